What follows belongs to an exercise in optimizing a design on an open flow for small area; a production flow would make more cautious choices.
Function was checked by simulation only, so behaviour that the tests miss may differ from the original.
Order is by start time. A run may have started before the one above it ended, and the first run may already hold edits.
The series may have gaps, and a smaller design here may also do less where the tests do not look.
Power and IR drop assume default switching activity.

==> flow/design.v <==
module scs_core (
    input  wire        clk,
    input  wire        rst,           
    output wire [15:0] imem_addr,
    input  wire [31:0] imem_rdata,
    input  wire        plen_we,       
    input  wire [15:0] plen_wdata,
    input  wire        start,         
    input  wire        exec_valid,    
    input  wire [31:0] exec_word,
    output wire [1:0]  state,
    output wire [3:0]  cause,
    output wire        busy,
    input  wire [4:0]  dbg_sel,
    output wire [31:0] dbg_data
);
    localparam [1:0] ST_IDLE    = 2'd0;
    localparam [1:0] ST_RUNNING = 2'd1;
    localparam [1:0] ST_HALTED  = 2'd2;
    localparam [1:0] ST_FAULTED = 2'd3;
    localparam [3:0] F_NONE       = 4'd0;
    localparam [3:0] F_ILLEGAL    = 4'd1;
    localparam [3:0] F_INVALID    = 4'd2;
    localparam [3:0] F_INCOMPLETE = 4'd3;
    localparam [3:0] F_ARITY      = 4'd4;
    localparam [3:0] F_UNDERFLOW  = 4'd5;
    localparam [3:0] F_OVERFLOW   = 4'd6;
    localparam [3:0] F_DIVZERO    = 4'd7;
    localparam [3:0] F_JUMPOOB    = 4'd8;
    localparam [3:0] F_NEGSHIFT   = 4'd9;
    localparam [4:0] OP_PUSH = 5'd1,  OP_POP  = 5'd2,  OP_ADD  = 5'd3,  OP_SUB  = 5'd4;
    localparam [4:0] OP_INC  = 5'd5,  OP_DEC  = 5'd6,  OP_IMUL = 5'd7,  OP_IDIV = 5'd8;
    localparam [4:0] OP_AND  = 5'd9,  OP_OR   = 5'd10, OP_XOR  = 5'd11, OP_SHL  = 5'd12;
    localparam [4:0] OP_SHR  = 5'd13, OP_CMP  = 5'd14, OP_JE   = 5'd15, OP_JMA  = 5'd16;
    localparam [4:0] OP_JNE  = 5'd17, OP_SKIP = 5'd18;
    localparam [4:0] A_SP = 5'd8, A_FL = 5'd9, A_PC = 5'd10, A_PLEN = 5'd11,
                     A_ST = 5'd12, A_IMM = 5'd13;
    localparam [4:0] M_IDLE = 5'd0,  M_START = 5'd1, M_INC  = 5'd2,  M_CHK  = 5'd3,
                     M_EX0  = 5'd4,  M_BIN2  = 5'd5, M_MUL1 = 5'd6,  M_MULL = 5'd7,
                     M_DIV1 = 5'd8,  M_DIV2  = 5'd9, M_DIV3 = 5'd10, M_DIV4 = 5'd11,
                     M_DIV5 = 5'd12, M_DIVL  = 5'd13, M_DIV6 = 5'd14, M_DIVS = 5'd15,
                     M_DIV7 = 5'd16, M_DIV8  = 5'd17, M_SH1  = 5'd18, M_SH2  = 5'd19,
                     M_SHL  = 5'd20, M_J2    = 5'd21, M_JS1  = 5'd22, M_JS2  = 5'd23,
                     M_JS3  = 5'd24;
    localparam [1:0] P_RD = 2'd0, P_SH = 2'd1, P_Z = 2'd2;
    localparam [1:0] R_SUM = 2'd0, R_AND = 2'd1, R_OR = 2'd2, R_XOR = 2'd3;
    reg [31:0] xr [0:7];      
    reg [31:0] sk [0:15];     
    reg [7:0]  xv;            
    reg [2:0]  off;
    reg [4:0]  sp;            
    reg        z, pf;
    reg [15:0] pc;
    reg [15:0] plen;
    reg [1:0]  st;
    reg [3:0]  cs;
    reg        exm;           
    reg [4:0]  ms;
    reg [5:0]  cnt;
    reg [31:0] ir;
    reg [31:0] t;
    reg [31:0] u;
    reg        f1, f2;
    assign imem_addr = pc;
    assign state     = st;
    assign cause     = cs;
    assign busy      = (ms != M_IDLE);
    wire [4:0]  op    = ir[4:0];
    wire [2:0]  fm    = ir[7:5];
    wire [2:0]  rs1   = ir[10:8];
    wire [2:0]  rs2   = ir[13:11];
    wire [2:0]  rd    = ir[16:14];
    wire [15:0] imm16 = ir[31:16];
    wire is_binop = (op == OP_ADD) || (op == OP_SUB) || (op == OP_IMUL) || (op == OP_IDIV) ||
                    (op == OP_AND) || (op == OP_OR)  || (op == OP_XOR)  || (op == OP_SHL)  ||
                    (op == OP_SHR);
    wire is_unop  = (op == OP_INC) || (op == OP_DEC);
    wire is_jump  = (op == OP_JE)  || (op == OP_JMA) || (op == OP_JNE);
    wire is_shift = (op == OP_SHL) || (op == OP_SHR);
    wire is_sub   = (op == OP_SUB) || (op == OP_CMP);
    localparam [2:0] C_EXEC = 3'd0, C_INCOMPLETE = 3'd1, C_ARITY = 3'd2, C_BADLIT = 3'd3, C_ILLEGAL = 3'd4;
    localparam [2:0] FMT_N = 3'd0, FMT_R1 = 3'd1, FMT_R2 = 3'd2, FMT_R3 = 3'd3, FMT_I = 3'd4;
    reg [2:0] cls_t;
    reg [2:0] fmt;
    always @(*) begin
        cls_t = C_ILLEGAL;
        fmt   = FMT_N;
        if (fm == 3'd6 || fm == 3'd7) begin
            cls_t = C_ILLEGAL;
        end else if (op == OP_PUSH || is_jump) begin
            case (fm)
                3'd0: cls_t = C_EXEC;
                3'd1: begin cls_t = C_EXEC; fmt = FMT_I; end
                3'd5: cls_t = C_BADLIT;
                default: cls_t = C_ARITY;
            endcase
        end else if (op == OP_POP || op == OP_SKIP) begin
            case (fm)
                3'd0: cls_t = C_EXEC;
                3'd5: cls_t = C_ILLEGAL;
                default: cls_t = C_ARITY;
            endcase
        end else if (is_binop) begin
            case (fm)
                3'd0: cls_t = C_EXEC;
                3'd1, 3'd2: cls_t = C_INCOMPLETE;
                3'd3: begin cls_t = C_EXEC; fmt = FMT_R3; end
                3'd4: cls_t = C_ARITY;
                default: cls_t = C_ILLEGAL;
            endcase
        end else if (is_unop) begin
            case (fm)
                3'd0: cls_t = C_EXEC;
                3'd1: begin cls_t = C_EXEC; fmt = FMT_R1; end
                3'd5: cls_t = C_ILLEGAL;
                default: cls_t = C_ARITY;
            endcase
        end else if (op == OP_CMP) begin
            case (fm)
                3'd0: cls_t = C_EXEC;
                3'd1: cls_t = C_INCOMPLETE;
                3'd2: begin cls_t = C_EXEC; fmt = FMT_R2; end
                3'd5: cls_t = C_ILLEGAL;
                default: cls_t = C_ARITY;
            endcase
        end
    end
    reg [31:0] mbz;
    always @(*) begin
        case (fmt)
            FMT_R1:  mbz = 32'hFFFFF800;
            FMT_R2:  mbz = 32'hFFFFC000;
            FMT_R3:  mbz = 32'hFFFE0000;
            FMT_I:   mbz = 32'h0000FF00;
            default: mbz = 32'hFFFFFF00;
        endcase
    end
    wire [2:0] cls = (cls_t == C_ILLEGAL)                        ? C_ILLEGAL :
                     ((ir & mbz) != 32'd0)                       ? C_ILLEGAL :
                     (fmt == FMT_I && is_jump && imm16 == 16'd0) ? C_ILLEGAL :
                     cls_t;
    wire sf     = (fm == 3'd0);             
    wire sp_emp = sp[4];                    
    wire sp_lt2 = sp[4] | (sp == 5'd0);     
    wire sp_ful = (sp == 5'd15);            
    reg [3:0] dfault;
    always @(*) begin
        dfault = F_NONE;
        case (cls)
            C_ILLEGAL:    dfault = F_ILLEGAL;
            C_INCOMPLETE: dfault = F_INCOMPLETE;
            C_ARITY:      dfault = F_ARITY;
            C_BADLIT:     dfault = F_INVALID;
            default: begin
                if (op == OP_PUSH) begin
                    if (sp_ful) dfault = F_OVERFLOW;
                end else if (op == OP_POP) begin
                    if (sp_emp) dfault = F_UNDERFLOW;
                end else if (is_binop || op == OP_CMP) begin
                    if (sf && sp_lt2) dfault = F_UNDERFLOW;
                end else if (is_unop || is_jump) begin
                    if (sf && sp_emp) dfault = F_UNDERFLOW;
                end
            end
        endcase
    end
    wire jcond = (op == OP_JE) ? z : ~z;
    wire [3:0] spm1 = sp[3:0] - 4'd1;
    wire [3:0] spp1 = sp[3:0] + 4'd1;
    wire [4:0] a_addr = sf ? {1'b1, spm1}    : {2'b00, rs1};    
    wire [4:0] b_addr = sf ? {1'b1, sp[3:0]} : {2'b00, rs2};    
    wire [4:0] d_addr = sf ? {1'b1, spm1}    : {2'b00, rd};     
    wire [4:0] u_addr = sf ? {1'b1, sp[3:0]} : {2'b00, rs1};    
    reg  [4:0]  fra;                                    
    wire [4:0]  ra    = busy ? fra : dbg_sel;
    wire [2:0]  rslot = ra[2:0] + off;
    reg [31:0] rdata;
    always @(*) begin
        if (ra[4]) begin
            rdata = sk[ra[3:0]];
        end else if (!ra[3]) begin
            rdata = xr[rslot] & {32{xv[rslot]}};
        end else begin
            case (ra[2:0])
                3'd0:    rdata = {{27{sp[4]}}, sp};
                3'd1:    rdata = {30'd0, pf, z};
                3'd2:    rdata = {16'd0, pc};
                3'd3:    rdata = {16'd0, plen};
                3'd4:    rdata = {16'd0, 10'd0, cs, st};
                default: rdata = {{16{imm16[15]}}, imm16};
            endcase
        end
    end
    assign dbg_data = rdata;
    reg [1:0] pm;
    reg       pbit_en, qen, qinv, cin;
    reg [1:0] rsel;
    wire [31:0] P = (pm == P_Z)  ? 32'd0 :
                    (pm == P_SH) ? {rdata[30:0], pbit_en & u[31]} : rdata;
    wire [31:0] Q = ({32{qen}} & t) ^ {32{qinv}};
    wire [32:0] s = {1'b0, P} + {1'b0, Q} + {32'd0, cin};
    wire        cout = s[32];
    wire        zero = (s[31:0] == 32'd0);
    wire        lt   = P[31] ^ Q[31] ^ cout;             
    reg [31:0] R;
    always @(*) begin
        case (rsel)
            R_AND:   R = P & Q;
            R_OR:    R = P | Q;
            R_XOR:   R = P ^ Q;
            default: R = s[31:0];
        endcase
    end
    reg       we;
    reg [4:0] wa;
    reg       t_ld, u_ld, u_sh;
    always @(*) begin
        fra = 5'd0; pm = P_RD; pbit_en = 1'b0; qen = 1'b0; qinv = 1'b0; cin = 1'b0;
        rsel = R_SUM; we = 1'b0; wa = 5'd0; t_ld = 1'b0; u_ld = 1'b0; u_sh = 1'b0;
        case (ms)
            M_START: begin fra = A_PC; t_ld = 1'b1; end
            M_INC:   begin fra = A_PC; cin = 1'b1; we = 1'b1; wa = A_PC; end
            M_CHK:   begin fra = A_PLEN; qen = 1'b1; qinv = 1'b1; cin = 1'b1; end
            M_EX0: begin
                if (op == OP_PUSH) begin
                    fra = sf ? 5'd0 : A_IMM;
                    we = (dfault == F_NONE); wa = {1'b1, spp1};
                end else if (op == OP_POP) begin
                    fra = {1'b1, sp[3:0]};
                    we = (dfault == F_NONE); wa = 5'd7;
                end else if (is_unop) begin
                    fra = u_addr; qinv = (op == OP_DEC); cin = (op == OP_INC);
                    we = (dfault == F_NONE); wa = u_addr;
                end else if (op == OP_IDIV) begin
                    fra = a_addr; t_ld = 1'b1;
                end else if (is_binop || op == OP_CMP) begin
                    fra = b_addr; t_ld = 1'b1;
                end else if (is_jump) begin
                    if (sf) begin
                        fra = A_PC; t_ld = 1'b1;
                    end else begin
                        fra = A_IMM; qinv = 1'b1;
                        we = (dfault == F_NONE) && jcond; wa = A_PC;
                    end
                end
            end
            M_BIN2: begin
                fra = a_addr; qen = 1'b1; qinv = is_sub; cin = is_sub;
                case (op)
                    OP_AND:  rsel = R_AND;
                    OP_OR:   rsel = R_OR;
                    OP_XOR:  rsel = R_XOR;
                    default: rsel = R_SUM;
                endcase
                we = (op != OP_CMP); wa = d_addr;
            end
            M_MUL1: begin fra = a_addr; u_ld = 1'b1; end
            M_MULL: begin
                fra = d_addr; pm = (cnt == 6'd31) ? P_Z : P_SH; qen = u[31];
                we = 1'b1; wa = d_addr; u_sh = 1'b1;
            end
            M_DIV1, M_DIV4: begin pm = P_Z; qen = 1'b1; qinv = t[31]; cin = t[31]; t_ld = 1'b1; end
            M_DIV2: begin pm = P_Z; qen = 1'b1; u_ld = 1'b1; end
            M_DIV3: begin fra = b_addr; t_ld = 1'b1; end
            M_DIV5: begin pm = P_Z; we = 1'b1; wa = d_addr; end
            M_DIVL: begin
                fra = d_addr; pm = P_SH; pbit_en = 1'b1; qen = 1'b1;
                qinv = ~rdata[31]; cin = ~rdata[31];
                we = 1'b1; wa = d_addr; u_sh = 1'b1;
            end
            M_DIV6: begin fra = d_addr; qen = rdata[31]; end
            M_DIVS: begin
                fra = d_addr; pm = P_SH; pbit_en = 1'b1;
                we = 1'b1; wa = d_addr; u_sh = 1'b1;
            end
            M_DIV7: begin fra = d_addr; t_ld = 1'b1; end
            M_DIV8: begin
                pm = P_Z; qen = 1'b1; qinv = f1; cin = f1 & ~f2;
                we = 1'b1; wa = d_addr;
            end
            M_SH1: begin
                fra = a_addr;
                if (op == OP_SHL) begin we = 1'b1; wa = d_addr; end
                else u_ld = 1'b1;
            end
            M_SH2: begin pm = P_Z; qinv = u[31]; we = 1'b1; wa = d_addr; end
            M_SHL: begin
                fra = d_addr; pm = P_SH; pbit_en = (op == OP_SHR);
                we = (cnt != 6'd0); wa = d_addr; u_sh = 1'b1;
            end
            M_J2:  begin fra = A_PC; qinv = 1'b1; we = 1'b1; wa = A_PC; end
            M_JS1: begin fra = {1'b1, sp[3:0]}; qen = 1'b1; t_ld = 1'b1; end
            M_JS2: begin fra = A_PLEN; qen = 1'b1; qinv = 1'b1; cin = 1'b1; end
            M_JS3: begin pm = P_Z; qen = 1'b1; we = 1'b1; wa = A_PC; end
            default: ;
        endcase
    end
    wire       we_x  = we && (wa[4:3] == 2'b00);
    wire       we_s  = we && wa[4];
    wire [2:0] wslot = wa[2:0] + off;
    always @(posedge clk) begin
        if (we_s) sk[wa[3:0]] <= R;
        if (we_x) xr[wslot] <= R;
    end
    wire [5:0] sh_k = (rdata[30:5] != 26'd0) ? 6'd32 : {1'b0, rdata[4:0]};
    wire [5:0] sh_n = (op == OP_SHL) ? sh_k : (6'd32 - sh_k);
    always @(posedge clk) begin
        if (t_ld) t <= R;
        if (u_ld) u <= R;
        else if (u_sh) u <= {u[30:0], ~s[31]};
        if (rst) begin
            xv   <= 8'd0;
            sp   <= 5'h1f;
            z    <= 1'b0;
            pf   <= 1'b0;
            pc   <= 16'd0;
            plen <= 16'd0;
            st   <= ST_IDLE;
            cs   <= F_NONE;
            exm  <= 1'b0;
            ms   <= M_IDLE;
        end else begin
            if (we && wa == A_PC) pc <= R[15:0];
            if (we_x) xv[wslot] <= 1'b1;
            case (ms)
                M_IDLE: begin
                    if (st == ST_IDLE) begin
                        if (plen_we) begin
                            plen <= plen_wdata;
                        end else if (start) begin
                            st <= ST_RUNNING;
                            ms <= M_START;
                        end else if (exec_valid) begin
                            ir  <= exec_word;
                            exm <= 1'b1;
                            ms  <= M_EX0;
                        end
                    end
                end
                M_START: ms <= M_CHK;
                M_INC:   ms <= M_START;
                M_CHK: begin
                    if (!cout || zero) begin
                        st <= ST_HALTED;
                        ms <= M_IDLE;
                    end else begin
                        ir <= imem_rdata;
                        ms <= M_EX0;
                    end
                end
                M_EX0: begin
                    if (dfault != F_NONE) begin
                        st <= ST_FAULTED; cs <= dfault; exm <= 1'b0; ms <= M_IDLE;
                    end else if (op == OP_PUSH) begin
                        sp <= sp + 5'd1;
                        if (sf) begin
                            off     <= off + 3'd1;
                            xv[off] <= 1'b0;
                        end
                        ms <= exm ? M_IDLE : M_INC; exm <= 1'b0;
                    end else if (op == OP_POP) begin
                        sp  <= sp - 5'd1;
                        off <= off - 3'd1;
                        ms <= exm ? M_IDLE : M_INC; exm <= 1'b0;
                    end else if (op == OP_IMUL) begin
                        ms <= M_MUL1;
                    end else if (op == OP_IDIV) begin
                        f1 <= rdata[31];
                        ms <= M_DIV1;
                    end else if (is_shift) begin
                        if (rdata[31]) begin
                            st <= ST_FAULTED; cs <= F_NEGSHIFT; exm <= 1'b0; ms <= M_IDLE;
                        end else begin
                            cnt <= sh_n;
                            ms  <= M_SH1;
                        end
                    end else if (is_binop || op == OP_CMP) begin
                        ms <= M_BIN2;
                    end else if (is_jump) begin
                        if (sf)          ms <= M_JS1;
                        else if (jcond)  ms <= M_J2;
                        else begin ms <= exm ? M_IDLE : M_INC; exm <= 1'b0; end
                    end else begin
                        ms <= exm ? M_IDLE : M_INC; exm <= 1'b0;
                    end
                end
                M_BIN2: begin
                    if (op == OP_CMP) begin
                        z  <= zero;
                        pf <= ~lt & ~zero;
                    end else if (sf) begin
                        sp <= sp - 5'd1;
                    end
                    ms <= exm ? M_IDLE : M_INC; exm <= 1'b0;
                end
                M_MUL1: begin cnt <= 6'd31; ms <= M_MULL; end
                M_MULL: begin
                    cnt <= cnt - 6'd1;
                    if (cnt == 6'd0) begin
                        if (sf) sp <= sp - 5'd1;
                        ms <= exm ? M_IDLE : M_INC; exm <= 1'b0;
                    end
                end
                M_DIV1: ms <= M_DIV2;
                M_DIV2: ms <= M_DIV3;
                M_DIV3: begin
                    if (zero) begin
                        st <= ST_FAULTED; cs <= F_DIVZERO; exm <= 1'b0; ms <= M_IDLE;
                    end else begin
                        f1 <= f1 ^ rdata[31];
                        ms <= M_DIV4;
                    end
                end
                M_DIV4: ms <= M_DIV5;
                M_DIV5: begin cnt <= 6'd31; ms <= M_DIVL; end
                M_DIVL: begin
                    cnt <= cnt - 6'd1;
                    if (cnt == 6'd0) ms <= M_DIV6;
                end
                M_DIV6: begin f2 <= ~zero; cnt <= 6'd31; ms <= M_DIVS; end
                M_DIVS: begin
                    cnt <= cnt - 6'd1;
                    if (cnt == 6'd0) ms <= M_DIV7;
                end
                M_DIV7: ms <= M_DIV8;
                M_DIV8: begin
                    if (sf) sp <= sp - 5'd1;
                    ms <= exm ? M_IDLE : M_INC; exm <= 1'b0;
                end
                M_SH1: ms <= (op == OP_SHL) ? M_SHL : M_SH2;
                M_SH2: ms <= M_SHL;
                M_SHL: begin
                    if (cnt == 6'd0) begin
                        if (sf) sp <= sp - 5'd1;
                        ms <= exm ? M_IDLE : M_INC; exm <= 1'b0;
                    end else begin
                        cnt <= cnt - 6'd1;
                    end
                end
                M_J2: begin ms <= exm ? M_IDLE : M_INC; exm <= 1'b0; end
                M_JS1: begin f1 <= rdata[31] & ~cout; ms <= M_JS2; end
                M_JS2: begin
                    if (f1 || !cout || zero) begin
                        st <= ST_FAULTED; cs <= F_JUMPOOB; exm <= 1'b0; ms <= M_IDLE;
                    end else begin
                        sp <= sp - 5'd1;
                        if (jcond) ms <= M_JS3;
                        else begin ms <= exm ? M_IDLE : M_INC; exm <= 1'b0; end
                    end
                end
                M_JS3: begin ms <= exm ? M_IDLE : M_INC; exm <= 1'b0; end
                default: ms <= M_IDLE;
            endcase
        end
    end
endmodule
==> flow/run.sh <==
#!/bin/bash
# synth_recipe.tcl (not shown) runs the flow's synth.tcl, then flattens the netlist and writes it again
# the make line also repeats each setting of config.mk as NAME=value (left out here)
make -C /OpenROAD-flow-scripts/flow DESIGN_CONFIG=/design/flow/config.mk WORK_HOME=/design/flow/orfs CLKGATE_MAP_FILE= SYNTH_SCRIPT=/design/flow/synth_recipe.tcl finish
==> flow/config.mk <==
export PLATFORM = sky130hd
export DESIGN_NAME = scs_core
export DESIGN_NICKNAME = scs_core
export VERILOG_FILES = /design/flow/design.v
export SDC_FILE = /design/flow/constraint.sdc
export NUM_CORES = 4
export LEC_CHECK = 0
export ABC_AREA = 1
export CAP_MARGIN = 20
export CORE_MARGIN = 2
export CORE_UTILIZATION = 40
export SLEW_MARGIN = 20
==> flow/constraint.sdc <==
create_clock -name core_clock -period 13.0 [get_ports {clk}]
set_input_delay 2.6000 -clock core_clock [delete_from_list [all_inputs] [get_ports {clk}]]
set_output_delay 2.6000 -clock core_clock [all_outputs]
set_load 0.01 [all_outputs]
==> results of run 1 <==
per-stage QoR:
| step | hold slack, ns | util, % | instance area, µm² | std cells | setup WS (ns) |
|---|---|---|---|---|---|
| 2_1_floorplan | 0.433 | - | 45500 | 4735 | 1.41 |
| 3_3_place_gp | 0.465 | 43.4 | 48900 | 6239 | 1.37 |
| 3_5_place_dp | 0.474 | 43.5 | 48900 | 6241 | 1.18 |
| 4_1_cts | 0.487 | 46.1 | 52000 | 6410 | 1.87 |
| 5_1_grt | 0.505 | 46.2 | 52000 | 6411 | 1.11 |
| 6_report | 0.479 | 46.2 | 52000 | 6419 | 1.79 |
registers in the layout, summed over array words and instances (netlist names), 2 cells and up:
register	flops
sk	512
xr	256
ir	32
t	32
u	32
pc	16
plen	16
xv	8
cnt	6
ms	5
sp	5
cs	4
off	3
st	2
kinds of logic after synthesis:
family | count (synthesis) | synth area share [%]
and+or+nand+nor | 2436 | 22.2
DFF | 934 | 60.3
buffers and inverters | 537 | 4.69
xor gates and xnor gates | 108 | 2.08
adders and majority gates | 86 | 2.45
AOI/OAI and AO/OA | 634 | 8.26
cells in the mapped netlist (all sizes together), types with 8 or more instances:
master / number
buf: 84
o21ai: 278
nand3: 314
a31oi: 10
nand4: 134
nor2: 359
xor2: 71
ha: 81
dfxtp: 59
inv: 298
nand2: 1578
a21oi: 152
nor4: 20
o22ai: 45
edfxtp: 875
a32oi: 8
nor3: 22
o211ai: 28
a221oi: 13
o221ai: 12
a32o: 18
clkbuf: 149
xnor2: 37
a22oi: 20
cell type report:
cell class                 instances  area, µm²  area share (%)
inverter                         304       1150            2.21
timing repair buffer             240       2190            4.20
clock inverter                    52        438           0.842
multi-input combinational       3264      16300            31.4
tap                             1500       1880            3.61
antenna                            8       20.0          0.0385
sequential                       934      27500            52.8
clock buffer                     117       2590            4.97
per-layer routing:
layer / wire length (µm) / part of all wire (%) / vias to the layer above
li1: - / - / 16500
met1: 66100 / 43 / 17700
met5: 13 / 0.0085 / -
met4: 4650 / 3.1 / 2
met3: 12200 / 8.0 / 254
met2: 69400 / 46 / 1630
worst max-delay path: cells and delay by family:
family,cells,cell delay [ns]
AOI/OAI and AO/OA,10,2.79
xor gates and xnor gates,3,0.88
adders and majority gates,4,1.34
buffers and inverters,6,1.55
and+or+nand+nor,15,2.29
final timing paths:
check	startpoint	end	slack, ns
max reg2reg	ir[4]	ir[23]	1.94
min reg2reg	xv[5]	xv[5]	0.48
min	xv[5]	xv[5]	0.48
max	dbg_sel[0]	ir[23]	1.79
==> results.toml, run 1 <==
[layout]
layout_commonest_cell = "nand2_1"
drive_above_1_share_pct = 7.35
area_delta_synth_final_pct = 14.3
fillers = 10600
layout.nets = 5017
layout_common_cells = "1,569 x nand2_1, 875 x edfxtp_1, 317 x nor2_1, 309 x nand3_1, 259 x inv_1"

[detailed_routing]
drt-pass1-iter-count = 6
routedWlPerCell_um = 23.7
drc_errors = 0
viasPerCell = 5.63
finalWirelength_mm = 152
final_antenna_net_count = 0
drt-initial-drc-count = 4290
num_vias = 36100

[critical_path]
crit_path_frequent_cell = "nand2_1"
crit_arrival_ns = 11.53
crit_path_start_kind = "input pin"
critPathKind = "in2reg"
required_ns = 13.32
critical_path.slowest_cell = "a2111oi_4"
end_kind = "flop"
cp_max_fo = 31
reg2regPathDepth = 47
cp_slowest_stage_delay_ns = 0.51

[synth]
syn_area_per_cell_um2 = 9.61
synth-seq-cells = 934
async_flop_share_pct = 0
synth_top_area_cell = "edfxtp_1"
syn-cell-area_mm2 = 0.0455
synth_cells = 4735
ys.flop_type = "edfxtp_1"
yosysTopAreaCellShare_pct = 57.7
synth.distinct_cells = 62
yosysSeqAreaShare_pct = 60.3
synth_edf_count = 875
synthTopCellsByArea = "edfxtp_1 58%, nand2_1 13%, nand3_1 3.4%"
ys_warn_count = 1

[sta]
hold_viol = 0
finalSetupViolCount = 0
rsz0062_at_grt = "no"
slew_headroom_pct = 27.9
tightest_slew_ns = 1.07
slew_violations = 0
timing.final.crit_share_pct = 86.3
skew_ns = 0.0505
tns_ns = 0
timing.fmax_ghz = 0.0892
period_needed_ns = 11.21

[clock_tree]
cts_buffers = 97
htreeDepth = 3
clk_pin_slew_worst_paths_ns = 0.06
cts_resized = 0
clock_latency_ns = 0.71
cts_buffer_depth = 3
cts_setup_buffers = 0
ctsHoldBuffers = 0
cts_tree = "done"
cts_root_buffer = "clkbuf_16"
cts_sinks = 934

[global_route]
use_met3_pct = 3.40
antenna_found_initial = 4
grt_max_degree = 95
overflow = 0
top_usage_layer = "met2"
use_met1_pct = 37.0
grt_pass1_vias = 33500
grt_pass1_wl_mm = 223
gr-usage-all-layers_pct = 25.6
gr-usage-met2_pct = 39.9

[place]
place_congestion = 0.984
hpwl_mm = 95.0
numPortBuffers = 144

[run]
drv_cap = 0

[min_path]
hold_depth = 2
hold_path.class = "reg2reg"

[floorplan]
die-area_mm2 = 0.117
start_util_pct = 40.4
die_h_um = 341
rows = 123
io_pins = 145
coreArea_mm2 = 0.113
die_w_um = 341

[outcome]
run_status = "timing/DRC/antenna clean"
Power of run 1 is not shown: the default activity estimate is doubtful for this run.
==> inputs of run 2 (changes only) <==
--- a/flow/design.v
+++ b/flow/design.v
@@ -35,5 +35,5 @@
     localparam [4:0] OP_JNE  = 5'd17, OP_SKIP = 5'd18;
     localparam [4:0] A_SP = 5'd8, A_FL = 5'd9, A_PC = 5'd10, A_PLEN = 5'd11,
-                     A_ST = 5'd12, A_IMM = 5'd13;
+                     A_ST = 5'd12, A_IMM = 5'd13, A_ZERO = 5'd14;
     localparam [4:0] M_IDLE = 5'd0,  M_START = 5'd1, M_INC  = 5'd2,  M_CHK  = 5'd3,
                      M_EX0  = 5'd4,  M_BIN2  = 5'd5, M_MUL1 = 5'd6,  M_MULL = 5'd7,
@@ -42,5 +42,5 @@
                      M_DIV7 = 5'd16, M_DIV8  = 5'd17, M_SH1  = 5'd18, M_SH2  = 5'd19,
                      M_SHL  = 5'd20, M_J2    = 5'd21, M_JS1  = 5'd22, M_JS2  = 5'd23,
-                     M_JS3  = 5'd24;
+                     M_JS3  = 5'd24, M_J1 = 5'd25;
     localparam [1:0] P_RD = 2'd0, P_SH = 2'd1, P_Z = 2'd2;
     localparam [1:0] R_SUM = 2'd0, R_AND = 2'd1, R_OR = 2'd2, R_XOR = 2'd3;
@@ -58,5 +58,5 @@
     reg [4:0]  ms;
     reg [5:0]  cnt;
-    reg [31:0] ir;
+    reg [16:0] ir;            
     reg [31:0] t;
     reg [31:0] u;
@@ -71,5 +71,6 @@
     wire [2:0]  rs2   = ir[13:11];
     wire [2:0]  rd    = ir[16:14];
-    wire [15:0] imm16 = ir[31:16];
+    wire [15:0] imm16 = t[15:0];      
+    wire [31:0] iw    = {t[15:0], ir[15:0]};
     wire is_binop = (op == OP_ADD) || (op == OP_SUB) || (op == OP_IMUL) || (op == OP_IDIV) ||
                     (op == OP_AND) || (op == OP_OR)  || (op == OP_XOR)  || (op == OP_SHL)  ||
@@ -137,5 +138,5 @@
     end
     wire [2:0] cls = (cls_t == C_ILLEGAL)                        ? C_ILLEGAL :
-                     ((ir & mbz) != 32'd0)                       ? C_ILLEGAL :
+                     ((iw & mbz) != 32'd0)                       ? C_ILLEGAL :
                      (fmt == FMT_I && is_jump && imm16 == 16'd0) ? C_ILLEGAL :
                      cls_t;
@@ -188,5 +189,5 @@
                 3'd3:    rdata = {16'd0, plen};
                 3'd4:    rdata = {16'd0, 10'd0, cs, st};
-                default: rdata = {{16{imm16[15]}}, imm16};
+                default: rdata = 32'd0;
             endcase
         end
@@ -196,6 +197,5 @@
     reg       pbit_en, qen, qinv, cin;
     reg [1:0] rsel;
-    wire [31:0] P = (pm == P_Z)  ? 32'd0 :
-                    (pm == P_SH) ? {rdata[30:0], pbit_en & u[31]} : rdata;
+    wire [31:0] P = (pm == P_SH) ? {rdata[30:0], pbit_en & u[31]} : rdata;
     wire [31:0] Q = ({32{qen}} & t) ^ {32{qinv}};
     wire [32:0] s = {1'b0, P} + {1'b0, Q} + {32'd0, cin};
@@ -215,4 +215,6 @@
     reg [4:0] wa;
     reg       t_ld, u_ld, u_sh;
+    wire [31:0] iw_in = (ms == M_CHK) ? imem_rdata : exec_word;
+    wire        t_imm = (ms == M_CHK) || (ms == M_IDLE && exec_valid);
     always @(*) begin
         fra = 5'd0; pm = P_RD; pbit_en = 1'b0; qen = 1'b0; qinv = 1'b0; cin = 1'b0;
@@ -224,5 +226,5 @@
             M_EX0: begin
                 if (op == OP_PUSH) begin
-                    fra = sf ? 5'd0 : A_IMM;
+                    fra = sf ? 5'd0 : A_ZERO; qen = ~sf;
                     we = (dfault == F_NONE); wa = {1'b1, spp1};
                 end else if (op == OP_POP) begin
@@ -240,5 +242,5 @@
                         fra = A_PC; t_ld = 1'b1;
                     end else begin
-                        fra = A_IMM; qinv = 1'b1;
+                        fra = A_ZERO; qen = 1'b1;
                         we = (dfault == F_NONE) && jcond; wa = A_PC;
                     end
@@ -257,11 +259,11 @@
             M_MUL1: begin fra = a_addr; u_ld = 1'b1; end
             M_MULL: begin
-                fra = d_addr; pm = (cnt == 6'd31) ? P_Z : P_SH; qen = u[31];
+                fra = (cnt == 6'd31) ? A_ZERO : d_addr; pm = P_SH; qen = u[31];
                 we = 1'b1; wa = d_addr; u_sh = 1'b1;
             end
-            M_DIV1, M_DIV4: begin pm = P_Z; qen = 1'b1; qinv = t[31]; cin = t[31]; t_ld = 1'b1; end
-            M_DIV2: begin pm = P_Z; qen = 1'b1; u_ld = 1'b1; end
+            M_DIV1, M_DIV4: begin fra = A_ZERO; qen = 1'b1; qinv = t[31]; cin = t[31]; t_ld = 1'b1; end
+            M_DIV2: begin fra = A_ZERO; qen = 1'b1; u_ld = 1'b1; end
             M_DIV3: begin fra = b_addr; t_ld = 1'b1; end
-            M_DIV5: begin pm = P_Z; we = 1'b1; wa = d_addr; end
+            M_DIV5: begin fra = A_ZERO; we = 1'b1; wa = d_addr; end
             M_DIVL: begin
                 fra = d_addr; pm = P_SH; pbit_en = 1'b1; qen = 1'b1;
@@ -276,5 +278,5 @@
             M_DIV7: begin fra = d_addr; t_ld = 1'b1; end
             M_DIV8: begin
-                pm = P_Z; qen = 1'b1; qinv = f1; cin = f1 & ~f2;
+                fra = A_ZERO; qen = 1'b1; qinv = f1; cin = f1 & ~f2;
                 we = 1'b1; wa = d_addr;
             end
@@ -284,13 +286,13 @@
                 else u_ld = 1'b1;
             end
-            M_SH2: begin pm = P_Z; qinv = u[31]; we = 1'b1; wa = d_addr; end
+            M_SH2: begin fra = A_ZERO; qinv = u[31]; we = 1'b1; wa = d_addr; end
             M_SHL: begin
                 fra = d_addr; pm = P_SH; pbit_en = (op == OP_SHR);
                 we = (cnt != 6'd0); wa = d_addr; u_sh = 1'b1;
             end
-            M_J2:  begin fra = A_PC; qinv = 1'b1; we = 1'b1; wa = A_PC; end
+            M_J1, M_J2:  begin fra = A_PC; qinv = 1'b1; we = 1'b1; wa = A_PC; end
             M_JS1: begin fra = {1'b1, sp[3:0]}; qen = 1'b1; t_ld = 1'b1; end
             M_JS2: begin fra = A_PLEN; qen = 1'b1; qinv = 1'b1; cin = 1'b1; end
-            M_JS3: begin pm = P_Z; qen = 1'b1; we = 1'b1; wa = A_PC; end
+            M_JS3: begin fra = A_ZERO; qen = 1'b1; we = 1'b1; wa = A_PC; end
             default: ;
         endcase
@@ -306,5 +308,6 @@
     wire [5:0] sh_n = (op == OP_SHL) ? sh_k : (6'd32 - sh_k);
     always @(posedge clk) begin
-        if (t_ld) t <= R;
+        if (t_imm) t <= {{16{iw_in[31]}}, iw_in[31:16]};
+        else if (t_ld) t <= R;
         if (u_ld) u <= R;
         else if (u_sh) u <= {u[30:0], ~s[31]};
@@ -332,5 +335,5 @@
                             ms <= M_START;
                         end else if (exec_valid) begin
-                            ir  <= exec_word;
+                            ir  <= exec_word[16:0];
                             exm <= 1'b1;
                             ms  <= M_EX0;
@@ -345,5 +348,5 @@
                         ms <= M_IDLE;
                     end else begin
-                        ir <= imem_rdata;
+                        ir <= imem_rdata[16:0];
                         ms <= M_EX0;
                     end
@@ -379,5 +382,5 @@
                     end else if (is_jump) begin
                         if (sf)          ms <= M_JS1;
-                        else if (jcond)  ms <= M_J2;
+                        else if (jcond)  ms <= M_J1;
                         else begin ms <= exm ? M_IDLE : M_INC; exm <= 1'b0; end
                     end else begin
@@ -438,4 +441,5 @@
                     end
                 end
+                M_J1: ms <= M_J2;
                 M_J2: begin ms <= exm ? M_IDLE : M_INC; exm <= 1'b0; end
                 M_JS1: begin f1 <= rdata[31] & ~cout; ms <= M_JS2; end
==> flow/flow/run.sh (new file) <==
#!/bin/bash
# Own layout flow: the standard synthesis, then an area-oriented re-mapping
# of the combinational logic with ABC (flip-flops are left untouched: same
# instances, names and cell types), then the standard layout steps.
# Each tool's output goes to a flow_*.log file in the work folder.
set -euo pipefail
cd "$(dirname "$0")/.."
WORK=$(pwd)
FLOW_HOME=${FLOW_HOME:-/OpenROAD-flow-scripts/flow}
YOSYS=$FLOW_HOME/../tools/install/yosys/bin/yosys
[[ -x $YOSYS ]] || YOSYS=yosys
RES=$WORK/orfs/results/sky130hd/scs_core/base

# 1. standard synthesis
bash standard.sh synth > $WORK/flow_synth.log 2>&1

# 2. re-map the combinational logic
cp $RES/1_2_yosys.v $WORK/std_1_2_yosys.v
LIB=$FLOW_HOME/platforms/sky130hd/lib/sky130_fd_sc_hd__tt_025C_1v80.lib
DU=$(grep -o 'sky130_fd_sc_hd__lpflow[a-z0-9_]*\|sky130_fd_sc_hd__probe[a-z0-9_]*' $FLOW_HOME/platforms/sky130hd/config.mk | sed 's/^/-dont_use /' | tr '\n' ' ')
cat > $WORK/remap.ys <<EOS
read_liberty -ignore_miss_func $LIB
blackbox sky130_fd_sc_hd__edfxtp_1 sky130_fd_sc_hd__dfxtp_1 sky130_fd_sc_hd__dfrtp_1 sky130_fd_sc_hd__dfstp_1 sky130_fd_sc_hd__conb_1
read_verilog $WORK/std_1_2_yosys.v
hierarchy -top scs_core
flatten
opt_clean -purge
abc -liberty $LIB $DU -script "+strash;&get -n;&fraig -x;&put;scorr;dc2;dretime;strash;&get -n;&dch -f;&nf -R 1000;&put"
opt_clean -purge
hilomap -singleton -hicell sky130_fd_sc_hd__conb_1 HI -locell sky130_fd_sc_hd__conb_1 LO
insbuf -buf sky130_fd_sc_hd__buf_4 A X
opt_clean -purge
tee -o $WORK/remap_check.txt check
tee -o $WORK/remap_stat.txt stat -liberty $LIB
write_verilog -noattr -nohex -nodec $WORK/remap_1_2_yosys.v
EOS
$YOSYS -s $WORK/remap.ys > $WORK/flow_remap.log 2>&1

# same flip-flop instances, by name and cell type, as the standard synthesis
ffs() { grep -oE '^\s*sky130_fd_sc_hd__(edfxtp|dfxtp|dfrtp|dfstp)_[0-9]+ \S+' "$1" | awk '{print $1, $2}' | sort; }
if ! diff <(ffs $WORK/std_1_2_yosys.v) <(ffs $WORK/remap_1_2_yosys.v) > $WORK/flow_ffdiff.log; then
  echo "flip-flops differ after re-mapping" >&2; exit 1
fi

cp $WORK/remap_1_2_yosys.v $RES/1_2_yosys.v
rm -f $RES/1_synth.odb $RES/1_synth.sdc

# 3. standard layout, with smaller port buffers and a clock tree built from
#    larger sink clusters without dummy loads
export BUFFER_PORTS_ARGS="-buffer_cell sky130_fd_sc_hd__buf_1"
export CTS_ARGS="-sink_clustering_enable -repair_clock_nets -dont_use_dummy_load -sink_clustering_size 20 -sink_clustering_max_diameter 100"
bash standard.sh finish > $WORK/flow_layout.log 2>&1
==> flow/standard.sh (new file) <==
#!/bin/bash
# synth_recipe.tcl (not shown) runs the flow's synth.tcl, then flattens the netlist and writes it again
# the make line also repeats each setting of config.mk as NAME=value (left out here)
make -C /OpenROAD-flow-scripts/flow DESIGN_CONFIG=/design/flow/config.mk WORK_HOME=/design/flow/orfs CLKGATE_MAP_FILE= SYNTH_SCRIPT=/design/flow/synth_recipe.tcl "${@:-finish}"
--- a/flow/config.mk
+++ b/flow/config.mk
@@ -9,4 +9,5 @@
 export CAP_MARGIN = 20
 export CORE_MARGIN = 2
-export CORE_UTILIZATION = 40
+export CORE_UTILIZATION = 55
+export PLACE_DENSITY = 0.7
 export SLEW_MARGIN = 20
removed: flow/run.sh
==> results.toml, run 2 <==
[critical_path]
crit_path_start_kind = "flop"
critical_path.slowest_cell = "edfxtp_1"
crit_arrival_ns = 12.67
required_ns = 13.45
critPathTopFamily = "simple AND/OR/NAND/NOR gates"
critPathKind = "reg2reg"
end_kind = "flop"
path_buf_inv = 4
cp_slowest_stage_delay_ns = 0.66
cp_max_fo = 40

[global_route]
overflow = 0
grt_pass1_wl_mm = 193
gr-usage-all-layers_pct = 35.0
grt_max_degree = 87
grt_pass1_vias = 29500
antenna_found_initial = 3

[floorplan]
start_util_pct = 55.6
coreArea_mm2 = 0.0716
rows = 98
io_pins = 145
die_w_um = 273
die-area_mm2 = 0.0746
die_h_um = 273

[clock_tree]
clock_latency_ns = 0.66
htreeDepth = 2
cts_setup_buffers = 0
cts_root_buffer = "clkbuf_16"
clk_pin_slew_worst_paths_ns = 0.08
ctsHoldBuffers = 0
cts_sinks = 919
cts_buffer_depth = 3
cts_buffers = 53
cts_tree = "done"
cts_resized = 0

[layout]
layout_common_cells = "860 x edfxtp_1, 466 x nand2_1, 382 x a21oi_1, 310 x nor2_1, 226 x o21ai_0"
layout.nets = 3652
area_delta_synth_final_pct = 11.3
stdcell_area_mm2 = 0.0444
fillers = 5675
drive_above_1_share_pct = 7.64
layout_commonest_cell = "edfxtp_1"
largest_reg_flops = 512
stdcell_count = 4512

[synth]
synth_cells = 3254
ys_warn_count = 1
syn-cell-area_mm2 = 0.0398
syn_area_per_cell_um2 = 12.2

[place]
numPortBuffers = 144
hpwl_mm = 86.9
place_congestion = 0.969
place_area_mm2 = 0.0430
place_inst = 4457

[sta]
hold_viol = 0
timing.fmax_ghz = 0.0819
slew_violations = 0
period_needed_ns = 12.21
timing.final.crit_share_pct = 93.9
tightest_slew_ns = 1.16
skew_ns = 0.0858
slew_headroom_pct = 22.8
rsz0062_at_grt = "no"
finalSetupViolCount = 0

[detailed_routing]
finalWirelength_mm = 132
drc_errors = 0
drt-initial-drc-count = 4508
num_vias = 30600
drt-pass1-iter-count = 8
viasPerCell = 6.78
final_antenna_net_count = 0
routedWlPerCell_um = 29.2

[run]
drv_cap = 0

[min_path]
hold_path.class = "reg2reg"

[outcome]
run_status = "timing/DRC/antenna clean"
[run 2: cell count changes in the layout (fill, tap and decap cells not counted), moves of 143 or more]
cell	delta
inv_1	-259
a21oi_1	+233
clkdlybuf4s50_1	-144
buf_1	+143
nand2_1	-1103
nand3_1	-258
[run 2: metrics by stage]
stage	utilization [%]	worst slack, ns	setup TNS, ns	hold WS, ns
2_1_floorplan	-	-1.07	-18.15	0.430
3_3_place_gp	60.0	0.753	0	0.448
4_1_cts	61.9	0.993	0	0.464
6_report	62.0	0.788	0	0.462
3_5_place_dp	60.1	0.534	0	0.452
5_1_grt	61.9	0.0569	0	0.476
[run 2: worst reg2reg max path: cells and delay by family (launching register included)]
family	cells	cell delay [ns]
multiplexers	1	0.19
buffers and inverters	4	1.11
XOR/XNOR	3	0.67
flip-flops	1	0.66
AND/OR/NAND/NOR	33	7.47
AO/OA/AOI/OAI	10	1.98
[run 2: metal layers]
layer  GRT usage, %  vias to the layer above  wire [µm]
li1               -                    13300          -
met3           5.18                      299      14100
met2           54.4                     1942      59900
met4           15.1                        0       6450
met1           49.6                    15000      51200
met5              0                        -          0
[run 2: worst paths after layout]
path	cells after the start	slack, ns	to	startpoint
worst max-delay path	51	0.79	cs[1]	ir[0]
worst min-delay path	2	0.46	plen[6]	plen[6]
worst max register to register	51	0.79	cs[1]	ir[0]
worst min register to register	2	0.46	plen[6]	plen[6]
[run 2: final cells by class]
cell class	instances	area, µm²	share of cell area [%]
well taps	950	1190	2.68
flip-flops and latches	919	27000	60.9
multi-input cells	2266	13100	29.5
clock buffers	53	1330	2.99
diodes	2	5.00	0.0113
repair buffers	275	1550	3.49
inverters	47	181	0.409
Power of run 2 is not shown: default switching activity piles up to over one toggle a cycle in this logic, so the estimate is an artifact.
==> inputs of run 3 (changes only) <==
--- a/flow/design.v
+++ b/flow/design.v
@@ -55,5 +55,4 @@
     reg [1:0]  st;
     reg [3:0]  cs;
-    reg        exm;           
     reg [4:0]  ms;
     reg [5:0]  cnt;
@@ -66,4 +65,5 @@
     assign cause     = cs;
     assign busy      = (ms != M_IDLE);
+    wire [4:0] done_ms = (st == ST_IDLE) ? M_IDLE : M_INC;
     wire [4:0]  op    = ir[4:0];
     wire [2:0]  fm    = ir[7:5];
@@ -177,19 +177,16 @@
     wire [2:0]  rslot = ra[2:0] + off;
     reg [31:0] rdata;
+    integer k;
     always @(*) begin
-        if (ra[4]) begin
-            rdata = sk[ra[3:0]];
-        end else if (!ra[3]) begin
-            rdata = xr[rslot] & {32{xv[rslot]}};
-        end else begin
-            case (ra[2:0])
-                3'd0:    rdata = {{27{sp[4]}}, sp};
-                3'd1:    rdata = {30'd0, pf, z};
-                3'd2:    rdata = {16'd0, pc};
-                3'd3:    rdata = {16'd0, plen};
-                3'd4:    rdata = {16'd0, 10'd0, cs, st};
-                default: rdata = 32'd0;
-            endcase
-        end
+        rdata = 32'd0;
+        for (k = 0; k < 8; k = k + 1)
+            rdata = rdata | (xr[k] & {32{(ra[4:3] == 2'b00) && (rslot == k) && xv[k]}});
+        for (k = 0; k < 16; k = k + 1)
+            rdata = rdata | (sk[k] & {32{ra[4] && (ra[3:0] == k)}});
+        rdata = rdata | ({{27{sp[4]}}, sp} & {32{ra == 5'd8}})
+                      | ({30'd0, pf, z} & {32{ra == 5'd9}})
+                      | ({16'd0, pc} & {32{ra == 5'd10}})
+                      | ({16'd0, plen} & {32{ra == 5'd11}})
+                      | ({16'd0, 10'd0, cs, st} & {32{ra == 5'd12}});
     end
     assign dbg_data = rdata;
@@ -203,13 +200,8 @@
     wire        zero = (s[31:0] == 32'd0);
     wire        lt   = P[31] ^ Q[31] ^ cout;             
-    reg [31:0] R;
-    always @(*) begin
-        case (rsel)
-            R_AND:   R = P & Q;
-            R_OR:    R = P | Q;
-            R_XOR:   R = P ^ Q;
-            default: R = s[31:0];
-        endcase
-    end
+    wire        mh = (rsel != R_AND);
+    wire        mg = (rsel == R_AND) || (rsel == R_OR);
+    wire [31:0] R  = (rsel == R_SUM) ? s[31:0] :
+                     (((P ^ Q) & {32{mh}}) | (P & Q & {32{mg}}));
     reg       we;
     reg [4:0] wa;
@@ -321,5 +313,4 @@
             st   <= ST_IDLE;
             cs   <= F_NONE;
-            exm  <= 1'b0;
             ms   <= M_IDLE;
         end else begin
@@ -336,5 +327,4 @@
                         end else if (exec_valid) begin
                             ir  <= exec_word[16:0];
-                            exm <= 1'b1;
                             ms  <= M_EX0;
                         end
@@ -354,5 +344,5 @@
                 M_EX0: begin
                     if (dfault != F_NONE) begin
-                        st <= ST_FAULTED; cs <= dfault; exm <= 1'b0; ms <= M_IDLE;
+                        st <= ST_FAULTED; cs <= dfault; ms <= M_IDLE;
                     end else if (op == OP_PUSH) begin
                         sp <= sp + 5'd1;
@@ -361,9 +351,9 @@
                             xv[off] <= 1'b0;
                         end
-                        ms <= exm ? M_IDLE : M_INC; exm <= 1'b0;
+                        ms <= done_ms;
                     end else if (op == OP_POP) begin
                         sp  <= sp - 5'd1;
                         off <= off - 3'd1;
-                        ms <= exm ? M_IDLE : M_INC; exm <= 1'b0;
+                        ms <= done_ms;
                     end else if (op == OP_IMUL) begin
                         ms <= M_MUL1;
@@ -373,5 +363,5 @@
                     end else if (is_shift) begin
                         if (rdata[31]) begin
-                            st <= ST_FAULTED; cs <= F_NEGSHIFT; exm <= 1'b0; ms <= M_IDLE;
+                            st <= ST_FAULTED; cs <= F_NEGSHIFT; ms <= M_IDLE;
                         end else begin
                             cnt <= sh_n;
@@ -383,7 +373,7 @@
                         if (sf)          ms <= M_JS1;
                         else if (jcond)  ms <= M_J1;
-                        else begin ms <= exm ? M_IDLE : M_INC; exm <= 1'b0; end
+                        else begin ms <= done_ms; end
                     end else begin
-                        ms <= exm ? M_IDLE : M_INC; exm <= 1'b0;
+                        ms <= done_ms;
                     end
                 end
@@ -395,5 +385,5 @@
                         sp <= sp - 5'd1;
                     end
-                    ms <= exm ? M_IDLE : M_INC; exm <= 1'b0;
+                    ms <= done_ms;
                 end
                 M_MUL1: begin cnt <= 6'd31; ms <= M_MULL; end
@@ -402,5 +392,5 @@
                     if (cnt == 6'd0) begin
                         if (sf) sp <= sp - 5'd1;
-                        ms <= exm ? M_IDLE : M_INC; exm <= 1'b0;
+                        ms <= done_ms;
                     end
                 end
@@ -409,5 +399,5 @@
                 M_DIV3: begin
                     if (zero) begin
-                        st <= ST_FAULTED; cs <= F_DIVZERO; exm <= 1'b0; ms <= M_IDLE;
+                        st <= ST_FAULTED; cs <= F_DIVZERO; ms <= M_IDLE;
                     end else begin
                         f1 <= f1 ^ rdata[31];
@@ -429,5 +419,5 @@
                 M_DIV8: begin
                     if (sf) sp <= sp - 5'd1;
-                    ms <= exm ? M_IDLE : M_INC; exm <= 1'b0;
+                    ms <= done_ms;
                 end
                 M_SH1: ms <= (op == OP_SHL) ? M_SHL : M_SH2;
@@ -436,5 +426,5 @@
                     if (cnt == 6'd0) begin
                         if (sf) sp <= sp - 5'd1;
-                        ms <= exm ? M_IDLE : M_INC; exm <= 1'b0;
+                        ms <= done_ms;
                     end else begin
                         cnt <= cnt - 6'd1;
@@ -442,16 +432,16 @@
                 end
                 M_J1: ms <= M_J2;
-                M_J2: begin ms <= exm ? M_IDLE : M_INC; exm <= 1'b0; end
+                M_J2: begin ms <= done_ms; end
                 M_JS1: begin f1 <= rdata[31] & ~cout; ms <= M_JS2; end
                 M_JS2: begin
                     if (f1 || !cout || zero) begin
-                        st <= ST_FAULTED; cs <= F_JUMPOOB; exm <= 1'b0; ms <= M_IDLE;
+                        st <= ST_FAULTED; cs <= F_JUMPOOB; ms <= M_IDLE;
                     end else begin
                         sp <= sp - 5'd1;
                         if (jcond) ms <= M_JS3;
-                        else begin ms <= exm ? M_IDLE : M_INC; exm <= 1'b0; end
+                        else begin ms <= done_ms; end
                     end
                 end
-                M_JS3: begin ms <= exm ? M_IDLE : M_INC; exm <= 1'b0; end
+                M_JS3: begin ms <= done_ms; end
                 default: ms <= M_IDLE;
             endcase
==> results.toml, run 3 <==
[critical_path]
critPathTopFamily = "simple AND/OR/NAND/NOR gates"
crit_path_start_kind = "flop"
cp_slowest_stage_delay_ns = 0.69
critPathKind = "reg2reg"
crit_arrival_ns = 12.47
path_buf_inv = 4
required_ns = 13.44
end_kind = "flop"
cp_max_fo = 31
critical_path.slowest_cell = "or4_1"

[layout]
n_antenna_cell = 0
layout.nets = 3296
layout_commonest_cell = "edfxtp_1"
largest_reg_flops = 512
drive_above_1_share_pct = 7.40
layout_common_cells = "860 x edfxtp_1, 427 x nand2_1, 267 x nor2_1, 153 x a222oi_1, 143 x buf_1"
stdcell_count = 4144
area_delta_synth_final_pct = 10.9
fillers = 5421

[detailed_routing]
drt-initial-drc-count = 5012
finalWirelength_mm = 133
num_vias = 28800
final_antenna_net_count = 0
routedWlPerCell_um = 32.1
viasPerCell = 6.94
drc_errors = 0
drt-pass1-iter-count = 6

[sta]
period_needed_ns = 12.03
timing.final.crit_share_pct = 92.6
skew_ns = 0.0752
tightest_slew_ns = 1.24
rsz0062_at_grt = "no"
slew_headroom_pct = 16.6
slew_violations = 0
finalSetupViolCount = 0
tns_ns = 0
timing.fmax_ghz = 0.0831
hold_viol = 0

[place]
numPortBuffers = 144
place_inst = 4088
hpwl_mm = 81.9
place_congestion = 0.999

[global_route]
gr-usage-all-layers_pct = 36.6
grt_pass1_vias = 26900
grt_pass1_wl_mm = 188
grt_max_degree = 61
antenna_found_initial = 2
overflow = 0

[run]
drv_cap = 0

[synth]
syn_area_per_cell_um2 = 13.2
syn-cell-area_mm2 = 0.0385
ys_warn_count = 1
synth_cells = 2919

[clock_tree]
cts_buffers = 53
clock_latency_ns = 0.65
cts_tree = "done"
htreeDepth = 2
ctsHoldBuffers = 0
cts_sinks = 918
cts_buffer_depth = 3
clk_pin_slew_worst_paths_ns = 0.08
cts_root_buffer = "clkbuf_16"

[outcome]
run_status = "timing/DRC/antenna clean"

[floorplan]
rows = 97
die_w_um = 269
coreArea_mm2 = 0.0697
io_pins = 145
die_h_um = 269
start_util_pct = 55.3
die-area_mm2 = 0.0722

[min_path]
hold_path.class = "reg2reg"
run 3: through the flow:
stage               hold WS [ns]  worst slack [ns]  util [%]  area, µm²
finish                     0.469             0.967      61.4      42700
global route               0.482            0.0125      61.4      42700
CTS                        0.467            0.0879      61.2      42600
detailed placement         0.451            0.0956      59.3      41300
global placement           0.446             0.387      59.3      41300
floorplan                  0.430             0.288         -      38500
run 3: tightest hold or removal path: stages (launching register included):
cell,delay (ns)
dfxtp_1,0.32
nand2_1,0.05
a21oi_1,0.05
run 3: layout make-up:
cell class                 count  area [µm²]  area share (%)
multi-input combinational   1911       11600            27.2
sequential                   918       27000            63.1
timing repair buffer         254        1380            3.23
clock buffer                  53        1330            3.10
inverter                      68         255           0.597
tap                          940        1180            2.75
run 3: what timing repair did:
| action | in CTS | in global routing |
|---|---|---|
| setup buffers | 0 | 0 |
| endpoints found under the setup margin | 0 | 177 |
| resized for setup | 0 | 13 |
run 3: path summary, 6_finish.rpt:
| check | slack [ns] | endpoint | cells after the start | start |
|---|---|---|---|---|
| worst max register to register | 0.97 | cs[1] | 53 | ir[4] |
| worst max-delay path | 0.97 | cs[1] | 53 | ir[4] |
| worst min register to register | 0.47 | plen[3] | 2 | plen[3] |
| worst min-delay path | 0.47 | plen[3] | 2 | plen[3] |
run 3: layer usage:
layer  track usage [%]  routed length [µm]  vias up
met1              49.8               48200    14200
met5                 0                  36        -
li1                  -                   -    12100
met4              17.5                7530        4
met2              57.0               60500     2068
met3              7.00               16800      408
Power of run 3 is not shown: the default activity estimate is doubtful for this run.
==> inputs of run 4 (changes only) <==
--- a/flow/flow/run.sh
+++ b/flow/flow/run.sh
@@ -49,4 +49,5 @@
 #    larger sink clusters without dummy loads
 export BUFFER_PORTS_ARGS="-buffer_cell sky130_fd_sc_hd__buf_1"
-export CTS_ARGS="-sink_clustering_enable -repair_clock_nets -dont_use_dummy_load -sink_clustering_size 20 -sink_clustering_max_diameter 100"
+export CTS_ARGS="-sink_clustering_enable -repair_clock_nets -dont_use_dummy_load -sink_clustering_size 25 -sink_clustering_max_diameter 100"
+export REMOVE_ABC_BUFFERS=1
 bash standard.sh finish > $WORK/flow_layout.log 2>&1
==> results.toml, run 4 <==
[outcome]
run_status = "timing/DRC/antenna clean"

[clock_tree]
htreeDepth = 2
ctsHoldBuffers = 0
cts_tree = "done"
clk_pin_slew_worst_paths_ns = 0.09
cts_root_buffer = "clkbuf_16"
cts_buffer_depth = 3
cts_buffers = 45
clock_latency_ns = 0.66
cts_sinks = 918

[sta]
slew_violations = 0
timing.final.crit_share_pct = 94.2
period_needed_ns = 12.25
slew_headroom_pct = 25.6
timing.fmax_ghz = 0.0816
hold_viol = 0
finalSetupViolCount = 0
tns_ns = 0
tightest_slew_ns = 1.12
finalWorstSetupSlack_ns = 0.748
skew_ns = 0.101
rsz0062_at_grt = "no"

[critical_path]
end_kind = "flop"
cp_slowest_stage_delay_ns = 0.57
crit_path_start_kind = "flop"
crit_arrival_ns = 12.72
cp_max_fo = 12
reg2regPathDepth = 55
critPathKind = "reg2reg"
required_ns = 13.47
critical_path.slowest_cell = "a2111o_1"
crit_path_frequent_cell = "nor2_1"

[detailed_routing]
routedWlPerCell_um = 32.8
num_vias = 28900
finalWirelength_mm = 136
drt-pass1-iter-count = 9
final_antenna_net_count = 0
drc_errors = 0
viasPerCell = 6.95
drt-initial-drc-count = 4984

[floorplan]
die_w_um = 269
coreArea_mm2 = 0.0697
rows = 97
die_h_um = 269
die-area_mm2 = 0.0722
start_util_pct = 55.3
io_pins = 145

[layout]
area_delta_synth_final_pct = 10.7
layout_commonest_cell = "edfxtp_1"
multi_input_area_mm2 = 0.0116
largest_reg_flops = 512
layout.nets = 3308
fillers = 5468
layout_common_cells = "860 x edfxtp_1, 426 x nand2_1, 267 x nor2_1, 153 x a222oi_1, 143 x buf_1"
stdcell_count = 4156
drive_above_1_share_pct = 7.59
n_antenna_cell = 0
regArea_mm2 = 0.0270

[synth]
synth_cells = 2919
ys_warn_count = 1
syn-cell-area_mm2 = 0.0385
syn_area_per_cell_um2 = 13.2

[global_route]
grt_pass1_vias = 27000
antenna_found_initial = 1
grt_pass1_wl_mm = 191
overflow = 0
grt_max_degree = 61
gr-usage-all-layers_pct = 37.5

[run]
drv_cap = 0

[min_path]
hold_depth = 2
hold_path.class = "reg2reg"

[place]
place_congestion = 0.993
place_ws_ns = 0.180
hpwl_mm = 85.3
numPortBuffers = 144
place_inst = 4103
-- run 4: timing repair --
item	in CTS	in global routing
setup buffers	0	7
endpoints found under the setup margin	0	53
resized for setup	0	10
-- run 4: routing by layer --
| metal | wire length [µm] | up-vias | track usage (%) |
|---|---|---|---|
| met5 | 13 | - | 0 |
| met4 | 6730 | 2 | 16.5 |
| met3 | 17100 | 331 | 6.91 |
| met2 | 62500 | 2083 | 58.8 |
| met1 | 50000 | 14300 | 51.6 |
| li1 | - | 12100 | - |
-- run 4: layout make-up --
class                   instances  share of cell area, %
clock buffers                  45                   2.64
inverters                      68                  0.598
multi-input cells            1911                   27.2
flip-flops and latches        918                   63.3
well taps                     940                   2.76
repair buffers                274                   3.58
-- run 4: final timing paths --
check | start | end | slack (ns)
worst max-delay path | ir[3] | cs[0] | 0.75
worst min-delay path | plen[10] | plen[10] | 0.47
worst max register to register | ir[3] | cs[0] | 0.75
worst min register to register | plen[10] | plen[10] | 0.47
-- run 4: per-stage QoR --
step           utilization [%]  cell area, µm²  hold slack (ns)
3_3_place_gp              59.4           41400            0.449
5_1_grt                   61.2           42700            0.500
3_5_place_dp              59.4           41400            0.456
2_1_floorplan                -           38400            0.430
4_1_cts                   61.1           42500            0.469
6_report                  61.2           42700            0.469
-- run 4: critical path: cells and delay by family (launching register included) --
kind	cells	cell delay [ns]
AOI/OAI and AO/OA	21	5.29
xor gates and xnor gates	2	0.52
buffers and inverters	5	0.79
and+or+nand+nor	27	5.02
DFF	1	0.47
Power of run 4 is not shown: the default activity estimate is doubtful for this run.
==> inputs of run 5 (changes only) <==
--- a/flow/design.v
+++ b/flow/design.v
@@ -57,5 +57,5 @@
     reg [4:0]  ms;
     reg [5:0]  cnt;
-    reg [16:0] ir;            
+    reg [14:0] ir;            
     reg [31:0] t;
     reg [31:0] u;
@@ -66,18 +66,13 @@
     assign busy      = (ms != M_IDLE);
     wire [4:0] done_ms = (st == ST_IDLE) ? M_IDLE : M_INC;
-    wire [4:0]  op    = ir[4:0];
-    wire [2:0]  fm    = ir[7:5];
-    wire [2:0]  rs1   = ir[10:8];
-    wire [2:0]  rs2   = ir[13:11];
-    wire [2:0]  rd    = ir[16:14];
-    wire [15:0] imm16 = t[15:0];      
-    wire [31:0] iw    = {t[15:0], ir[15:0]};
-    wire is_binop = (op == OP_ADD) || (op == OP_SUB) || (op == OP_IMUL) || (op == OP_IDIV) ||
-                    (op == OP_AND) || (op == OP_OR)  || (op == OP_XOR)  || (op == OP_SHL)  ||
-                    (op == OP_SHR);
-    wire is_unop  = (op == OP_INC) || (op == OP_DEC);
-    wire is_jump  = (op == OP_JE)  || (op == OP_JMA) || (op == OP_JNE);
-    wire is_shift = (op == OP_SHL) || (op == OP_SHR);
-    wire is_sub   = (op == OP_SUB) || (op == OP_CMP);
+    wire [31:0] iw_in = (ms == M_CHK) ? imem_rdata : exec_word;
+    wire [4:0]  d_op  = iw_in[4:0];
+    wire [2:0]  d_fm  = iw_in[7:5];
+    wire [15:0] d_imm = iw_in[31:16];
+    wire d_binop = (d_op == OP_ADD) || (d_op == OP_SUB) || (d_op == OP_IMUL) || (d_op == OP_IDIV) ||
+                   (d_op == OP_AND) || (d_op == OP_OR)  || (d_op == OP_XOR)  || (d_op == OP_SHL)  ||
+                   (d_op == OP_SHR);
+    wire d_unop  = (d_op == OP_INC) || (d_op == OP_DEC);
+    wire d_jump  = (d_op == OP_JE)  || (d_op == OP_JMA) || (d_op == OP_JNE);
     localparam [2:0] C_EXEC = 3'd0, C_INCOMPLETE = 3'd1, C_ARITY = 3'd2, C_BADLIT = 3'd3, C_ILLEGAL = 3'd4;
     localparam [2:0] FMT_N = 3'd0, FMT_R1 = 3'd1, FMT_R2 = 3'd2, FMT_R3 = 3'd3, FMT_I = 3'd4;
@@ -87,8 +82,8 @@
         cls_t = C_ILLEGAL;
         fmt   = FMT_N;
-        if (fm == 3'd6 || fm == 3'd7) begin
+        if (d_fm == 3'd6 || d_fm == 3'd7) begin
             cls_t = C_ILLEGAL;
-        end else if (op == OP_PUSH || is_jump) begin
-            case (fm)
+        end else if (d_op == OP_PUSH || d_jump) begin
+            case (d_fm)
                 3'd0: cls_t = C_EXEC;
                 3'd1: begin cls_t = C_EXEC; fmt = FMT_I; end
@@ -96,12 +91,12 @@
                 default: cls_t = C_ARITY;
             endcase
-        end else if (op == OP_POP || op == OP_SKIP) begin
-            case (fm)
+        end else if (d_op == OP_POP || d_op == OP_SKIP) begin
+            case (d_fm)
                 3'd0: cls_t = C_EXEC;
                 3'd5: cls_t = C_ILLEGAL;
                 default: cls_t = C_ARITY;
             endcase
-        end else if (is_binop) begin
-            case (fm)
+        end else if (d_binop) begin
+            case (d_fm)
                 3'd0: cls_t = C_EXEC;
                 3'd1, 3'd2: cls_t = C_INCOMPLETE;
@@ -110,6 +105,6 @@
                 default: cls_t = C_ILLEGAL;
             endcase
-        end else if (is_unop) begin
-            case (fm)
+        end else if (d_unop) begin
+            case (d_fm)
                 3'd0: cls_t = C_EXEC;
                 3'd1: begin cls_t = C_EXEC; fmt = FMT_R1; end
@@ -117,6 +112,6 @@
                 default: cls_t = C_ARITY;
             endcase
-        end else if (op == OP_CMP) begin
-            case (fm)
+        end else if (d_op == OP_CMP) begin
+            case (d_fm)
                 3'd0: cls_t = C_EXEC;
                 3'd1: cls_t = C_INCOMPLETE;
@@ -137,9 +132,9 @@
         endcase
     end
-    wire [2:0] cls = (cls_t == C_ILLEGAL)                        ? C_ILLEGAL :
-                     ((iw & mbz) != 32'd0)                       ? C_ILLEGAL :
-                     (fmt == FMT_I && is_jump && imm16 == 16'd0) ? C_ILLEGAL :
+    wire [2:0] cls = (cls_t == C_ILLEGAL)                          ? C_ILLEGAL :
+                     ((iw_in & mbz) != 32'd0)                      ? C_ILLEGAL :
+                     (fmt == FMT_I && d_jump && d_imm == 16'd0)    ? C_ILLEGAL :
                      cls_t;
-    wire sf     = (fm == 3'd0);             
+    wire d_sf   = (d_fm == 3'd0);           
     wire sp_emp = sp[4];                    
     wire sp_lt2 = sp[4] | (sp == 5'd0);     
@@ -154,16 +149,29 @@
             C_BADLIT:     dfault = F_INVALID;
             default: begin
-                if (op == OP_PUSH) begin
+                if (d_op == OP_PUSH) begin
                     if (sp_ful) dfault = F_OVERFLOW;
-                end else if (op == OP_POP) begin
+                end else if (d_op == OP_POP) begin
                     if (sp_emp) dfault = F_UNDERFLOW;
-                end else if (is_binop || op == OP_CMP) begin
-                    if (sf && sp_lt2) dfault = F_UNDERFLOW;
-                end else if (is_unop || is_jump) begin
-                    if (sf && sp_emp) dfault = F_UNDERFLOW;
+                end else if (d_binop || d_op == OP_CMP) begin
+                    if (d_sf && sp_lt2) dfault = F_UNDERFLOW;
+                end else if (d_unop || d_jump) begin
+                    if (d_sf && sp_emp) dfault = F_UNDERFLOW;
                 end
             end
         endcase
     end
+    wire [14:0] ir_in = {iw_in[16:8], d_sf, d_op};
+    wire [4:0]  op    = ir[4:0];
+    wire        sf    = ir[5];
+    wire [2:0]  rs1   = ir[8:6];
+    wire [2:0]  rs2   = ir[11:9];
+    wire [2:0]  rd    = ir[14:12];
+    wire is_binop = (op == OP_ADD) || (op == OP_SUB) || (op == OP_IMUL) || (op == OP_IDIV) ||
+                    (op == OP_AND) || (op == OP_OR)  || (op == OP_XOR)  || (op == OP_SHL)  ||
+                    (op == OP_SHR);
+    wire is_unop  = (op == OP_INC) || (op == OP_DEC);
+    wire is_jump  = (op == OP_JE)  || (op == OP_JMA) || (op == OP_JNE);
+    wire is_shift = (op == OP_SHL) || (op == OP_SHR);
+    wire is_sub   = (op == OP_SUB) || (op == OP_CMP);
     wire jcond = (op == OP_JE) ? z : ~z;
     wire [3:0] spm1 = sp[3:0] - 4'd1;
@@ -207,5 +215,4 @@
     reg [4:0] wa;
     reg       t_ld, u_ld, u_sh;
-    wire [31:0] iw_in = (ms == M_CHK) ? imem_rdata : exec_word;
     wire        t_imm = (ms == M_CHK) || (ms == M_IDLE && exec_valid);
     always @(*) begin
@@ -219,11 +226,11 @@
                 if (op == OP_PUSH) begin
                     fra = sf ? 5'd0 : A_ZERO; qen = ~sf;
-                    we = (dfault == F_NONE); wa = {1'b1, spp1};
+                    we = 1'b1; wa = {1'b1, spp1};
                 end else if (op == OP_POP) begin
                     fra = {1'b1, sp[3:0]};
-                    we = (dfault == F_NONE); wa = 5'd7;
+                    we = 1'b1; wa = 5'd7;
                 end else if (is_unop) begin
                     fra = u_addr; qinv = (op == OP_DEC); cin = (op == OP_INC);
-                    we = (dfault == F_NONE); wa = u_addr;
+                    we = 1'b1; wa = u_addr;
                 end else if (op == OP_IDIV) begin
                     fra = a_addr; t_ld = 1'b1;
@@ -235,5 +242,5 @@
                     end else begin
                         fra = A_ZERO; qen = 1'b1;
-                        we = (dfault == F_NONE) && jcond; wa = A_PC;
+                        we = jcond; wa = A_PC;
                     end
                 end
@@ -326,6 +333,10 @@
                             ms <= M_START;
                         end else if (exec_valid) begin
-                            ir  <= exec_word[16:0];
-                            ms  <= M_EX0;
+                            if (dfault != F_NONE) begin
+                                st <= ST_FAULTED; cs <= dfault;
+                            end else begin
+                                ir <= ir_in;
+                                ms <= M_EX0;
+                            end
                         end
                     end
@@ -337,13 +348,13 @@
                         st <= ST_HALTED;
                         ms <= M_IDLE;
+                    end else if (dfault != F_NONE) begin
+                        st <= ST_FAULTED; cs <= dfault; ms <= M_IDLE;
                     end else begin
-                        ir <= imem_rdata[16:0];
+                        ir <= ir_in;
                         ms <= M_EX0;
                     end
                 end
                 M_EX0: begin
-                    if (dfault != F_NONE) begin
-                        st <= ST_FAULTED; cs <= dfault; ms <= M_IDLE;
-                    end else if (op == OP_PUSH) begin
+                    if (op == OP_PUSH) begin
                         sp <= sp + 5'd1;
                         if (sf) begin
==> results.toml, run 5 <==
[min_path]
hold_path.class = "reg2reg"
hold_depth = 2

[clock_tree]
clk_pin_slew_worst_paths_ns = 0.09
clock_latency_ns = 0.63
cts_buffer_depth = 3
cts_sinks = 916
cts_tree = "done"
htreeDepth = 2
ctsHoldBuffers = 0
cts_root_buffer = "clkbuf_16"
cts_buffers = 44

[critical_path]
critical_path.slowest_cell = "or4b_1"
cp_slowest_stage_delay_ns = 0.68
cp_max_fo = 31
path_buf_inv = 4
crit_path_frequent_cell = "a21oi_1"
required_ns = 13.48
critPathKind = "in2reg"
critPathTopFamily = "simple AND/OR/NAND/NOR gates"
reg2regPathDepth = 61
crit_path_start_kind = "input pin"
crit_arrival_ns = 12.68
cp_num_cells = 55
end_kind = "flop"

[floorplan]
die_w_um = 269
coreArea_mm2 = 0.0698
die-area_mm2 = 0.0723
rows = 97
die_h_um = 269
start_util_pct = 55.3
io_pins = 145

[outcome]
run_status = "timing/DRC/antenna clean"

[sta]
period_needed_ns = 12.20
slew_headroom_pct = 22.4
tightest_slew_ns = 1.16
hold_viol = 0
timing.fmax_ghz = 0.0820
rsz0062_at_grt = "no"
slew_violations = 0
tns_ns = 0
skew_ns = 0.103
timing.final.crit_share_pct = 93.8
finalSetupViolCount = 0

[synth]
syn-cell-area_mm2 = 0.0386
synth_cells = 2921
syn_area_per_cell_um2 = 13.2
ys_warn_count = 1

[run]
drv_cap = 0

[layout]
regArea_mm2 = 0.0269
area_delta_synth_final_pct = 10.3
layout.nets = 3300
layout_common_cells = "858 x edfxtp_1, 356 x nand2_1, 260 x nor2_1, 156 x a21oi_1, 154 x o21ai_0"
multi_input_area_mm2 = 0.0116
fillers = 5392
drive_above_1_share_pct = 7.33
layout_commonest_cell = "edfxtp_1"
largest_reg_flops = 512

[global_route]
grt_max_degree = 51
gr-usage-all-layers_pct = 34.9
overflow = 0
grt_pass1_wl_mm = 181
grt_pass1_vias = 26400
antenna_found_initial = 5

[detailed_routing]
routedWlPerCell_um = 30.6
num_vias = 28300
viasPerCell = 6.83
finalWirelength_mm = 127
final_antenna_net_count = 0
drt-initial-drc-count = 4821
drc_errors = 0
drt-pass1-iter-count = 9

[place]
numPortBuffers = 144
place_congestion = 0.981
hpwl_mm = 81.8
-- run 5: final timing paths --
| kind | startpoint | end | slack (ns) |
|---|---|---|---|
| setup / recovery | dbg_sel[2] | cs[1] | 0.80 |
| hold / removal | plen[13] | plen[13] | 0.47 |
| setup reg to reg | ir[3] | cs[1] | 0.97 |
| hold reg to reg | plen[13] | plen[13] | 0.47 |
-- run 5: timing repair --
| item | CTS | global route |
|---|---|---|
| setup buffers | 0 | 2 |
| resized for setup | 0 | 6 |
| setup endpoints to repair | 0 | 5 |
-- run 5: through the flow --
step	worst slack, ns	util (%)	instance area [µm²]	std cells	hold WS [ns]
2_1_floorplan	0.00660	-	38400	2899	0.427
3_3_place_gp	0.367	59.3	41400	4101	0.444
3_5_place_dp	0.275	59.3	41400	4102	0.453
4_1_cts	0.810	60.9	42500	4146	0.467
5_1_grt	0.0580	61.0	42600	4149	0.490
6_report	0.801	61.0	42600	4149	0.466
-- run 5: final cells by class --
cell class                 instances  share of cell area (%)
timing repair buffer             265                    3.44
tap                              940                    2.76
sequential                       916                    63.3
multi-input combinational       1900                    27.2
antenna                            1                 0.00588
inverter                          83                   0.732
clock buffer                      44                    2.59
-- run 5: layer usage --
metal	up-vias	routed length (µm)	global-route usage, %
li1	12100	-	-
met1	13900	49400	50.7
met2	2005	57700	54.1
met3	255	15300	6.20
met4	4	4370	10.9
met5	-	27	0
-- run 5: worst register-to-register path: cells and delay by family, from the launching register on --
kind,cells,cell delay [ns]
AND/OR/NAND/NOR,34,6.27
AO/OA/AOI/OAI,20,3.49
XOR/XNOR,3,0.65
buffers and inverters,3,0.62
flip-flops,1,0.48
adder cells (fa/ha/maj),1,0.45
Power of run 5 is not shown: the default activity estimate is doubtful for this run.
==> inputs of run 6 (changes only) <==
--- a/flow/design.v
+++ b/flow/design.v
@@ -285,5 +285,5 @@
                 else u_ld = 1'b1;
             end
-            M_SH2: begin fra = A_ZERO; qinv = u[31]; we = 1'b1; wa = d_addr; end
+            M_SH2: begin fra = A_ZERO; qinv = u[31]; we = 1'b1; wa = d_addr; u_sh = 1'b1; end
             M_SHL: begin
                 fra = d_addr; pm = P_SH; pbit_en = (op == OP_SHR);
@@ -304,6 +304,7 @@
         if (we_x) xr[wslot] <= R;
     end
-    wire [5:0] sh_k = (rdata[30:5] != 26'd0) ? 6'd32 : {1'b0, rdata[4:0]};
-    wire [5:0] sh_n = (op == OP_SHL) ? sh_k : (6'd32 - sh_k);
+    wire       sh_big = (rdata[30:5] != 26'd0);
+    wire [5:0] sh_n   = (op == OP_SHL) ? (sh_big ? 6'd32 : {1'b0, rdata[4:0]})
+                                       : (sh_big ? 6'd0  : {1'b0, ~rdata[4:0]});
     always @(posedge clk) begin
         if (t_imm) t <= {{16{iw_in[31]}}, iw_in[31:16]};
--- a/flow/config.mk
+++ b/flow/config.mk
@@ -7,7 +7,7 @@
 export LEC_CHECK = 0
 export ABC_AREA = 1
-export CAP_MARGIN = 20
+export CAP_MARGIN = 5
 export CORE_MARGIN = 2
 export CORE_UTILIZATION = 55
 export PLACE_DENSITY = 0.7
-export SLEW_MARGIN = 20
+export SLEW_MARGIN = 5
==> results.toml, run 6 <==
[sta]
tightest_slew_ns = 1.29
period_needed_ns = 12.23
skew_ns = 0.133
slew_violations = 0
timing.final.crit_share_pct = 94.1
hold_viol = 0
finalSetupViolCount = 0
slew_headroom_pct = 13.2
timing.fmax_ghz = 0.0818
worst_hold_slack_ns = 0.463

[global_route]
grt_pass1_vias = 26700
grt_pass1_wl_mm = 184
gr-usage-all-layers_pct = 35.3
use_met3_pct = 5.05
overflow = 0
top_usage_layer = "met2"
grt_max_degree = 53
gr-usage-met2_pct = 57.1
use_met1_pct = 49.6
antenna_found_initial = 3

[detailed_routing]
finalWirelength_mm = 128
drt-initial-drc-count = 4126
final_antenna_net_count = 0
num_vias = 28300
drt-pass1-iter-count = 7
viasPerCell = 6.84
drc_errors = 0
routedWlPerCell_um = 30.9

[min_path]
hold_path.class = "reg2reg"
min_from = "plen[8]"

[synth]
ys_warn_count = 1
syn_area_per_cell_um2 = 13.3
synth_cells = 2909
syn-cell-area_mm2 = 0.0387

[clock_tree]
cts_tree = "done"
clk_pin_slew_worst_paths_ns = 0.10
cts_buffer_depth = 3
htreeDepth = 2
cts_root_buffer = "clkbuf_16"
cts_buffers = 46
cts_setup_buffers = 0
cts_sinks = 916
clock_latency_ns = 0.64

[critical_path]
required_ns = 13.42
cp_slowest_stage_delay_ns = 0.41
end_kind = "flop"
critPathKind = "in2reg"
critical_path.slowest_cell = "a2111oi_0"
crit_path_start_kind = "input pin"
cp_max_fo = 30
crit_arrival_ns = 12.64
critPathLaunch = "dbg_sel[1]"
crit_path_frequent_cell = "nand2_1"
path_buf_inv = 6
critPathTopFamily = "simple AND/OR/NAND/NOR gates"
rr_startpoint = "ms[0]"

[power]
powerDensity_mw_per_mm2 = 273
leakage_uw = 0.0136
peakVddDrop_uv = 295

[layout]
drive_above_1_share_pct = 6.77
stdcell_count = 4133
multi_input_area_mm2 = 0.0115
regArea_mm2 = 0.0269
fillers = 5511
largest_reg_flops = 512
layout_common_cells = "858 x edfxtp_1, 318 x nand2_1, 283 x nor2_1, 145 x a21oi_1"
layout.nets = 3283
layout_commonest_cell = "edfxtp_1"
area_delta_synth_final_pct = 10.1

[floorplan]
die_w_um = 269
io_pins = 145
die_h_um = 269
rows = 97
start_util_pct = 55.4
coreArea_mm2 = 0.0698
die-area_mm2 = 0.0724

[run]
drv_cap = 0

[place]
place_congestion = 0.981
hpwl_mm = 81.9
numPortBuffers = 144
place_inst = 4085

[outcome]
run_status = "timing/DRC/antenna clean"
-- run 6: report_power, final --
group	switching [µW]	internal, µW	total [µW]
logic	4010	1170	5190
clock network	872	632	1500
registers	85.8	4850	4930
total	4970	6650	11600
-- run 6: worst register-to-register path: cells and delay by family, from the launching register on --
family / cells / cell delay, ns
buf+inv: 5 / 0.91
flops: 1 / 0.44
xor+xnor: 2 / 0.32
compound gates: 17 / 4.51
mux: 1 / 0.22
simple gates: 28 / 5.38
-- run 6: area by class of cell --
type                    instances  share of cell area [%]
flip-flops and latches        916                    63.3
multi-input cells            1879                    27.1
repair buffers                258                    3.31
well taps                     940                    2.76
clock buffers                  46                    2.71
inverters                      92                   0.812
diodes                          2                  0.0118
-- run 6: metal layers --
metal	up-vias	wire length, µm
met5	-	13
met3	256	13800
met4	2	4660
met2	1849	60100
met1	14100	49200
li1	12100	-
-- run 6: timing repair --
item	in CTS	in global routing
endpoints found under the setup margin	0	19
hold buffers	0	0
gates resized for setup	0	3
-- run 6: path summary, 6_finish.rpt --
| kind | endpoint | cells past startpoint | slack, ns |
|---|---|---|---|
| setup / recovery | cs[1] | 51 | 0.77 |
| hold / removal | plen[8] | 2 | 0.46 |
| setup reg to reg | cs[1] | 53 | 1.12 |
| hold reg to reg | plen[8] | 2 | 0.46 |
-- run 6: metrics by stage --
| step | util [%] | instance area (µm²) | power, µW | setup TNS (ns) | worst slack [ns] |
|---|---|---|---|---|---|
| 6_report | 61.0 | 42500 | 11600 | 0 | 0.771 |
| 5_1_grt | 61.0 | 42500 | 12100 | -0.00676 | -0.00676 |
| 4_1_cts | 60.9 | 42500 | 11600 | 0 | 0.803 |
| 3_5_place_dp | 59.3 | 41400 | 10100 | 0 | 0.310 |
| 3_3_place_gp | 59.3 | 41400 | 10000 | 0 | 0.417 |
| 2_1_floorplan | - | 38500 | 7680 | -126.18 | -1.42 |
==> inputs of run 7 (changes only) <==
--- a/flow/design.v
+++ b/flow/design.v
@@ -314,4 +314,5 @@
         if (rst) begin
             xv   <= 8'd0;
+            off  <= 3'd0;
             sp   <= 5'h1f;
             z    <= 1'b0;
--- a/flow/config.mk
+++ b/flow/config.mk
@@ -9,5 +9,5 @@
 export CAP_MARGIN = 5
 export CORE_MARGIN = 2
-export CORE_UTILIZATION = 55
-export PLACE_DENSITY = 0.7
+export CORE_UTILIZATION = 65
+export PLACE_DENSITY = 0.8
 export SLEW_MARGIN = 5
==> results.toml, run 7 <==
[outcome]
run_status = "timing/DRC/antenna clean"

[detailed_routing]
drt-pass1-iter-count = 9
drt-initial-drc-count = 5115
num_vias = 29800
final_antenna_net_count = 0
finalWirelength_mm = 134
routedWlPerCell_um = 33.2
drc_errors = 0
viasPerCell = 7.37

[floorplan]
coreArea_mm2 = 0.0588
rows = 89
die_w_um = 247
die-area_mm2 = 0.0612
start_util_pct = 65.5
io_pins = 145
die_h_um = 247

[critical_path]
crit_path_start_kind = "flop"
cp_max_fo = 21
crit_path_frequent_cell = "nor2_1"
critical_path.slowest_cell = "dfxtp_1"
crit_arrival_ns = 12.85
required_ns = 13.44
end_kind = "flop"
cp_slowest_stage_delay_ns = 0.63
critPathKind = "reg2reg"

[layout]
area_delta_synth_final_pct = 11.4
largest_reg_flops = 512
layout_commonest_cell = "edfxtp_1"
stdcell_count = 4039
layout_common_cells = "855 x edfxtp_1, 387 x nand2_1, 235 x nor2_1, 189 x buf_4, 143 x buf_1"
n_antenna_cell = 0
drive_above_1_share_pct = 9.43
layout.nets = 3358

[sta]
finalSetupViolCount = 0
slew_violations = 0
tns_ns = 0
timing.fmax_ghz = 0.0806
slew_headroom_pct = 12.2
skew_ns = 0.0977
hold_viol = 0
timing.final.crit_share_pct = 95.4
period_needed_ns = 12.40
tightest_slew_ns = 1.32

[place]
place_inst = 3993
hpwl_mm = 82.8
place_congestion = 1.03
numPortBuffers = 144

[synth]
synth_cells = 2909
syn-cell-area_mm2 = 0.0385
ys_warn_count = 1
syn_area_per_cell_um2 = 13.2

[clock_tree]
clk_pin_slew_worst_paths_ns = 0.09
cts_buffer_depth = 3
cts_buffers = 43
clock_latency_ns = 0.66
ctsHoldBuffers = 0
cts_root_buffer = "clkbuf_16"
cts_sinks = 916
cts_tree = "done"
htreeDepth = 2

[global_route]
overflow = 0
grt_pass1_vias = 28800
antenna_found_initial = 4
gr-usage-all-layers_pct = 43.9
grt_pass1_wl_mm = 191
grt_max_degree = 65

[min_path]
hold_path.class = "reg2reg"

[run]
drv_cap = 0
run 7: final timing paths:
path                            depth (start not counted)  slack [ns]       to    start
worst max-delay path                                   53        0.60    cs[0]    ms[0]
worst min register to register                          2        0.48  plen[6]  plen[6]
worst min-delay path                                    2        0.48  plen[6]  plen[6]
worst max register to register                         53        0.60    cs[0]    ms[0]
run 7: metal layers:
layer	vias to the layer above	wire length [µm]	global-route usage, %	share of wire (%)
li1	12200	-	-	-
met1	14100	43100	56.6	32
met2	2823	59400	67.6	44
met3	662	21800	12.6	16
met4	6	9630	24.6	7.2
met5	-	50	0	0.037
run 7: repair_timing:
| action | in CTS | in global routing |
|---|---|---|
| setup endpoints to repair | 0 | 29 |
| resized for setup | 0 | 11 |
| setup buffers | 0 | 3 |
run 7: area by class of cell:
cell class	count	area (µm²)
Clock buffer	43	1080
Multi-Input combinational cell	1883	11600
Inverter	88	330
Sequential cell	916	26900
Tap cell	773	967
Fill cell	3722	15900
Timing Repair Buffer	336	2020
run 7: worst max-delay path: cells and delay by family, from the launching register on:
family | cells | cell delay (ns)
AND/OR/NAND/NOR | 30 | 6.30
multiplexers | 1 | 0.32
XOR/XNOR | 1 | 0.16
flip-flops | 1 | 0.63
buffers and inverters | 5 | 1.04
AO/OA/AOI/OAI | 16 | 3.82
run 7: metrics by stage:
step	setup slack [ns]	instance area [µm²]	hold slack [ns]	util, %
floorplan	-1.84	38300	0.430	-
global placement	0.472	41700	0.444	70.9
detailed placement	0.156	41700	0.455	70.9
CTS	0.690	42800	0.469	72.8
global route	-0.00583	42900	0.506	72.9
finish	0.599	42900	0.475	72.9
Power of run 7 is not shown: the default activity estimate is doubtful for this run.
==> inputs of run 8 (changes only) <==
--- a/flow/design.v
+++ b/flow/design.v
@@ -35,5 +35,5 @@
     localparam [4:0] OP_JNE  = 5'd17, OP_SKIP = 5'd18;
     localparam [4:0] A_SP = 5'd8, A_FL = 5'd9, A_PC = 5'd10, A_PLEN = 5'd11,
-                     A_ST = 5'd12, A_IMM = 5'd13, A_ZERO = 5'd14;
+                     A_ST = 5'd12, A_ZERO = 5'd14;
     localparam [4:0] M_IDLE = 5'd0,  M_START = 5'd1, M_INC  = 5'd2,  M_CHK  = 5'd3,
                      M_EX0  = 5'd4,  M_BIN2  = 5'd5, M_MUL1 = 5'd6,  M_MULL = 5'd7,
@@ -43,5 +43,5 @@
                      M_SHL  = 5'd20, M_J2    = 5'd21, M_JS1  = 5'd22, M_JS2  = 5'd23,
                      M_JS3  = 5'd24, M_J1 = 5'd25;
-    localparam [1:0] P_RD = 2'd0, P_SH = 2'd1, P_Z = 2'd2;
+    localparam [1:0] P_RD = 2'd0, P_SH = 2'd1;
     localparam [1:0] R_SUM = 2'd0, R_AND = 2'd1, R_OR = 2'd2, R_XOR = 2'd3;
     reg [31:0] xr [0:7];      
--- a/flow/flow/run.sh
+++ b/flow/flow/run.sh
@@ -26,5 +26,5 @@
 flatten
 opt_clean -purge
-abc -liberty $LIB $DU -script "+strash;&get -n;&fraig -x;&put;scorr;dc2;dretime;strash;&get -n;&dch -f;&nf -R 1000;&put"
+abc -liberty $LIB $DU -script "+strash;&get -n;&fraig -x;&put;scorr;dc2;dretime;strash;dc2;&get -n;&dch -f;&nf -R 2000 -a;&put"
 opt_clean -purge
 hilomap -singleton -hicell sky130_fd_sc_hd__conb_1 HI -locell sky130_fd_sc_hd__conb_1 LO
==> results.toml, run 8 <==
[clock_tree]
clock_latency_ns = 0.65
cts_sinks = 916
cts_buffer_depth = 3
ctsHoldBuffers = 0
cts_tree = "done"
htreeDepth = 2
cts_buffers = 44
clk_pin_slew_worst_paths_ns = 0.09
cts_setup_buffers = 0
cts_root_buffer = "clkbuf_16"

[layout]
area_delta_synth_final_pct = 10.7
layout_common_cells = "855 x edfxtp_1, 369 x nand2_1, 222 x nor2_1, 155 x a222oi_1, 148 x buf_4"
layout.nets = 3255
drive_above_1_share_pct = 8.76
layout_commonest_cell = "edfxtp_1"
largest_reg_flops = 512
final_util_pct = 73.2

[floorplan]
io_pins = 145
die_h_um = 247
die-area_mm2 = 0.0608
coreArea_mm2 = 0.0579
start_util_pct = 66.1
rows = 88
die_w_um = 247

[critical_path]
end_kind = "flop"
critPathKind = "in2reg"
crit_arrival_ns = 12.71
critical_path.slowest_cell = "maj3_1"
required_ns = 13.47
crit_path_start_kind = "input pin"
path_buf_inv = 5
crit_path_frequent_cell = "a31oi_2"
critPathTopFamily = "simple AND/OR/NAND/NOR gates"
cp_slowest_stage_delay_ns = 0.43
cp_max_fo = 7

[detailed_routing]
drc_errors = 0
drt-pass1-iter-count = 10
drt-initial-drc-count = 5669
routedWlPerCell_um = 33.9
finalWirelength_mm = 133
num_vias = 29100
viasPerCell = 7.40
final_antenna_net_count = 0

[global_route]
overflow = 0
grt_pass1_vias = 27900
grt_max_degree = 58
gr-usage-all-layers_pct = 43.9
grt_pass1_wl_mm = 189
antenna_found_initial = 2

[power]
powerDensity_mw_per_mm2 = 246
peakVddDrop_uv = 285
leakage_uw = 0.0137

[sta]
skew_ns = 0.110
timing.fmax_ghz = 0.0817
slew_headroom_pct = 12.7
timing.final.crit_share_pct = 94.1
worst_hold_slack_ns = 0.466
finalSetupViolCount = 0
tightest_slew_ns = 1.31
slew_violations = 0
period_needed_ns = 12.24
hold_viol = 0

[place]
numPortBuffers = 144
place_congestion = 1.00
hpwl_mm = 84.0

[synth]
syn_area_per_cell_um2 = 13.5
ys_warn_count = 1
syn-cell-area_mm2 = 0.0383
synth_cells = 2845

[min_path]
hold_path.class = "reg2reg"

[outcome]
run_status = "timing/DRC/antenna clean"

[run]
drv_cap = 0
## run 8: layout make-up
class                      instances  area (µm²)
inverter                          76         285
sequential                       916       26900
fill                            3741       15500
antenna                            2        5.00
clock buffer                      44        1100
tap                              765         957
timing repair buffer             296        1720
multi-input combinational       1831       11400
## run 8: report_power, final
part	internal [µW]	total (µW)	switching [µW]
Sequential	4560	4640	83.3
Clock	606	1470	866
Combinational	1000	4310	3310
## run 8: layer usage
layer,up-vias,wire length (µm),global-route usage [%]
met4,2,9360,24.0
met1,13800,43100,58.2
li1,12000,-,-
met5,-,7,0
met2,2715,59300,66.9
met3,580,21300,11.5
## run 8: tightest hold or removal path: cells and delay by family, from the launching register on
family | cells | cell delay [ns]
AND/OR/NAND/NOR | 1 | 0.05
AO/OA/AOI/OAI | 1 | 0.05
flip-flops | 1 | 0.32
## run 8: final timing paths
kind                            cells past startpoint       start  slack, ns        to
worst max-delay path                               59  dbg_sel[1]       0.76     cs[2]
worst max register to register                     57       ms[2]       0.87     cs[2]
worst min-delay path                                2    plen[14]       0.47  plen[14]
worst min register to register                      2    plen[14]       0.47  plen[14]
## run 8: per-stage QoR
stage          instance area [µm²]  instances  power [µW]  TNS (ns)  setup WS (ns)
2_1_floorplan                38100       2823        6870   -117.18          -1.33
3_3_place_gp                 41200       3884        8690         0          0.150
3_5_place_dp                 41200       3884        8830    -0.185         -0.116
4_1_cts                      42300       3928       10200         0          0.368
5_1_grt                      42400       3928       10700  -0.00189       -0.00189
6_report                     42400       3930       10400         0          0.762
## run 8: timing repair
| action | CTS | global route |
|---|---|---|
| gates resized for setup | 0 | 22 |
| endpoints found under the hold margin | 0 | 0 |
| endpoints found under the setup margin | 0 | 55 |
==> inputs of run 9 (changes only) <==
--- a/flow/config.mk
+++ b/flow/config.mk
@@ -9,5 +9,5 @@
 export CAP_MARGIN = 5
 export CORE_MARGIN = 2
-export CORE_UTILIZATION = 65
-export PLACE_DENSITY = 0.8
+export CORE_UTILIZATION = 55
+export PLACE_DENSITY = 0.7
 export SLEW_MARGIN = 5
==> results.toml, run 9 <==
[synth]
synth_cells = 2845
syn-cell-area_mm2 = 0.0383
syn_area_per_cell_um2 = 13.5
ys_warn_count = 1

[floorplan]
coreArea_mm2 = 0.0687
die-area_mm2 = 0.0717
start_util_pct = 55.7
io_pins = 145
rows = 96
die_w_um = 268
die_h_um = 268

[clock_tree]
cts_root_buffer = "clkbuf_16"
clock_latency_ns = 0.65
cts_buffers = 44
ctsHoldBuffers = 0
cts_sinks = 916
clk_pin_slew_worst_paths_ns = 0.09
htreeDepth = 2
cts_buffer_depth = 3
cts_tree = "done"

[global_route]
gr-usage-all-layers_pct = 36.0
grt_pass1_wl_mm = 185
antenna_found_initial = 0
overflow = 0
grt_pass1_vias = 26900
grt_max_degree = 58

[power]
combPwrFrac_pct = 40.8
leakage_uw = 0.0136
peakVddDrop_uv = 190
seq_power_share_pct = 44.9
swShare_pct = 40.4
powerDensity_mw_per_mm2 = 243
p_sw_uw = 4170
totalPowerFinal_uw = 10300
internal_power_uw = 6160
pwr-share-clk_pct = 14.3

[critical_path]
crit_arrival_ns = 12.87
end_kind = "flop"
crit_path_start_kind = "input pin"
path_buf_inv = 6
cp_slowest_stage_delay_ns = 0.51
cp_max_fo = 18
critPathTopFamily = "simple AND/OR/NAND/NOR gates"
crit_path_frequent_cell = "nand3_1"
critPathKind = "in2reg"
critical_path.slowest_cell = "nor3_1"
required_ns = 13.47

[sta]
slew_headroom_pct = 14.9
finalSetupViolCount = 0
finalWorstSetupSlack_ns = 0.605
hold_viol = 0
slew_violations = 0
worst_hold_slack_ns = 0.471
timing.final.crit_share_pct = 95.3
skew_ns = 0.103
tightest_slew_ns = 1.28
timing.fmax_ghz = 0.0807
period_needed_ns = 12.40

[detailed_routing]
top_layer = "met4"
dr_wl_met2_mm = 59.8
drc_errors = 0
final_antenna_net_count = 0
met1_length_mm = 46.9
drt-initial-drc-count = 4272
viasPerCell = 6.93
routedWlPerCell_um = 31.9
num_vias = 28300
finalWirelength_mm = 130
dr_wl_met3_mm = 17.3
drt-pass1-iter-count = 8

[place]
numPortBuffers = 144
hpwl_mm = 82.4
place_ws_ns = -0.205
place_congestion = 0.978
place_inst = 4036

[layout]
largest_reg_flops = 512
final_util_pct = 61.8
regArea_mm2 = 0.0269
drive_above_1_share_pct = 8.44
layout_common_cells = "855 x edfxtp_1, 369 x nand2_1, 221 x nor2_1, 155 x a222oi_1, 143 x buf_1"
layout.nets = 3242
layout_commonest_cell = "edfxtp_1"
multi_input_area_mm2 = 0.0114
stdcell_count = 4083
area_delta_synth_final_pct = 11.0
fillers = 5312

[min_path]
hold_path.class = "reg2reg"

[outcome]
run_status = "timing/DRC/antenna clean"

[run]
drv_cap = 0
-- run 9: cell types whose count changed in the layout (fill, tap and decap cells not counted), sizes merged --
cell | previous run | this run
buf | 295 | 282
-- run 9: what timing repair did --
action | in CTS | in global routing
gates resized for setup | 0 | 18
endpoints found under the hold margin | 0 | 0
endpoints found under the setup margin | 0 | 55
setup buffers | 0 | 0
-- run 9: final cells by class --
type | count | area share [%]
diodes | 2 | 0.0118
flip-flops and latches | 916 | 63.3
clock buffers | 44 | 2.59
repair buffers | 283 | 3.87
multi-input cells | 1831 | 26.8
well taps | 931 | 2.74
inverters | 76 | 0.671
-- run 9: final timing paths --
| check | slack [ns] | endpoint | cells past startpoint | start |
|---|---|---|---|---|
| min | 0.47 | plen[13] | 2 | plen[13] |
| max | 0.60 | cs[2] | 58 | dbg_sel[1] |
| min reg2reg | 0.47 | plen[13] | 2 | plen[13] |
| max reg2reg | 0.79 | cs[2] | 58 | ms[3] |
-- run 9: per-layer routing --
metal	global-route usage, %	vias to the layer above
met5	0	-
met4	14.2	0
met3	8.01	329
met2	57.0	2098
met1	49.0	13900
li1	-	11900
-- run 9: through the flow --
step                setup TNS (ns)  instance area (µm²)
floorplan                  -117.18                38100
global placement           -0.0544                41300
detailed placement          -0.608                41300
CTS                              0                42400
global route               -0.0924                42500
finish                           0                42500
-- run 9: power groups by stage --
stage,clock (µW),sequential [µW],combinational (µW)
4_1_cts,1470,4640,4150
6_report,1480,4640,4210
3_3_place_gp,0,4700,4030
2_1_floorplan,0,4690,2180
3_5_place_dp,0,4700,4130
5_1_grt,1560,4660,4490
-- run 9: worst register-to-register path: cells and delay by family (launching register included) --
family	cells	cell delay, ns
flip-flops	1	0.52
buffers and inverters	4	0.72
AO/OA/AOI/OAI	19	4.43
AND/OR/NAND/NOR	34	6.25
XOR/XNOR	1	0.18
==> inputs of run 10 (changes only) <==
--- a/flow/flow/run.sh
+++ b/flow/flow/run.sh
@@ -49,5 +49,5 @@
 #    larger sink clusters without dummy loads
 export BUFFER_PORTS_ARGS="-buffer_cell sky130_fd_sc_hd__buf_1"
-export CTS_ARGS="-sink_clustering_enable -repair_clock_nets -dont_use_dummy_load -sink_clustering_size 25 -sink_clustering_max_diameter 100"
+export CTS_ARGS="-sink_clustering_enable -repair_clock_nets -dont_use_dummy_load -buf_list sky130_fd_sc_hd__clkbuf_8 -sink_clustering_size 15 -sink_clustering_max_diameter 100"
 export REMOVE_ABC_BUFFERS=1
 bash standard.sh finish > $WORK/flow_layout.log 2>&1
==> results.toml, run 10 <==
[power]
pwr-share-clk_pct = 13.4
peakVddDrop_uv = 187
swShare_pct = 40.8
internal_power_uw = 6040
p_sw_uw = 4170
powerDensity_mw_per_mm2 = 241
combPwrFrac_pct = 41.2
leakage_uw = 0.0135
seq_power_share_pct = 45.4

[global_route]
grt_pass1_wl_mm = 185
grt_max_degree = 58
overflow = 0
antenna_found_initial = 1
grt_pass1_vias = 26900
gr-usage-all-layers_pct = 36.2

[sta]
skew_ns = 0.101
slew_violations = 0
slew_headroom_pct = 10.3
tns_ns = 0
worst_hold_slack_ns = 0.470
tightest_slew_ns = 1.34
finalWorstSetupSlack_ns = 0.591
period_needed_ns = 12.41
timing.fmax_ghz = 0.0806
timing.final.crit_share_pct = 95.5
hold_viol = 0
finalSetupViolCount = 0

[clock_tree]
cts_buffer_depth = 3
clk_pin_slew_worst_paths_ns = 0.10
cts_tree = "done"
htreeDepth = 3
cts_setup_buffers = 0
cts_sinks = 916
clock_latency_ns = 0.72
cts_root_buffer = "clkbuf_8"
cts_buffers = 71

[floorplan]
start_util_pct = 55.7
coreArea_mm2 = 0.0687
die-area_mm2 = 0.0717
die_w_um = 268
die_h_um = 268
rows = 96
io_pins = 145

[place]
place_congestion = 0.978
hpwl_mm = 82.4
place_ws_ns = -0.205
numPortBuffers = 144

[outcome]
run_status = "timing/DRC/antenna clean"

[detailed_routing]
drt-initial-drc-count = 4191
drt-pass1-iter-count = 9
routedWlPerCell_um = 31.7
drc_errors = 0
final_antenna_net_count = 0
viasPerCell = 6.90
num_vias = 28400
finalWirelength_mm = 130

[critical_path]
critical_path.slowest_cell = "nor3_1"
cp_max_fo = 18
end_kind = "flop"
critPathKind = "in2reg"
cp_slowest_stage_delay_ns = 0.53
required_ns = 13.56
crit_path_start_kind = "input pin"
crit_path_frequent_cell = "nand3_1"
r2r_slack_ns = 0.71
reg2regPathDepth = 58
crit_arrival_ns = 12.97

[layout]
layout_common_cells = "855 x edfxtp_1, 369 x nand2_1, 222 x nor2_1, 155 x a222oi_1, 143 x buf_1"
final_util_pct = 61.6
layout.nets = 3268
area_delta_synth_final_pct = 10.6
largest_reg_flops = 512
layout_commonest_cell = "edfxtp_1"
fillers = 5333
drive_above_1_share_pct = 9.10

[min_path]
hold_path.class = "reg2reg"
hold_depth = 2

[synth]
syn_area_per_cell_um2 = 13.5
synth_cells = 2845
ys_warn_count = 1
syn-cell-area_mm2 = 0.0383

[run]
drv_cap = 0
==> run 10: final timing paths <==
path | start | endpoint
max reg2reg | ms[2] | cs[2]
min | plen[13] | plen[13]
max | dbg_sel[1] | cs[2]
min reg2reg | plen[13] | plen[13]
==> run 10: stage by stage <==
stage | instances | instance area, µm² | total power [µW]
after detailed placement | 4036 | 41300 | 8840
after global routing | 4109 | 42300 | 10600
after floorplan | 2823 | 38100 | 6870
after global placement | 4036 | 41300 | 8730
after CTS | 4107 | 42300 | 10200
final | 4112 | 42300 | 10200
==> run 10: cell type report <==
class	count	area, µm²	share of cell area, %
Clock buffer	71	977	2.31
Tap cell	931	1160	2.75
Multi-Input combinational cell	1831	11400	26.9
Timing Repair Buffer	282	1620	3.83
Sequential cell	916	26900	63.5
Antenna cell	5	12.5	0.0295
Inverter	76	285	0.674
==> run 10: power by group through the flow <==
stage	clock (µW)	combinational [µW]	sequential (µW)
3_5_place_dp	0	4130	4700
2_1_floorplan	0	2180	4690
4_1_cts	1370	4150	4640
5_1_grt	1470	4490	4660
6_report	1370	4210	4640
3_3_place_gp	0	4030	4700
==> run 10: repair_timing <==
action	4_1_cts	5_1_grt
setup endpoints to repair	0	66
gates resized for setup	0	14
endpoints found under the hold margin	0	0
hold buffers	0	0
==> run 10: routing by layer <==
metal  vias up  track usage, %  part of all wire, %
li1      12000               -                    -
met1     13800            49.5                   36
met2      2219            56.4                   46
met3       329            8.02                   14
met4         0            15.3                  4.7
met5         -               0                    0
==> run 10: critical path: cells and delay by family <==
kind | cells | cell delay [ns]
and+or+nand+nor | 30 | 5.40
xor gates and xnor gates | 1 | 0.14
AOI/OAI and AO/OA | 19 | 3.20
muxes | 1 | 0.14
buffers and inverters | 6 | 1.03
adders and majority gates | 1 | 0.40
==> inputs of run 11 (changes only) <==
--- a/flow/flow/run.sh
+++ b/flow/flow/run.sh
@@ -49,5 +49,5 @@
 #    larger sink clusters without dummy loads
 export BUFFER_PORTS_ARGS="-buffer_cell sky130_fd_sc_hd__buf_1"
-export CTS_ARGS="-sink_clustering_enable -repair_clock_nets -dont_use_dummy_load -buf_list sky130_fd_sc_hd__clkbuf_8 -sink_clustering_size 15 -sink_clustering_max_diameter 100"
+export CTS_ARGS="-sink_clustering_enable -repair_clock_nets -dont_use_dummy_load -sink_clustering_size 30 -sink_clustering_max_diameter 100"
 export REMOVE_ABC_BUFFERS=1
 bash standard.sh finish > $WORK/flow_layout.log 2>&1
==> results.toml, run 11 <==
[outcome]
run_status = "timing/DRC/antenna clean"

[critical_path]
crit_path_start_kind = "input pin"
crit_path_frequent_cell = "nand3_1"
critPathKind = "in2reg"
cp_max_fo = 18
cp_slowest_stage_delay_ns = 0.54
end_kind = "flop"
critical_path.slowest_cell = "nor3_1"
required_ns = 13.45
crit_arrival_ns = 12.96

[sta]
period_needed_ns = 12.51
timing.fmax_ghz = 0.0799
tns_ns = 0
hold_viol = 0
worst_hold_slack_ns = 0.472
finalSetupViolCount = 0
tightest_slew_ns = 1.33
slew_violations = 0
skew_ns = 0.0764
slew_headroom_pct = 11.0
timing.final.crit_share_pct = 96.3

[place]
hpwl_mm = 82.4
place_inst = 4036
place_area_mm2 = 0.0413
numPortBuffers = 144
place_congestion = 0.978

[layout]
final_util_pct = 61.6
stdcell_area_mm2 = 0.0423
layout_common_cells = "855 x edfxtp_1, 369 x nand2_1, 221 x nor2_1, 155 x a222oi_1, 143 x buf_1"
layout.nets = 3234
area_delta_synth_final_pct = 10.5
largest_reg_flops = 512
multi_input_area_mm2 = 0.0114
layout_commonest_cell = "edfxtp_1"
regArea_mm2 = 0.0269
fillers = 5324
drive_above_1_share_pct = 8.21
stdcell_count = 4075

[clock_tree]
clk_pin_slew_worst_paths_ns = 0.11
cts_root_buffer = "clkbuf_16"
ctsHoldBuffers = 0
cts_buffer_depth = 3
cts_sinks = 916
cts_tree = "done"
htreeDepth = 2
cts_setup_buffers = 0
clock_latency_ns = 0.62
cts_buffers = 37

[global_route]
antenna_found_initial = 3
overflow = 0
grt_max_degree = 58
grt_pass1_wl_mm = 184
gr-usage-all-layers_pct = 35.8
grt_pass1_vias = 26600

[floorplan]
die-area_mm2 = 0.0717
start_util_pct = 55.7
die_h_um = 268
io_pins = 145
coreArea_mm2 = 0.0687
rows = 96
die_w_um = 268

[synth]
synth_cells = 2845
syn_area_per_cell_um2 = 13.5
syn-cell-area_mm2 = 0.0383
ys_warn_count = 1

[detailed_routing]
drc_errors = 0
drt-initial-drc-count = 4542
routedWlPerCell_um = 31.7
viasPerCell = 6.92
num_vias = 28200
finalWirelength_mm = 129
drt-pass1-iter-count = 8
final_antenna_net_count = 0

[run]
drv_cap = 0

[min_path]
hold_path.class = "reg2reg"

[power]
peakVddDrop_uv = 189
leakage_uw = 0.0135
powerDensity_mw_per_mm2 = 241
## run 11: area by class of cell
| type | instances | area share [%] |
|---|---|---|
| clock buffer | 37 | 2.19 |
| antenna | 2 | 0.0118 |
| tap | 931 | 2.75 |
| multi-input combinational | 1831 | 26.9 |
| inverter | 76 | 0.674 |
| sequential | 916 | 63.6 |
| timing repair buffer | 282 | 3.84 |
## run 11: power by group
part / leakage (µW) / internal (µW) / switching, µW / total (µW)
clock: 0.000456 / 516 / 840 / 1360
sequential: 0.00832 / 4550 / 86.4 / 4640
combinational: 0.00472 / 1000 / 3210 / 4210
## run 11: worst paths after layout
kind              depth (start not counted)  endpoint       start  slack [ns]
hold reg to reg                           2   plen[7]     plen[7]        0.47
hold / removal                            2   plen[7]     plen[7]        0.47
setup reg to reg                         60     cs[2]       ms[3]        0.71
setup / recovery                         58     cs[2]  dbg_sel[1]        0.49
## run 11: metrics by stage
stage	power (µW)	worst slack (ns)
after CTS	10100	0.309
after global placement	8730	-0.0388
after detailed placement	8840	-0.205
final	10200	0.485
after floorplan	6870	-1.33
after global routing	10600	-0.0745
## run 11: critical path, delay by kind of cell
family	cells	cell delay, ns
and+or+nand+nor	30	5.40
adders and majority gates	1	0.40
muxes	1	0.14
AOI/OAI and AO/OA	19	3.20
xor gates and xnor gates	1	0.15
buffers and inverters	6	1.04
## run 11: timing repair
action / 4_1_cts / 5_1_grt
endpoints found under the setup margin: 0 / 55
hold endpoints to repair: 0 / 0
gates resized for setup: 0 / 17
## run 11: layer usage
metal / GRT usage, % / wire length (µm)
met5: 0 / 26
met4: 13.9 / 5810
met3: 7.54 / 18000
met2: 56.7 / 59300
met1: 48.9 / 46200

[re-timing with driven ports]
How much do the figures lean on ideal ports? The routed layouts below were timed once more, with nothing changed but the port constraints. Step 1 (the two cells are an assumption about what drives the block):
set clk [get_ports {clk}]
set_driving_cell -lib_cell sky130_fd_sc_hd__clkbuf_16 $clk
set_driving_cell -lib_cell sky130_fd_sc_hd__buf_2 [delete_from_list [all_inputs] $clk]
Step 2 adds t to the input delays and takes it off the output delays; t is the mean of the earliest and latest rising clock arrival at the registers after step 1. Input paths then give back, and output paths get back, about the clock's delay inside the block. Three values: no drivers, after step 1, after step 2; two values: the first two.
run | t (ns) | setup slack, ns | worst register clock-pin slew, ns | cell pins on the clock port's net
run 1 | 0.755 | 1.787 / 1.832 / 1.077 | 0.08 / 0.08 | 1
run 2 | 0.681 | 0.788 / 0.788 / 0.302 | 0.09 / 0.09 | 1
run 3 | 0.680 | 0.967 / 0.967 / 0.484 | 0.09 / 0.09 | 1
run 4 | 0.677 | 0.748 / 0.748 / 0.215 | 0.10 / 0.10 | 1
run 5 | 0.652 | 0.801 / 0.847 / 0.195 | 0.10 / 0.10 | 1
run 6 | 0.645 | 0.771 / 0.815 / 0.170 | 0.10 / 0.10 | 1
run 7 | 0.683 | 0.599 / 0.599 / -0.034 | 0.11 / 0.11 | 1
run 8 | 0.666 | 0.762 / 0.805 / 0.138 | 0.11 / 0.11 | 1
run 9 | 0.655 | 0.605 / 0.638 / -0.018 | 0.11 / 0.11 | 1
run 10 | 0.727 | 0.591 / 0.622 / -0.105 | 0.11 / 0.11 | 1
run 11 | 0.649 | 0.485 / 0.526 / -0.123 | 0.11 / 0.11 | 1
With both steps, setup timing fails in run 7, run 9, run 10 and run 11, where it was met with ideal ports. For run 1, which loses most, drivers alone change the setup slack by +0.045 ns; drivers and shift together by -0.710 ns.
